From an optimization exercise on the open Yosys and OpenROAD flow, aimed at small area, a short achievable clock period and few clock cycles; shortcuts taken in it are not production practice.
In this exercise RTL edits were held to simulation tests only and were not proved equivalent to the original.
Runs are listed by start time; runs that overlapped did not see each other's results, and the first one shown may already differ from the original design.
Some runs may be left out. An edit can pass the tests and still lose a function that they never use.

==> design.v <==
module brainshift_core (
    input  wire        clk,
    input  wire        rst,
    input  wire [16:0] cfg_mem_size,
    input  wire [16:0] cfg_prog_len,
    output reg  [15:0] prog_addr,
    input  wire [7:0]  prog_data,
    output reg         out_valid,
    output reg  [7:0]  out_data,
    output wire        in_req,
    input  wire        in_valid,
    input  wire [7:0]  in_data,
    output wire        halted,
    output reg  [2:0]  fault_code,
    output reg  [15:0] fault_pc,
    input  wire [15:0] mem_rd_addr,
    output wire [7:0]  mem_rd_data
);
    localparam MEM_MAX = 64;
    localparam [7:0] OP_INCP = 8'h3E, OP_DECP = 8'h3C, OP_INC  = 8'h2B, OP_DEC  = 8'h2D,
                     OP_OUT  = 8'h2E, OP_IN   = 8'h2C, OP_LOPN = 8'h5B, OP_LCLS = 8'h5D,
                     OP_ZERO = 8'h30, OP_AND  = 8'h26, OP_OR   = 8'h7C, OP_XOR  = 8'h5E,
                     OP_NOT  = 8'h7E, OP_SHR  = 8'h23, OP_SHL  = 8'h40, OP_ADD  = 8'h41,
                     OP_MUL  = 8'h4D, OP_SUB  = 8'h53, OP_DIV  = 8'h44, OP_MOD  = 8'h25,
                     OP_NOTB = 8'h21, OP_JMP  = 8'h4A, OP_CALL = 8'h43, OP_RET  = 8'h52,
                     OP_HALT = 8'h3B;
    localparam [7:0] CH_LF = 8'h0A, CH_COLON = 8'h3A, CH_STAR = 8'h2A,
                     CH_SP = 8'h20, CH_TAB = 8'h09;
    localparam [2:0] F_NONE = 3'd0, F_LABEL = 3'd1, F_BRACKET = 3'd2,
                     F_SOVF = 3'd3, F_SUNF = 3'd4, F_CONFIG = 3'd5;
    localparam [4:0] S_BOOT     = 5'd0,
                     S_FETCH    = 5'd1,
                     S_EXEC     = 5'd2,
                     S_IN       = 5'd3,
                     S_SCANF    = 5'd4,
                     S_SCANB    = 5'd5,
                     S_OP_SKIP  = 5'd6,
                     S_OP_NAME  = 5'd7,
                     S_LINE     = 5'd8,
                     S_CMP_WS   = 5'd9,
                     S_CMP_L    = 5'd10,
                     S_CMP_O    = 5'd11,
                     S_CMP_TAIL = 5'd12,
                     S_NEXTL    = 5'd13,
                     S_LB_DONE  = 5'd14,
                     S_HALT     = 5'd15;
    reg [4:0]  state;
    reg [7:0]  mem [0:MEM_MAX-1];
    reg [6:0]  memsz;        
    reg [15:0] plen;         
    reg        cfg_bad;
    reg [15:0] pc;
    reg [5:0]  dp;
    reg [6:0]  sp;           
    reg [7:0]  op;           
    reg [15:0] idx;          
    reg [15:0] depth;        
    reg [15:0] nstart;       
    reg [15:0] nlen;         
    reg [15:0] nend;         
    reg [15:0] lstart;       
    reg [15:0] lend;         
    reg [15:0] cpos;         
    reg        has_colon;
    reg [15:0] laddr;        
    reg [15:0] t;            
    reg [7:0]  lbyte;        
    reg        found;
    reg [15:0] target;
    wire ws = (prog_data == 8'h09) || (prog_data == 8'h0A) || (prog_data == 8'h0B) ||
              (prog_data == 8'h0C) || (prog_data == 8'h0D) || (prog_data == 8'h20);
    wire [5:0]  dp1     = dp + 6'd1;
    wire [7:0]  a       = mem[dp];
    wire [7:0]  b       = mem[dp1];
    wire        at_top  = ({1'b0, dp} == memsz - 7'd1);
    wire [8:0]  add_r   = {1'b0, a} + {1'b0, b};
    wire [15:0] mul_r   = a * b;
    wire [8:0]  sub_r   = {1'b0, a} - {1'b0, b};
    wire [7:0]  div_q   = (b == 8'd0) ? 8'd0 : a / b;
    wire [7:0]  div_r   = (b == 8'd0) ? 8'd0 : a % b;
    wire        two_op  = (op == OP_AND) || (op == OP_OR)  || (op == OP_XOR) ||
                          (op == OP_ADD) || (op == OP_MUL) || (op == OP_SUB) ||
                          (op == OP_DIV) || (op == OP_MOD);
    wire [5:0]  sp_lo   = sp[5:0];
    wire [5:0]  sp_lo1  = sp_lo + 6'd1;
    wire [6:0]  sp_m2   = sp - 7'd2;
    always @(*) begin
        case (state)
            S_FETCH:  prog_addr = pc;
            S_CMP_O:  prog_addr = nstart + t;
            S_CMP_L, S_CMP_TAIL: prog_addr = idx + t;
            default:  prog_addr = idx;
        endcase
    end
    assign in_req  = (state == S_IN);
    assign halted  = (state == S_HALT);
    assign mem_rd_data = ({1'b0, mem_rd_addr} < {10'd0, memsz}) ? mem[mem_rd_addr[5:0]] : 8'd0;
    integer i;
    always @(posedge clk) begin
        if (rst) begin
            state      <= S_BOOT;
            memsz      <= cfg_mem_size[6:0];
            plen       <= cfg_prog_len[15:0];
            cfg_bad    <= (cfg_mem_size < 17'd16) || (cfg_mem_size > MEM_MAX) ||
                          (cfg_prog_len > 17'd65535);
            pc         <= 16'd0;
            dp         <= 6'd0;
            sp         <= 7'd0;
            op         <= 8'd0;
            out_valid  <= 1'b0;
            out_data   <= 8'd0;
            fault_code <= F_NONE;
            fault_pc   <= 16'd0;
            idx        <= 16'd0;
            depth      <= 16'd0;
            nstart     <= 16'd0;
            nlen       <= 16'd0;
            nend       <= 16'd0;
            lstart     <= 16'd0;
            lend       <= 16'd0;
            cpos       <= 16'd0;
            has_colon  <= 1'b0;
            laddr      <= 16'd0;
            t          <= 16'd0;
            lbyte      <= 8'd0;
            found      <= 1'b0;
            target     <= 16'd0;
            for (i = 0; i < MEM_MAX; i = i + 1)
                mem[i] <= 8'd0;
        end else begin
            out_valid <= 1'b0;
            case (state)
                S_BOOT: begin
                    if (cfg_bad) begin
                        fault_code <= F_CONFIG;
                        state      <= S_HALT;
                    end else begin
                        dp    <= (memsz == 7'd16) ? 6'd0 : 6'd16;
                        sp    <= memsz;
                        state <= S_FETCH;
                    end
                end
                S_FETCH: begin
                    if (pc >= plen) begin
                        state <= S_HALT;
                    end else begin
                        op     <= prog_data;
                        mem[7] <= prog_data;
                        state  <= S_EXEC;
                    end
                end
                S_EXEC: begin
                    state <= S_FETCH;
                    pc    <= pc + 16'd1;
                    if (two_op && at_top) begin
                        mem[6] <= mem[6] | 8'h80;
                    end else begin
                        case (op)
                            OP_INCP: dp <= ({1'b0, dp1} == memsz) ? 6'd0 : dp1;
                            OP_DECP: dp <= (dp == 6'd0) ? memsz[5:0] - 6'd1 : dp - 6'd1;
                            OP_INC:  mem[dp] <= a + 8'd1;
                            OP_DEC:  mem[dp] <= a - 8'd1;
                            OP_ZERO: mem[dp] <= 8'd0;
                            OP_OUT: begin
                                out_valid <= 1'b1;
                                out_data  <= a;
                            end
                            OP_IN: begin
                                pc    <= pc;
                                state <= S_IN;
                            end
                            OP_AND:  mem[dp] <= a & b;
                            OP_OR:   mem[dp] <= a | b;
                            OP_XOR:  mem[dp] <= a ^ b;
                            OP_NOT, OP_NOTB: mem[dp] <= ~a;
                            OP_SHR:  mem[dp] <= {1'b0, a[7:1]};
                            OP_SHL:  mem[dp] <= {a[6:0], 1'b0};
                            OP_ADD: begin
                                mem[dp] <= add_r[7:0];
                                mem[6]  <= {((dp == 6'd6) ? add_r[7:1] : mem[6][7:1]), add_r[8]};
                            end
                            OP_MUL: begin
                                mem[dp] <= mul_r[7:0];
                                mem[6]  <= {((dp == 6'd6) ? mul_r[7:1] : mem[6][7:1]), (mul_r[15:8] != 8'd0)};
                            end
                            OP_SUB: begin
                                mem[dp] <= sub_r[7:0];
                                mem[6]  <= {((dp == 6'd6) ? sub_r[7:1] : mem[6][7:1]), sub_r[8]};
                            end
                            OP_DIV: begin
                                if (b == 8'd0) begin
                                    mem[6] <= mem[6] | 8'h04;
                                end else begin
                                    mem[dp]  <= div_q;
                                    mem[dp1] <= div_r;
                                end
                            end
                            OP_MOD: begin
                                if (b != 8'd0)
                                    mem[dp] <= div_r;
                            end
                            OP_LOPN: begin
                                if (a == 8'd0) begin
                                    pc    <= pc;
                                    idx   <= pc + 16'd1;
                                    depth <= 16'd1;
                                    state <= S_SCANF;
                                end
                            end
                            OP_LCLS: begin
                                if (a != 8'd0) begin
                                    pc <= pc;
                                    if (pc == 16'd0) begin
                                        fault_code <= F_BRACKET;
                                        fault_pc   <= pc;
                                        state      <= S_HALT;
                                    end else begin
                                        idx   <= pc - 16'd1;
                                        depth <= 16'd1;
                                        state <= S_SCANB;
                                    end
                                end
                            end
                            OP_JMP, OP_CALL: begin
                                pc    <= pc;
                                idx   <= pc + 16'd1;
                                state <= S_OP_SKIP;
                            end
                            OP_RET: begin
                                if (sp + 7'd2 > memsz) begin
                                    pc         <= pc;
                                    fault_code <= F_SUNF;
                                    fault_pc   <= pc;
                                    state      <= S_HALT;
                                end else begin
                                    pc <= {mem[sp_lo], mem[sp_lo1]};
                                    sp <= sp + 7'd2;
                                end
                            end
                            OP_HALT: begin
                                pc    <= pc;
                                state <= S_HALT;
                            end
                            default: ;   
                        endcase
                    end
                end
                S_IN: begin
                    if (in_valid) begin
                        mem[dp] <= in_data;
                        pc      <= pc + 16'd1;
                        state   <= S_FETCH;
                    end
                end
                S_SCANF: begin
                    if (idx >= plen) begin
                        fault_code <= F_BRACKET;
                        fault_pc   <= pc;
                        state      <= S_HALT;
                    end else begin
                        if (prog_data == OP_LOPN)
                            depth <= depth + 16'd1;
                        if (prog_data == OP_LCLS) begin
                            depth <= depth - 16'd1;
                            if (depth == 16'd1) begin
                                pc    <= idx + 16'd1;
                                state <= S_FETCH;
                            end
                        end
                        idx <= idx + 16'd1;
                    end
                end
                S_SCANB: begin
                    if (prog_data == OP_LCLS)
                        depth <= depth + 16'd1;
                    if (prog_data == OP_LOPN && depth == 16'd1) begin
                        pc    <= idx + 16'd1;
                        state <= S_FETCH;
                    end else if (idx == 16'd0) begin
                        fault_code <= F_BRACKET;
                        fault_pc   <= pc;
                        state      <= S_HALT;
                    end else begin
                        if (prog_data == OP_LOPN)
                            depth <= depth - 16'd1;
                        idx <= idx - 16'd1;
                    end
                end
                S_OP_SKIP: begin
                    if (idx < plen && (prog_data == CH_SP || prog_data == CH_TAB)) begin
                        idx <= idx + 16'd1;
                    end else if (idx < plen && prog_data == CH_STAR) begin
                        idx    <= idx + 16'd1;
                        nstart <= idx + 16'd1;
                        state  <= S_OP_NAME;
                    end else begin
                        nstart <= idx;
                        state  <= S_OP_NAME;
                    end
                end
                S_OP_NAME: begin
                    if (idx < plen && !ws) begin
                        idx <= idx + 16'd1;
                    end else begin
                        nend      <= idx;
                        nlen      <= idx - nstart;
                        idx       <= 16'd0;
                        lstart    <= 16'd0;
                        laddr     <= 16'd0;
                        has_colon <= 1'b0;
                        found     <= 1'b0;
                        state     <= S_LINE;
                    end
                end
                S_LINE: begin
                    if (idx >= plen || prog_data == CH_LF) begin
                        lend <= idx;
                        if (has_colon) begin
                            idx   <= lstart;
                            state <= S_CMP_WS;
                        end else begin
                            laddr <= laddr + (idx - lstart);
                            if (idx >= plen) begin
                                state <= S_LB_DONE;
                            end else begin
                                idx       <= idx + 16'd1;
                                lstart    <= idx + 16'd1;
                                has_colon <= 1'b0;
                            end
                        end
                    end else begin
                        if (prog_data == CH_COLON && !has_colon) begin
                            has_colon <= 1'b1;
                            cpos      <= idx;
                        end
                        idx <= idx + 16'd1;
                    end
                end
                S_CMP_WS: begin
                    if (idx < cpos && ws) begin
                        idx <= idx + 16'd1;
                    end else begin
                        t     <= 16'd0;
                        state <= S_CMP_L;
                    end
                end
                S_CMP_L: begin
                    if (t == nlen) begin
                        state <= S_CMP_TAIL;
                    end else if (idx + t >= cpos) begin
                        state <= S_NEXTL;
                    end else begin
                        lbyte <= prog_data;
                        state <= S_CMP_O;
                    end
                end
                S_CMP_O: begin
                    if (prog_data == lbyte) begin
                        t     <= t + 16'd1;
                        state <= S_CMP_L;
                    end else begin
                        state <= S_NEXTL;
                    end
                end
                S_CMP_TAIL: begin
                    if (idx + t == cpos) begin
                        found  <= 1'b1;
                        target <= laddr;
                        state  <= S_NEXTL;
                    end else if (ws) begin
                        t <= t + 16'd1;
                    end else begin
                        state <= S_NEXTL;
                    end
                end
                S_NEXTL: begin
                    if (lend >= plen) begin
                        state <= S_LB_DONE;
                    end else begin
                        idx       <= lend + 16'd1;
                        lstart    <= lend + 16'd1;
                        has_colon <= 1'b0;
                        state     <= S_LINE;
                    end
                end
                S_LB_DONE: begin
                    if (!found) begin
                        fault_code <= F_LABEL;
                        fault_pc   <= pc;
                        state      <= S_HALT;
                    end else if (op == OP_CALL) begin
                        if (sp < 7'd18) begin
                            fault_code <= F_SOVF;
                            fault_pc   <= pc;
                            state      <= S_HALT;
                        end else begin
                            sp              <= sp_m2;
                            mem[sp_m2[5:0]] <= nend[15:8];
                            mem[sp_m2[5:0] + 6'd1] <= nend[7:0];
                            pc              <= target;
                            state           <= S_FETCH;
                        end
                    end else begin
                        pc    <= target;
                        state <= S_FETCH;
                    end
                end
                S_HALT: ;
                default: state <= S_HALT;
            endcase
        end
    end
endmodule
==> run.sh <==
#!/bin/bash
# synth_recipe.tcl (not shown) runs the flow's synth.tcl, then flattens the netlist and writes it again
# the make line also repeats each setting of config.mk as NAME=value (left out here)
make -C /OpenROAD-flow-scripts/flow DESIGN_CONFIG=/design/flow/config.mk WORK_HOME=/design/flow/orfs CLKGATE_MAP_FILE= SYNTH_SCRIPT=/design/flow/synth_recipe.tcl finish
==> config.mk <==
export PLATFORM = sky130hd
export DESIGN_NAME = brainshift_core
export DESIGN_NICKNAME = brainshift_core
export VERILOG_FILES = /design/flow/design.v
export SDC_FILE = /design/flow/constraint.sdc
export NUM_CORES = 4
export LEC_CHECK = 0
export CAP_MARGIN = 20
export CORE_MARGIN = 2
export CORE_UTILIZATION = 40
export SLEW_MARGIN = 20
==> constraint.sdc <==
create_clock -name core_clock -period 16.0 [get_ports {clk}]
set_input_delay 3.2000 -clock core_clock [delete_from_list [all_inputs] [get_ports {clk}]]
set_output_delay 3.2000 -clock core_clock [all_outputs]
set_load 0.01 [all_outputs]
==> out/metrics.csv, run 1 <==
stage;metric;value;unit
drt;via count;63050;
finish;final-stage net count;6717;
clocking;Clk pin slew, worst setup/hold paths;0.06;ns
floorplan;Ports;123;
global_route;Remaining Overflow, GRT;0;
drt;wire length per cell;37.1;um
worst_setup_path;slowest cell delay on critical path;0.54;ns
global_route;met2 usage;0.529;
finish;most common cell after layout, fill and taps aside;mux4_2;
global_route;initial antenna violation count;23;
drt;Remaining DRCs;0;
floorplan;full die area;176000;um^2
drt;DRC marker count from the first detailed-route iteration;9909;
synthesis;YS warnings;1;
worst_setup_path;most frequent CP cell;o21a_1;
synthesis;Mapped Area;69000;um^2
timing;final hold vios;0;
worst_setup_path;crit end category;register;
placed_design;DP Wirelength;230000;um
drt;DRT Wirelength;323000;um
timing;Slew @ Worst Pin;1.29;ns
clocking;CTS tree;done;
placed_design;port bufs;122;
floorplan;Chip Width;419;um
floorplan;Die H;419;um
clocking;CTS buffer count;96;
synthesis;ys async rst share;0;
clocking;Clk Latency, worst-skew pair;0.79;ns
timing;Final min period;15.36;ns
floorplan;# rows;152;
clocking;Root Driver;clkbuf_16;
synthesis;ys flop type;edfxtp_1;
synthesis;top cell type's share of synthesized area;0.261;
clocking;hold_buf cts;0;
worst_setup_path;critical path class;reg -> reg;
global_route;largest net degree at the start of global routing;141;
worst_setup_path;Reg2Reg Setup Slack;0.64;ns
global_route;M3 GR Usage;0.119;
timing;Clock Skews;0.0888;ns
worst_setup_path;Startpoint Class;register;
worst_setup_path;Worst path slowest cell;mux4_2;
timing;final number of setup-violating endpoints;0;
timing;relative slew slack;0.139;
floorplan;Initial Util;0.402;
finish;post-route design area;77300;um^2
placed_design;pre-CTS setup slack;0.0425;ns
timing;WHS;0.464;ns
drt;Vias/cell;7.24;
finish;most frequent cells in the layout;mux4_2 (799), edfxtp_1 (536), o22ai_1 (532);
clocking;Clock Sinks;803;
finish;FILL cells;16029;
drt;Pre-Repair DR Iteration Count;9;
timing;Peak Freq;65.1;MHz
global_route;first-pass GRT wire length;453000;um
worst_setup_path;largest fanout on the critical path;31;
placed_design;Placer Congestion;1.03;
clocking;H-tree level count;3;
finish;Synth-to-Final Area Change;11.9;%
synthesis;Avg Inst Size Synth;10.9;um^2
timing;Final Max Tran Viols;0;
outcome;status;no timing/DRC/antenna violations;
job;Max Cap Viol;0;
synthesis;ranking of synthesized cells by area;mux4_2 (26%), edfxtp_1 (23%), dfxtp_1 (7.7%);
global_route;All-Layer GR Usage;0.359;
synthesis;area leader, netlist;mux4_2;
synthesis;Net Count, Synth;6743;
synthesis;Post-synth EDFFs;536;
floorplan;core box area;172000;um^2
placed_design;Placement Cell Area;73300;um^2
clocking;clock tree buffer depth;3;
global_route;GRT busiest layer;met2;
synthesis;Seq/Total Area, Yosys;0.311;
synthesis;flops & latches, synth;803;
worst_setup_path;Worst Path Required;16.49;ns
timing;Final Cycle Share;0.960;
min_path;HP Class;reg -> reg;
synthesis;cell count after synthesis;6338;
finish;share of layout cells above drive strength 1;0.215;
global_route;met1 Resource Use GR;0.447;
synthesis;Yosys cell types;106;
timing;Setup TNS;0;ns
worst_setup_path;arrival time worst endpoint;15.85;ns
global_route;vias in the first global route;58909;
drt;final antenna-violating net count;0;
timing;fin worst setup slack;0.640;ns
finish;max FFs per register;512;
finish;Reg with most FFs;mem;
logic make-up after synthesis:
family | Yosys count | synth area share
AOI/OAI and AO/OA | 1550 | 0.150
adders and majority gates | 336 | 0.0672
xor gates and xnor gates | 253 | 0.0323
muxes | 932 | 0.280
DFF | 803 | 0.311
buffers and inverters | 769 | 0.0467
and+or+nand+nor | 1695 | 0.113
Yosys cell counts (all sizes together) (41+ instances only):
master / count
o21ai: 172
edfxtp: 536
nor2: 499
buf: 212
nand3: 165
ha: 278
o22ai: 532
nor3: 124
inv: 252
nand2b: 42
a21o: 60
a21oi: 261
fa: 58
xnor2: 166
a211oi: 69
and3: 49
mux4: 799
nand2: 532
xor2: 87
mux2i: 117
or3: 46
dfxtp: 267
nand4: 68
clkbuf: 301
nor2b: 41
layout make-up:
type                       count  area [um^2]  area share
clock buffer                 113         2550      0.0330
inverter                     256          962      0.0125
multi-input combinational   4766        44800       0.580
clock inverter                65          654     0.00847
sequential                   803        21500       0.278
timing repair buffer         389         3870      0.0501
tap                         2310         2890      0.0374
antenna                       10         25.0    0.000324
metal layers:
metal	vias to the layer above	share of wire
li1	25249	-
met1	31406	0.35
met2	5207	0.43
met3	1160	0.14
met4	28	0.084
met5	-	0.0011
worst paths after layout:
path / start / end / cells past startpoint
worst max-delay path: dp[1]$_SDFFE_PP0P_ / mem[35][0]$_DFFE_PP_ / 77
worst min-delay path: nlen[13]$_SDFFE_PP0P_ / nlen[13]$_SDFFE_PP0P_ / 2
worst max register to register: dp[1]$_SDFFE_PP0P_ / mem[35][0]$_DFFE_PP_ / 77
worst min register to register: nlen[13]$_SDFFE_PP0P_ / nlen[13]$_SDFFE_PP0P_ / 2
critical path: cells and delay by family (launching register included):
| family | cells | cell delay, ns |
|---|---|---|
| buffers and inverters | 11 | 1.86 |
| muxes | 3 | 1.15 |
| and+or+nand+nor | 20 | 3.07 |
| DFF | 1 | 0.37 |
| AOI/OAI and AO/OA | 35 | 6.27 |
| adders and majority gates | 8 | 2.20 |
stage by stage:
step | instances | util
after floorplan | 6338 | -
after global placement | 8485 | 0.427
after detailed placement | 8485 | 0.427
after CTS | 8671 | 0.447
after global routing | 8704 | 0.450
final | 8712 | 0.450
repair_timing:
action                                  in CTS  in global routing
endpoints found under the setup margin      87                512
pin swaps                                    0                 17
setup buffers                                6                 24
resized for setup                            5                 40
cloned                                       2                  6
Testbench counts, summed over its fixed seeds: cycles 1,576,779.
Power of run 1 is not shown: the default activity estimate is doubtful for this run.
==> run 2: changes to the inputs <==
==> design.v (replaced) <==
module brainshift_core (
    input  wire        clk,
    input  wire        rst,
    input  wire [16:0] cfg_mem_size,
    input  wire [16:0] cfg_prog_len,
    output wire [15:0] prog_addr,
    input  wire [7:0]  prog_data,
    output reg         out_valid,
    output reg  [7:0]  out_data,
    output wire        in_req,
    input  wire        in_valid,
    input  wire [7:0]  in_data,
    output wire        halted,
    output reg  [2:0]  fault_code,
    output wire [15:0] fault_pc,
    input  wire [15:0] mem_rd_addr,
    output wire [7:0]  mem_rd_data
);
    localparam TW = 11;         
    localparam NL = 6;          
    localparam NB = 4;          
    localparam [3:0] S_RUN  = 4'd0,  S_EX2  = 4'd1,  S_DIV2 = 4'd2,  S_RET2 = 4'd3,
                     S_SCF  = 4'd4,  S_SCB  = 4'd5,  S_OPER = 4'd6,  S_PASS = 4'd7,
                     S_LINE = 4'd8,  S_CW   = 4'd9,  S_CL   = 4'd10, S_CO   = 4'd11,
                     S_CT   = 4'd12, S_NXL  = 4'd13, S_LBD  = 4'd14, S_HALT = 4'd15;
    reg [3:0]  state;
    reg [6:0]  memsz;
    reg [15:0] plen;
    reg        cfg_bad;
    reg        plen_ok;           
    reg [15:0] pa;              
    reg [15:0] ipc;             
    reg [5:0]  dp;
    reg [6:0]  sp;
    reg [7:0]  op_reg;
    reg        is_call;
    reg        rdy;             
    reg [7:0]  me [0:31];
    reg [7:0]  mo [0:31];
    reg [5:0]  dq;              
    reg [7:0]  drem;            
    reg [1:0]  dph;             
    reg [5:0]  ra_r;            
    reg [4:0]  eidx_r;          
    reg        oph;             
    reg [2:0]  oplen;           
    reg [23:0] opname;
    reg [15:0] nstart, nend;
    reg [15:0] laddr;           
    reg [15:0] lstart;          
    reg        has_colon;
    reg [15:0] r_lp;            
    reg [15:0] r_op;            
    reg [7:0]  r_lb;            
    reg [15:0] r_cpos;          
    reg [15:0] target;
    reg        found;           
    reg        nm_started;
    reg [2:0]  nlen_all, nlen_com;
    reg        built, ovf;
    reg [2:0]  lcnt;
    reg            lv    [0:NL-1];
    reg [2:0]      llen  [0:NL-1];
    reg [23:0]     lname [0:NL-1];
    reg [TW-1:0]   ladr  [0:NL-1];
    reg            lpend [0:NL-1];
    reg            bv [0:NB-1];
    reg [TW-1:0]   bp [0:NB-1];
    reg [TW-1:0]   bq [0:NB-1];
    reg [1:0]      bptr;
    integer i, j, k;
    wire [7:0] pd = prog_data;
    wire       valid = (pa < plen);
    wire       pws   = (pd == 8'h09) || (pd == 8'h0A) || (pd == 8'h0B) ||
                       (pd == 8'h0C) || (pd == 8'h0D) || (pd == 8'h20);
    function is_real;           
        input [7:0] c;
        begin
            case (c)
                8'h3E, 8'h3C, 8'h2B, 8'h2D, 8'h30, 8'h2E, 8'h2C, 8'h7E, 8'h21,
                8'h23, 8'h40, 8'h26, 8'h7C, 8'h5E, 8'h41, 8'h4D, 8'h53, 8'h44,
                8'h25, 8'h5B, 8'h5D, 8'h4A, 8'h43, 8'h52, 8'h3B: is_real = 1'b1;
                default: is_real = 1'b0;
            endcase
        end
    endfunction
    wire [7:0] ev   = me[eidx_r];
    wire [7:0] ovv  = mo[ra_r[5:1]];
    wire [7:0] a    = ra_r[0] ? ovv : ev;    
    wire [7:0] bb   = ra_r[0] ? ev  : ovv;   
    wire [7:0] hrd  = mem_rd_addr[0] ? mo[mem_rd_addr[5:1]] : me[mem_rd_addr[5:1]];
    assign mem_rd_data = ({1'b0, mem_rd_addr} < {10'd0, memsz}) ? hrd : 8'd0;
    assign prog_addr   = (state == S_CW || state == S_CL || state == S_CT) ? r_lp :
                         (state == S_CO) ? r_op : pa;
    assign halted      = (state == S_HALT);
    assign fault_pc    = (fault_code != 3'd0 && fault_code != 3'd5) ? ipc : 16'd0;
    wire op_sk    = !oph && valid && (pd == 8'h20 || pd == 8'h09);
    wire op_star  = !oph && valid && (pd == 8'h2A);
    wire op_chr   = valid && !pws;                  
    wire oph_done = !op_sk && !op_star && !op_chr;
    wire fast_ok  = plen_ok && (oplen != 3'd4);
    wire       exec  = ((state == S_RUN) && valid && !cfg_bad && dp[5:1] != 5'd3) ||
                       (state == S_EX2);
    wire [7:0] xo    = (state == S_EX2) ? op_reg : pd;
    wire       two   = (xo == 8'h26) || (xo == 8'h7C) || (xo == 8'h5E) || (xo == 8'h41) ||
                       (xo == 8'h4D) || (xo == 8'h53) || (xo == 8'h44) || (xo == 8'h25);
    wire       at_top = ({1'b0, dp} == memsz - 7'd1);
    wire       a_zero = (a == 8'd0);
    wire       b_zero = (bb == 8'd0);
    wire   in_take = in_valid && rdy;
    assign in_req  = exec && (xo == 8'h2C) && rdy;
    wire       x_ok   = exec && !(two && at_top);
    wire [5:0] dp_n   = (x_ok && xo == 8'h3E) ? (({1'b0, dp} + 7'd1 == memsz) ? 6'd0 : dp + 6'd1) :
                        (x_ok && xo == 8'h3C) ? ((dp == 6'd0) ? memsz[5:0] - 6'd1 : dp - 6'd1) : dp;
    wire       go_ret = exec && (xo == 8'h52) && !(sp + 7'd2 > memsz);
    wire [5:0] ra_n   = go_ret ? sp[5:0] : dp_n;
    wire [8:0]  add_r = {1'b0, a} + {1'b0, bb};
    wire [8:0]  sub_r = {1'b0, a} - {1'b0, bb};
    wire [15:0] mul_r = a * bb;
    function [8:0] dstep;       
        input [7:0] r;
        input       bi;
        input [7:0] d;
        reg   [8:0] t;
        reg   [8:0] s;
        begin
            t = {r, bi};
            s = t - {1'b0, d};
            dstep = s[8] ? {1'b0, t[7:0]} : {1'b1, s[7:0]};
        end
    endfunction
    wire       dv_on = (state == S_DIV2);
    wire [7:0] dv_r0 = dv_on ? drem : 8'd0;
    wire [1:0] dv_b  = !dv_on ? a[7:6] : (dph == 2'd0) ? a[5:4] : (dph == 2'd1) ? a[3:2] : a[1:0];
    wire [8:0] ds1 = dstep(dv_r0,     dv_b[1], bb);
    wire [8:0] ds2 = dstep(ds1[7:0],  dv_b[0], bb);
    wire [7:0] quo = {dq, ds1[8], ds2[8]};
    wire [7:0] rmd = ds2[7:0];
    wire       dv_last = dv_on && (dph == 2'd2);
    reg            hit_f, hit_b;
    reg [TW-1:0]   tq, tp;
    always @(*) begin
        hit_f = 1'b0; hit_b = 1'b0; tq = {TW{1'b0}}; tp = {TW{1'b0}};
        for (j = 0; j < NB; j = j + 1) begin
            if (bv[j] && bp[j] == pa[TW-1:0]) begin hit_f = 1'b1; tq = tq | bq[j]; end
            if (bv[j] && bq[j] == pa[TW-1:0]) begin hit_b = 1'b1; tp = tp | bp[j]; end
        end
    end
    wire        key_pass = (state == S_PASS) && valid;
    wire [2:0]  key_len  = key_pass ? nlen_com : oplen;
    wire [23:0] pname_m  = {(nlen_com > 3'd2) ? r_lb : 8'd0,
                            (nlen_com > 3'd1) ? r_op[15:8] : 8'd0,
                            (nlen_com > 3'd0) ? r_op[7:0] : 8'd0};
    wire [23:0] key_name = key_pass ? pname_m : opname;
    reg  [NL-1:0] lhit;
    reg  [TW-1:0] ltgt;
    always @(*) begin
        ltgt = {TW{1'b0}};
        for (k = 0; k < NL; k = k + 1) begin
            lhit[k] = lv[k] && llen[k] == key_len && lname[k] == key_name;
            if (lhit[k]) ltgt = ltgt | ladr[k];
        end
    end
    wire l_found = |lhit;
    reg        weA, weB;
    reg [7:0]  wdA, wdB;
    reg        push;
    reg        st_ov, st_ovv, st_dz, st_imr;
    wire [5:0] wa    = push ? (sp[5:0] - 6'd2) : dp;
    wire [5:0] wa1   = wa + 6'd1;
    wire [7:0] ebus  = wa[0] ? wdB : wdA;
    wire [7:0] obus  = wa[0] ? wdA : wdB;
    reg        rs_do;           
    reg        rs_found;
    reg [15:0] rs_tgt;
    reg [15:0] rs_end;
    always @(*) begin
        weA = 1'b0; weB = 1'b0; wdA = 8'd0; wdB = 8'd0; push = 1'b0;
        st_ov = 1'b0; st_ovv = 1'b0; st_dz = 1'b0; st_imr = 1'b0;
        if (exec) begin
            if (two && at_top) begin
                st_imr = 1'b1;
            end else begin
                case (xo)
                    8'h2B: begin weA = 1'b1; wdA = a + 8'd1; end
                    8'h2D: begin weA = 1'b1; wdA = a - 8'd1; end
                    8'h30: begin weA = 1'b1; wdA = 8'd0; end
                    8'h2C: begin weA = in_take; wdA = in_data; end
                    8'h7E, 8'h21: begin weA = 1'b1; wdA = ~a; end
                    8'h23: begin weA = 1'b1; wdA = {1'b0, a[7:1]}; end
                    8'h40: begin weA = 1'b1; wdA = {a[6:0], 1'b0}; end
                    8'h26: begin weA = 1'b1; wdA = a & bb; end
                    8'h7C: begin weA = 1'b1; wdA = a | bb; end
                    8'h5E: begin weA = 1'b1; wdA = a ^ bb; end
                    8'h41: begin weA = 1'b1; wdA = add_r[7:0]; st_ov = 1'b1; st_ovv = add_r[8]; end
                    8'h4D: begin weA = 1'b1; wdA = mul_r[7:0]; st_ov = 1'b1; st_ovv = |mul_r[15:8]; end
                    8'h53: begin weA = 1'b1; wdA = sub_r[7:0]; st_ov = 1'b1; st_ovv = sub_r[8]; end
                    8'h44: st_dz = b_zero;
                    default: ;
                endcase
            end
        end else if (dv_last) begin
            weA = 1'b1;
            if (op_reg == 8'h44) begin
                wdA = quo; weB = 1'b1; wdB = rmd;
            end else begin
                wdA = rmd;
            end
        end else if (rs_do && rs_found && is_call && sp >= 7'd18) begin
            push = 1'b1; weA = 1'b1; weB = 1'b1;
            wdA = rs_end[15:8]; wdB = rs_end[7:0];
        end
    end
    always @(*) begin
        rs_do = 1'b0; rs_found = 1'b0; rs_tgt = 16'd0; rs_end = nend;
        if (state == S_OPER && oph_done && fast_ok && built && (l_found || !ovf)) begin
            rs_do = 1'b1; rs_found = l_found; rs_tgt = {{(16-TW){1'b0}}, ltgt}; rs_end = pa;
        end else if (state == S_PASS && !valid && (l_found || !ovf)) begin
            rs_do = 1'b1; rs_found = l_found; rs_tgt = {{(16-TW){1'b0}}, ltgt};
        end else if (state == S_LBD) begin
            rs_do = 1'b1; rs_found = found; rs_tgt = target;
        end
    end
    genvar g;
    generate
        for (g = 0; g < 32; g = g + 1) begin : gmem
            localparam [5:0] IE = 2 * g, IO = 2 * g + 1;
            wire en_e = (weA && wa == IE) || (weB && wa1 == IE);
            wire en_o = (weA && wa == IO) || (weB && wa1 == IO);
            if (g == 3) begin : gsr
                wire [7:0] base6 = en_e ? ebus : me[3];
                always @(posedge clk) begin
                    if (rst) begin
                        me[3] <= 8'd0;
                        mo[3] <= 8'd0;
                    end else begin
                        me[3] <= {base6[7] | st_imr, base6[6:3], base6[2] | st_dz, base6[1],
                                  st_ov ? st_ovv : base6[0]};
                        if (state == S_RUN && valid && !cfg_bad)
                            mo[3] <= pd;
                        else if (en_o)
                            mo[3] <= obus;
                    end
                end
            end else begin : gw
                always @(posedge clk) begin
                    if (rst || en_e) me[g] <= rst ? 8'd0 : ebus;
                    if (rst || en_o) mo[g] <= rst ? 8'd0 : obus;
                end
            end
        end
    endgenerate
    always @(posedge clk) begin
        dq    <= {dq[3:0], ds1[8], ds2[8]};
        drem  <= ds2[7:0];
        dp    <= dp_n;
        ra_r  <= ra_n;
        eidx_r <= ra_n[5:1] + {4'd0, ra_n[0]};
        if (rst) begin
            state     <= S_RUN;
            rdy       <= 1'b0;
            memsz     <= cfg_mem_size[6:0];
            plen      <= cfg_prog_len[15:0];
            cfg_bad   <= (cfg_mem_size < 17'd16) || (cfg_mem_size > 17'd64) ||
                         (cfg_prog_len > 17'd65535);
            plen_ok     <= (cfg_prog_len < 17'd2048);
            pa        <= 16'd0;
            ipc       <= 16'd0;
            dp        <= (cfg_mem_size[6:0] == 7'd16) ? 6'd0 : 6'd16;
            ra_r      <= (cfg_mem_size[6:0] == 7'd16) ? 6'd0 : 6'd16;
            eidx_r    <= (cfg_mem_size[6:0] == 7'd16) ? 5'd0 : 5'd8;
            sp        <= cfg_mem_size[6:0];
            op_reg    <= 8'd0;
            is_call   <= 1'b0;
            out_valid <= 1'b0;
            out_data  <= 8'd0;
            fault_code <= 3'd0;
            built     <= 1'b0;
            ovf       <= 1'b0;
            lcnt      <= 3'd0;
            bptr      <= 2'd0;
            for (i = 0; i < NL; i = i + 1) lv[i] <= 1'b0;
            for (i = 0; i < NB; i = i + 1) bv[i] <= 1'b0;
        end else begin
            out_valid <= 1'b0;
            rdy       <= 1'b1;
            case (state)
            S_RUN, S_EX2: begin
                if (state == S_RUN && cfg_bad) begin
                    fault_code <= 3'd5;
                    state      <= S_HALT;
                end else if (state == S_RUN && !valid) begin
                    state <= S_HALT;
                end else if (state == S_RUN && dp[5:1] == 5'd3) begin
                    op_reg <= pd;
                    state  <= S_EX2;
                end else begin
                    state  <= S_RUN;
                    op_reg <= xo;
                    ipc    <= pa;
                    pa     <= pa + 16'd1;
                    if (!(two && at_top)) begin
                        case (xo)
                            8'h2E: begin out_valid <= 1'b1; out_data <= a; end
                            8'h2C: if (!in_take) begin pa <= pa; state <= state; end
                            8'h44, 8'h25: if (!b_zero) begin pa <= pa; dph <= 2'd0; state <= S_DIV2; end
                            8'h5B: if (a_zero) begin
                                if (hit_f && plen_ok) pa <= {{(16-TW){1'b0}}, tq} + 16'd1;
                                else begin
                                    r_cpos <= 16'd1;
                                    state  <= S_SCF;
                                end
                            end
                            8'h5D: if (!a_zero) begin
                                if (hit_b && plen_ok) pa <= {{(16-TW){1'b0}}, tp} + 16'd1;
                                else if (pa == 16'd0) begin
                                    pa         <= pa;
                                    fault_code <= 3'd2;
                                    state      <= S_HALT;
                                end else begin
                                    pa     <= pa - 16'd1;
                                    r_cpos <= 16'd1;
                                    state  <= S_SCB;
                                end
                            end
                            8'h4A, 8'h43: begin
                                is_call <= (xo == 8'h43);
                                oph     <= 1'b0;
                                oplen   <= 3'd0;
                                opname  <= 24'd0;
                                state   <= S_OPER;
                            end
                            8'h52: begin
                                pa <= pa;
                                if (sp + 7'd2 > memsz) begin
                                    fault_code <= 3'd4;
                                    state      <= S_HALT;
                                end else begin
                                    state <= S_RET2;
                                end
                            end
                            8'h3B: begin pa <= pa; state <= S_HALT; end
                            default: ;
                        endcase
                    end
                end
            end
            S_DIV2: begin
                dph <= dph + 2'd1;
                if (dv_last) begin
                    pa    <= pa + 16'd1;
                    state <= S_RUN;
                end
            end
            S_RET2: begin
                pa    <= {a, bb};
                sp    <= sp + 7'd2;
                state <= S_RUN;
            end
            S_SCF: begin
                if (!valid) begin
                    fault_code <= 3'd2;
                    state      <= S_HALT;
                end else begin
                    if (pd == 8'h5B) r_cpos <= r_cpos + 16'd1;
                    if (pd == 8'h5D) begin
                        r_cpos <= r_cpos - 16'd1;
                        if (r_cpos == 16'd1) begin
                            state <= S_RUN;
                            if (plen_ok) begin
                                bv[bptr] <= 1'b1;
                                bp[bptr] <= ipc[TW-1:0];
                                bq[bptr] <= pa[TW-1:0];
                                bptr     <= bptr + 2'd1;
                            end
                        end
                    end
                    pa <= pa + 16'd1;
                end
            end
            S_SCB: begin
                if (pd == 8'h5D) r_cpos <= r_cpos + 16'd1;
                if (pd == 8'h5B && r_cpos == 16'd1) begin
                    pa    <= pa + 16'd1;
                    state <= S_RUN;
                    if (plen_ok) begin
                        bv[bptr] <= 1'b1;
                        bp[bptr] <= pa[TW-1:0];
                        bq[bptr] <= ipc[TW-1:0];
                        bptr     <= bptr + 2'd1;
                    end
                end else if (pa == 16'd0) begin
                    fault_code <= 3'd2;
                    state      <= S_HALT;
                end else begin
                    if (pd == 8'h5B) r_cpos <= r_cpos - 16'd1;
                    pa <= pa - 16'd1;
                end
            end
            S_OPER: begin
                if (op_sk) begin
                    pa <= pa + 16'd1;
                end else if (op_star) begin
                    pa     <= pa + 16'd1;
                    oph    <= 1'b1;
                    nstart <= pa + 16'd1;
                end else begin
                    oph <= 1'b1;
                    if (!oph) nstart <= pa;
                    if (op_chr) begin
                        if (oplen == 3'd0) opname[7:0]   <= pd;
                        if (oplen == 3'd1) opname[15:8]  <= pd;
                        if (oplen == 3'd2) opname[23:16] <= pd;
                        if (oplen != 3'd4) oplen <= oplen + 3'd1;
                        pa <= pa + 16'd1;
                    end else begin
                        nend <= pa;
                        if (fast_ok && built && (l_found || !ovf)) begin
                        end else if (fast_ok && !built) begin
                            pa         <= 16'd0;
                            laddr      <= 16'd0;
                            lstart     <= 16'd0;
                            has_colon  <= 1'b0;
                            nm_started <= 1'b0;
                            nlen_all   <= 3'd0;
                            nlen_com   <= 3'd0;
                            r_op       <= 16'd0;
                            r_lb       <= 8'd0;
                            found      <= 1'b0;
                            state      <= S_PASS;
                        end else begin
                            pa        <= 16'd0;
                            laddr     <= 16'd0;
                            lstart    <= 16'd0;
                            has_colon <= 1'b0;
                            found     <= 1'b0;
                            state     <= S_LINE;
                        end
                    end
                end
            end
            S_PASS: begin
                if (!valid) begin
                    built <= 1'b1;
                    if (!(l_found || !ovf)) begin
                        pa        <= 16'd0;
                        laddr     <= 16'd0;
                        lstart    <= 16'd0;
                        has_colon <= 1'b0;
                        found     <= 1'b0;
                        state     <= S_LINE;
                    end
                end else begin
                    pa <= pa + 16'd1;
                    if (is_real(pd)) begin
                        found <= 1'b1;
                        r_lp  <= pa;
                        for (i = 0; i < NL; i = i + 1)
                            if (lpend[i]) begin
                                ladr[i]  <= pa[TW-1:0];
                                lpend[i] <= 1'b0;
                            end
                    end
                    if (pd == 8'h0A) begin
                        if (!has_colon) laddr <= laddr + (pa - lstart);
                        lstart     <= pa + 16'd1;
                        has_colon  <= 1'b0;
                        nm_started <= 1'b0;
                        nlen_all   <= 3'd0;
                        nlen_com   <= 3'd0;
                        r_op       <= 16'd0;
                        r_lb       <= 8'd0;
                    end else if (!has_colon) begin
                        if (pd == 8'h3A) begin
                            has_colon <= 1'b1;
                            if (nlen_com != 3'd4) begin
                                if (l_found) begin
                                    for (i = 0; i < NL; i = i + 1)
                                        if (lhit[i]) begin
                                            ladr[i]  <= laddr[TW-1:0];
                                            lpend[i] <= !found || (r_lp < laddr);
                                        end
                                end else if (lcnt == NL) begin
                                    ovf <= 1'b1;
                                end else begin
                                    lv[lcnt]    <= 1'b1;
                                    llen[lcnt]  <= nlen_com;
                                    lname[lcnt] <= pname_m;
                                    ladr[lcnt]  <= laddr[TW-1:0];
                                    lpend[lcnt] <= !found || (r_lp < laddr);
                                    lcnt        <= lcnt + 3'd1;
                                end
                            end
                        end else if (pws) begin
                            if (nm_started) begin
                                if (nlen_all == 3'd1) r_op[15:8] <= pd;
                                if (nlen_all == 3'd2) r_lb <= pd;
                                if (nlen_all != 3'd4) nlen_all <= nlen_all + 3'd1;
                            end
                        end else begin
                            nm_started <= 1'b1;
                            if (nlen_all == 3'd0) r_op[7:0]  <= pd;
                            if (nlen_all == 3'd1) r_op[15:8] <= pd;
                            if (nlen_all == 3'd2) r_lb <= pd;
                            if (nlen_all != 3'd4) begin
                                nlen_all <= nlen_all + 3'd1;
                                nlen_com <= nlen_all + 3'd1;
                            end else begin
                                nlen_com <= 3'd4;
                            end
                        end
                    end
                end
            end
            S_LINE: begin
                if (!valid || pd == 8'h0A) begin
                    if (has_colon) begin
                        r_lp  <= lstart;
                        state <= S_CW;
                    end else begin
                        laddr <= laddr + (pa - lstart);
                        if (!valid) begin
                            state <= S_LBD;
                        end else begin
                            pa        <= pa + 16'd1;
                            lstart    <= pa + 16'd1;
                            has_colon <= 1'b0;
                        end
                    end
                end else begin
                    if (pd == 8'h3A && !has_colon) begin
                        has_colon <= 1'b1;
                        r_cpos    <= pa;
                    end
                    pa <= pa + 16'd1;
                end
            end
            S_CW: begin
                if (r_lp < r_cpos && pws) begin
                    r_lp <= r_lp + 16'd1;
                end else begin
                    r_op  <= nstart;
                    state <= S_CL;
                end
            end
            S_CL: begin
                if (r_op == nend) begin
                    state <= S_CT;
                end else if (r_lp >= r_cpos) begin
                    state <= S_NXL;
                end else begin
                    r_lb  <= pd;
                    r_lp  <= r_lp + 16'd1;
                    state <= S_CO;
                end
            end
            S_CO: begin
                if (pd == r_lb) begin
                    r_op  <= r_op + 16'd1;
                    state <= S_CL;
                end else begin
                    state <= S_NXL;
                end
            end
            S_CT: begin
                if (r_lp == r_cpos) begin
                    found  <= 1'b1;
                    target <= laddr;
                    state  <= S_NXL;
                end else if (pws) begin
                    r_lp <= r_lp + 16'd1;
                end else begin
                    state <= S_NXL;
                end
            end
            S_NXL: begin
                if (!valid) begin
                    state <= S_LBD;
                end else begin
                    pa        <= pa + 16'd1;
                    lstart    <= pa + 16'd1;
                    has_colon <= 1'b0;
                    state     <= S_LINE;
                end
            end
            S_LBD: ;
            default: ;
            endcase
            if (rs_do) begin
                if (!rs_found) begin
                    fault_code <= 3'd1;
                    state      <= S_HALT;
                end else if (is_call && sp < 7'd18) begin
                    fault_code <= 3'd3;
                    state      <= S_HALT;
                end else begin
                    if (is_call) sp <= sp - 7'd2;
                    pa    <= rs_tgt;
                    state <= S_RUN;
                end
            end
        end
    end
endmodule
==> out/metrics.csv, run 2 <==
stage;metric;value;unit
clocking;clock tree buffer depth;3;
drt;Remaining DRCs;0;
synthesis;simple-gate share of the synthesized area;0.177;
synthesis;Post-synth top cells;edfxtp_1 (1,029), nor2_1 (542), nand2_1 (509), clkbuf_1 (370), a21oi_1 (364);
synthesis;ys flop type;edfxtp_1;
timing;Final Max Tran Viols;0;
floorplan;# rows;156;
timing;final number of setup-violating endpoints;0;
placed_design;port bufs;122;
synthesis;ranking of synthesized cells by area;edfxtp_1 (42%), xnor2_1 (3.7%), ha_1 (3.3%);
clocking;Clk Latency, worst-skew pair;0.82;ns
clocking;Clock Sinks;1147;
outcome;status;no timing/DRC/antenna violations;
drt;wire length on met3;48300;um
timing;Slew @ Worst Pin;1.29;ns
timing;final hold vios;0;
timing;relative slew slack;0.139;
min_path;worst hold path depth;0;
timing;Setup TNS;0;ns
finish;final-stage net count;7712;
synthesis;multiplexer area fraction after synthesis;0.0232;
finish;most common cell after layout, fill and taps aside;edfxtp_1;
synthesis;Post-synth EDFFs;1029;
clocking;Root Driver;clkbuf_16;
worst_setup_path;Worst path slowest cell;o221ai_1;
drt;via count;69528;
worst_setup_path;crit path from;eidx_r[0]$_SDFF_PP0_;
finish;most frequent cells in the layout;edfxtp_1 (1,029), nor2_1 (525), nand2_1 (509);
finish;Finished Layout Cells;9896;
timing;Final min period;11.09;ns
synthesis;Mapped Area;72900;um^2
placed_design;Placement Cell Area;77800;um^2
synthesis;post-synthesis compound-gate area fraction;0.198;
synthesis;cell count after synthesis;7334;
drt;DRC marker count from the first detailed-route iteration;10855;
drt;DR WL met2;160000;um
floorplan;Die H;431;um
timing;Final Cycle Share;0.693;
synthesis;flops & latches, synth;1147;
placed_design;placed cells;9619;
clocking;CTS buffer count;140;
worst_setup_path;Startpoint Class;register;
finish;Layout Utilization;0.458;
clocking;H-tree level count;4;
worst_setup_path;arrival time worst endpoint;11.41;ns
placed_design;DP Wirelength;277000;um
worst_setup_path;Reg2Reg Setup Slack;4.91;ns
drt;DRT Wirelength;388000;um
synthesis;main combinational cell family by area after synthesis;compound AO/OA/AOI/OAI gates;
synthesis;YS warnings;3;
synthesis;top cell type's share of synthesized area;0.424;
worst_setup_path;slowest cell delay on critical path;0.88;ns
clocking;cts repair resizes;0;
finish;biggest regs;me (256), mo (256), lname (144);
floorplan;Ports;123;
drt;final antenna-violating net count;0;
floorplan;Chip Width;431;um
synthesis;Seq/Total Area, Yosys;0.456;
synthesis;Yosys cell types;120;
synthesis;Net Count, Synth;7651;
clocking;Clk pin slew, worst setup/hold paths;0.06;ns
synthesis;count leader, synth;edfxtp_1;
worst_setup_path;cell count of the worst reg-to-reg path;34;
synthesis;ys async rst share;0;
drt;Pre-Repair DR Iteration Count;10;
floorplan;core box area;181000;um^2
drt;Vias/cell;7.03;
worst_setup_path;worst r2r src;eidx_r[0]$_SDFF_PP0_;
synthesis;area leader, netlist;edfxtp_1;
drt;met1 wire length;149000;um
drt;top routing layer used;met5;
min_path;HP Class;reg -> reg;
worst_setup_path;Worst Path Required;16.32;ns
synthesis;adder-cell share of the synthesized area;0.0483;
global_route;Remaining Overflow, GRT;0;
finish;share of layout cells above drive strength 1;0.103;
min_path;Hold Path Origin;dq[1]$_DFF_P_;
worst_setup_path;worst r2r dst;me[28][4]$_DFFE_PP_;
min_path;Hold Path Sink;dq[3]$_DFF_P_;
worst_setup_path;crit end category;register;
global_route;initial antenna violation count;20;
clocking;Post-CTS Setup Inserts;0;
floorplan;full die area;186000;um^2
timing;RSZ-0062 raised after global routing;false;
worst_setup_path;largest fanout on the critical path;42;
synthesis;Avg Inst Size Synth;9.94;um^2
job;Max Cap Viol;0;
clocking;hold_buf cts;0;
finish;post-route design area;82800;um^2
placed_design;Placer Congestion;1.05;
worst_setup_path;most frequent CP cell;o21ai_0;
clocking;CTS tree;done;
timing;Clock Skews;0.0464;ns
synthesis;xor/xnor share of the synthesized area;0.0510;
global_route;first-pass GRT wire length;529000;um
finish;Synth-to-Final Area Change;13.5;%
global_route;All-Layer GR Usage;0.405;
global_route;largest net degree at the start of global routing;75;
floorplan;Initial Util;0.403;
timing;Peak Freq;90.1;MHz
global_route;vias in the first global route;64770;
worst_setup_path;critical path class;reg -> reg;
drt;wire length per cell;39.2;um
-- run 2: worst max-delay path: cells and delay by family (launching register included) --
| family | cells | cell delay, ns |
|---|---|---|
| AND/OR/NAND/NOR | 8 | 1.17 |
| AO/OA/AOI/OAI | 14 | 4.39 |
| buffers and inverters | 4 | 1.86 |
| flip-flops | 1 | 0.53 |
| multiplexers | 3 | 1.14 |
| adder cells (fa/ha/maj) | 3 | 0.91 |
| XOR/XNOR | 2 | 0.52 |
-- run 2: worst max path at each step --
stage,endpoint,cells past startpoint
3_3_place_gp,me[2][1]$_DFFE_PP_,35
5_1_grt,me[12][1]$_DFFE_PP_,35
2_1_floorplan,mem_rd_data[5],11
4_1_cts,me[12][1]$_DFFE_PP_,35
6_report,me[28][4]$_DFFE_PP_,34
3_5_place_dp,mem_rd_data[6],11
-- run 2: metal layers --
layer | vias to the layer above | track usage
met3 | 1370 | 0.123
met1 | 34468 | 0.528
li1 | 28252 | -
met4 | 6 | 0.257
met2 | 5432 | 0.583
met5 | - | 0
-- run 2: kinds of logic (layout without fill, tap and decap cells) --
logic type	after synthesis	count (layout)
and+or+nand+nor	2512	2512
AOI/OAI and AO/OA	2001	2001
DFF	1147	1147
buffers and inverters	843	1022
xor gates and xnor gates	424	424
adders and majority gates	248	248
muxes	159	159
other	0	13
-- run 2: final cells by class --
cell class,count,area [um^2]
Fill cell,16985,98200
Tap cell,2370,2970
Timing Repair Buffer,414,3430
Sequential cell,1147,33300
Clock inverter,92,1170
Clock buffer,168,3760
Antenna cell,13,32.5
Inverter,348,1310
Multi-Input combinational cell,5344,36800
-- run 2: stage by stage --
stage,hold WS (ns),setup WS (ns)
floorplan,0.330,7.74
global placement,0.347,5.08
detailed placement,0.348,5.24
CTS,0.363,5.21
global route,0.365,4.59
finish,0.365,4.91
Testbench counts for the RTL of run 2, summed over its fixed seeds: cycles 184,383.
Power of run 2 is not shown: the default activity estimate is doubtful for this run.
==> run 3: changes to the inputs <==
--- a/design.v
+++ b/design.v
@@ -6,7 +6,7 @@
     output wire [15:0] prog_addr,
     input  wire [7:0]  prog_data,
     output reg         out_valid,
-    output reg  [7:0]  out_data,
+    output wire [7:0]  out_data,
     output wire        in_req,
     input  wire        in_valid,
     input  wire [7:0]  in_data,
@@ -22,7 +22,7 @@
     localparam [3:0] S_RUN  = 4'd0,  S_EX2  = 4'd1,  S_DIV2 = 4'd2,  S_RET2 = 4'd3,
                      S_SCF  = 4'd4,  S_SCB  = 4'd5,  S_OPER = 4'd6,  S_PASS = 4'd7,
                      S_LINE = 4'd8,  S_CW   = 4'd9,  S_CL   = 4'd10, S_CO   = 4'd11,
-                     S_CT   = 4'd12, S_NXL  = 4'd13, S_LBD  = 4'd14, S_HALT = 4'd15;
+                     S_CT   = 4'd12, S_NXL  = 4'd13, S_FIX  = 4'd14, S_HALT = 4'd15;
     reg [3:0]  state;
     reg [6:0]  memsz;
     reg [15:0] plen;
@@ -37,11 +37,15 @@
     reg        rdy;             
     reg [7:0]  me [0:31];
     reg [7:0]  mo [0:31];
-    reg [5:0]  dq;              
+    reg [4:0]  dq;              
     reg [7:0]  drem;            
-    reg [1:0]  dph;             
-    reg [5:0]  ra_r;            
-    reg [4:0]  eidx_r;          
+    reg        dph;             
+    reg [7:0]  acc, acc1;       
+    reg [4:0]  eix, oix;        
+    reg        rodd;            
+    reg        xodd, yodd;      
+    reg        xy_cf;           
+    reg        x7, y7;          
     reg        oph;             
     reg [2:0]  oplen;           
     reg [23:0] opname;
@@ -53,7 +57,6 @@
     reg [15:0] r_op;            
     reg [7:0]  r_lb;            
     reg [15:0] r_cpos;          
-    reg [15:0] target;
     reg        found;           
     reg        nm_started;
     reg [2:0]  nlen_all, nlen_com;
@@ -68,7 +71,7 @@
     reg [TW-1:0]   bp [0:NB-1];
     reg [TW-1:0]   bq [0:NB-1];
     reg [1:0]      bptr;
-    integer i, j, k;
+    integer i, j, k, m;
     wire [7:0] pd = prog_data;
     wire       valid = (pa < plen);
     wire       pws   = (pd == 8'h09) || (pd == 8'h0A) || (pd == 8'h0B) ||
@@ -84,14 +87,21 @@
             endcase
         end
     endfunction
-    wire [7:0] ev   = me[eidx_r];
-    wire [7:0] ovv  = mo[ra_r[5:1]];
-    wire [7:0] a    = ra_r[0] ? ovv : ev;    
-    wire [7:0] bb   = ra_r[0] ? ev  : ovv;   
-    wire [7:0] hrd  = mem_rd_addr[0] ? mo[mem_rd_addr[5:1]] : me[mem_rd_addr[5:1]];
-    assign mem_rd_data = ({1'b0, mem_rd_addr} < {10'd0, memsz}) ? hrd : 8'd0;
+    wire [4:0] eix_h = halted ? mem_rd_addr[5:1] : eix;
+    wire [4:0] oix_h = halted ? mem_rd_addr[5:1] : oix;
+    wire [7:0] ev   = me[eix_h];
+    wire [7:0] ovv  = mo[oix_h];
+    wire [7:0] p_lo = rodd ? ovv : ev;       
+    wire [7:0] p_hi = rodd ? ev  : ovv;      
+    wire [7:0] a    = acc;
+    wire [7:0] bb   = acc1;
+    wire [7:0] hrd  = mem_rd_addr[0] ? ovv : ev;
+    assign out_data = acc;
+    assign mem_rd_data = (mem_rd_addr[15:6] == 10'd0 && {1'b0, mem_rd_addr[5:0]} < memsz) ? hrd : 8'd0;
+    wire [15:0] ret_a  = {p_lo, p_hi};
+    wire        ret_sk = (ret_a + 16'd1 < plen) && !is_real(pd);
     assign prog_addr   = (state == S_CW || state == S_CL || state == S_CT) ? r_lp :
-                         (state == S_CO) ? r_op : pa;
+                         (state == S_CO) ? r_op : (state == S_RET2) ? ret_a : pa;
     assign halted      = (state == S_HALT);
     assign fault_pc    = (fault_code != 3'd0 && fault_code != 3'd5) ? ipc : 16'd0;
     wire op_sk    = !oph && valid && (pd == 8'h20 || pd == 8'h09);
@@ -109,11 +119,31 @@
     wire       b_zero = (bb == 8'd0);
     wire   in_take = in_valid && rdy;
     assign in_req  = exec && (xo == 8'h2C) && rdy;
+    wire [5:0] ms1  = memsz[5:0] - 6'd1;
+    wire [5:0] ms2  = memsz[5:0] - 6'd2;
+    wire [5:0] ms3  = memsz[5:0] - 6'd3;
+    wire       dz0  = (dp == 6'd0);
+    wire       dz1  = (dp == 6'd1);
+    wire       dt1  = (dp == ms1);
+    wire       dt2  = (dp == ms2);
+    wire       dt3  = (dp == ms3);
+    wire [5:0] dpm2 = dz0 ? ms2 : dz1 ? ms1 : dp - 6'd2;
+    wire [5:0] dpm1 = dz0 ? ms1 : dp - 6'd1;
+    wire [5:0] dp1  = dt1 ? 6'd0 : dp + 6'd1;
+    wire [5:0] dp2  = dt2 ? 6'd0 : dt1 ? 6'd1 : dp + 6'd2;
+    wire [5:0] dp3  = dt3 ? 6'd0 : dt2 ? 6'd1 : dt1 ? 6'd2 : dp + 6'd3;
     wire       x_ok   = exec && !(two && at_top);
-    wire [5:0] dp_n   = (x_ok && xo == 8'h3E) ? (({1'b0, dp} + 7'd1 == memsz) ? 6'd0 : dp + 6'd1) :
-                        (x_ok && xo == 8'h3C) ? ((dp == 6'd0) ? memsz[5:0] - 6'd1 : dp - 6'd1) : dp;
+    wire       mv_r   = exec && xo == 8'h3E;
+    wire       mv_l   = exec && xo == 8'h3C;
+    wire [5:0] dp_n   = mv_r ? dp1 : mv_l ? dpm1 : dp;
     wire       go_ret = exec && (xo == 8'h52) && !(sp + 7'd2 > memsz);
+    wire       go_fix = mv_l && xy_cf;
     wire [5:0] ra_n   = go_ret ? sp[5:0] : dp_n;
+    wire [5:0] x_n    = mv_r ? dp3 : mv_l ? dp1  : dp2;     
+    wire [5:0] y_n    = mv_r ? dp  : mv_l ? dpm2 : dpm1;    
+    wire       pair_n = go_ret || go_fix;
+    wire [7:0] m_x    = (x7 && state == S_RUN) ? pd : (xodd ? ovv : ev);    
+    wire [7:0] m_y    = (y7 && state == S_RUN) ? pd : (yodd ? ovv : ev);    
     wire [8:0]  add_r = {1'b0, a} + {1'b0, bb};
     wire [8:0]  sub_r = {1'b0, a} - {1'b0, bb};
     wire [15:0] mul_r = a * bb;
@@ -131,12 +161,13 @@
     endfunction
     wire       dv_on = (state == S_DIV2);
     wire [7:0] dv_r0 = dv_on ? drem : 8'd0;
-    wire [1:0] dv_b  = !dv_on ? a[7:6] : (dph == 2'd0) ? a[5:4] : (dph == 2'd1) ? a[3:2] : a[1:0];
-    wire [8:0] ds1 = dstep(dv_r0,     dv_b[1], bb);
-    wire [8:0] ds2 = dstep(ds1[7:0],  dv_b[0], bb);
-    wire [7:0] quo = {dq, ds1[8], ds2[8]};
-    wire [7:0] rmd = ds2[7:0];
-    wire       dv_last = dv_on && (dph == 2'd2);
+    wire [2:0] dv_b  = !dv_on ? {1'b0, a[7:6]} : dph ? a[2:0] : a[5:3];
+    wire [8:0] ds1 = dstep(dv_r0,     dv_b[2], bb);
+    wire [8:0] ds2 = dstep(ds1[7:0],  dv_b[1], bb);
+    wire [8:0] ds3 = dstep(ds2[7:0],  dv_b[0], bb);
+    wire [7:0] quo = {dq, ds1[8], ds2[8], ds3[8]};
+    wire [7:0] rmd = ds3[7:0];
+    wire       dv_last = dv_on && dph;
     reg            hit_f, hit_b;
     reg [TW-1:0]   tq, tp;
     always @(*) begin
@@ -170,6 +201,12 @@
     wire [5:0] wa1   = wa + 6'd1;
     wire [7:0] ebus  = wa[0] ? wdB : wdA;
     wire [7:0] obus  = wa[0] ? wdA : wdB;
+    wire       en6   = (weA && wa == 6'd6) || (weB && wa1 == 6'd6);
+    wire       en7   = (weA && wa == 6'd7) || (weB && wa1 == 6'd7);
+    wire [7:0] base6 = en6 ? ebus : me[3];
+    wire [7:0] m6_next = {base6[7] | st_imr, base6[6:3], base6[2] | st_dz, base6[1],
+                          st_ov ? st_ovv : base6[0]};
+    wire [7:0] m7_next = (state == S_RUN && valid && !cfg_bad) ? pd : en7 ? obus : mo[3];
     reg        rs_do;           
     reg        rs_found;
     reg [15:0] rs_tgt;
@@ -217,8 +254,8 @@
             rs_do = 1'b1; rs_found = l_found; rs_tgt = {{(16-TW){1'b0}}, ltgt}; rs_end = pa;
         end else if (state == S_PASS && !valid && (l_found || !ovf)) begin
             rs_do = 1'b1; rs_found = l_found; rs_tgt = {{(16-TW){1'b0}}, ltgt};
-        end else if (state == S_LBD) begin
-            rs_do = 1'b1; rs_found = found; rs_tgt = target;
+        end else if ((state == S_LINE && !valid && !has_colon) || (state == S_NXL && !valid)) begin
+            rs_do = 1'b1; rs_found = found; rs_tgt = opname[15:0];
         end
     end
     genvar g;
@@ -228,18 +265,13 @@
             wire en_e = (weA && wa == IE) || (weB && wa1 == IE);
             wire en_o = (weA && wa == IO) || (weB && wa1 == IO);
             if (g == 3) begin : gsr
-                wire [7:0] base6 = en_e ? ebus : me[3];
                 always @(posedge clk) begin
                     if (rst) begin
                         me[3] <= 8'd0;
                         mo[3] <= 8'd0;
                     end else begin
-                        me[3] <= {base6[7] | st_imr, base6[6:3], base6[2] | st_dz, base6[1],
-                                  st_ov ? st_ovv : base6[0]};
-                        if (state == S_RUN && valid && !cfg_bad)
-                            mo[3] <= pd;
-                        else if (en_o)
-                            mo[3] <= obus;
+                        me[3] <= m6_next;
+                        mo[3] <= m7_next;
                     end
                 end
             end else begin : gw
@@ -251,11 +283,36 @@
         end
     endgenerate
     always @(posedge clk) begin
-        dq    <= {dq[3:0], ds1[8], ds2[8]};
-        drem  <= ds2[7:0];
+        dq    <= {dq[1:0], ds1[8], ds2[8], ds3[8]};
+        drem  <= ds3[7:0];
         dp    <= dp_n;
-        ra_r  <= ra_n;
-        eidx_r <= ra_n[5:1] + {4'd0, ra_n[0]};
+        rodd  <= ra_n[0];
+        xodd  <= x_n[0];
+        yodd  <= y_n[0];
+        xy_cf <= (x_n[0] == y_n[0]);
+        x7    <= (x_n == 6'd7);
+        y7    <= (y_n == 6'd7);
+        if (pair_n) begin
+            eix <= ra_n[5:1] + {4'd0, ra_n[0]};
+            oix <= ra_n[5:1];
+        end else begin
+            eix <= x_n[0] ? y_n[5:1] : x_n[5:1];
+            oix <= x_n[0] ? x_n[5:1] : y_n[5:1];
+        end
+        if (state == S_FIX) begin
+            acc  <= p_lo;
+        end else if (mv_r) begin
+            acc  <= acc1;
+            acc1 <= m_x;
+        end else if (mv_l) begin
+            acc1 <= acc;
+            if (!xy_cf) acc <= m_y;
+        end else begin
+            acc  <= (dp == 6'd6) ? m6_next : (dp == 6'd7) ? m7_next :
+                    (weA && wa == dp) ? wdA : (weB && wa1 == dp) ? wdB : acc;
+            acc1 <= (dp1 == 6'd6) ? m6_next : (dp1 == 6'd7) ? m7_next :
+                    (weA && wa == dp1) ? wdA : (weB && wa1 == dp1) ? wdB : acc1;
+        end
         if (rst) begin
             state     <= S_RUN;
             rdy       <= 1'b0;
@@ -267,13 +324,19 @@
             pa        <= 16'd0;
             ipc       <= 16'd0;
             dp        <= (cfg_mem_size[6:0] == 7'd16) ? 6'd0 : 6'd16;
-            ra_r      <= (cfg_mem_size[6:0] == 7'd16) ? 6'd0 : 6'd16;
-            eidx_r    <= (cfg_mem_size[6:0] == 7'd16) ? 5'd0 : 5'd8;
+            acc       <= 8'd0;
+            acc1      <= 8'd0;
+            xodd      <= (cfg_mem_size[6:0] == 7'd17);
+            yodd      <= 1'b1;
+            xy_cf     <= (cfg_mem_size[6:0] == 7'd17);
+            x7        <= 1'b0;
+            y7        <= 1'b0;
+            eix       <= (cfg_mem_size[6:0] == 7'd16) ? 5'd1 : (cfg_mem_size[6:0] == 7'd18) ? 5'd0 : 5'd9;
+            oix       <= (cfg_mem_size[6:0] == 7'd17) ? 5'd0 : 5'd7;
             sp        <= cfg_mem_size[6:0];
             op_reg    <= 8'd0;
             is_call   <= 1'b0;
             out_valid <= 1'b0;
-            out_data  <= 8'd0;
             fault_code <= 3'd0;
             built     <= 1'b0;
             ovf       <= 1'b0;
@@ -301,9 +364,10 @@
                     pa     <= pa + 16'd1;
                     if (!(two && at_top)) begin
                         case (xo)
-                            8'h2E: begin out_valid <= 1'b1; out_data <= a; end
+                            8'h3C: if (xy_cf) state <= S_FIX;
+                            8'h2E: out_valid <= 1'b1;
                             8'h2C: if (!in_take) begin pa <= pa; state <= state; end
-                            8'h44, 8'h25: if (!b_zero) begin pa <= pa; dph <= 2'd0; state <= S_DIV2; end
+                            8'h44, 8'h25: if (!b_zero) begin pa <= pa; dph <= 1'b0; state <= S_DIV2; end
                             8'h5B: if (a_zero) begin
                                 if (hit_f && plen_ok) pa <= {{(16-TW){1'b0}}, tq} + 16'd1;
                                 else begin
@@ -345,15 +409,16 @@
                     end
                 end
             end
+            S_FIX: state <= S_RUN;
             S_DIV2: begin
-                dph <= dph + 2'd1;
+                dph <= 1'b1;
                 if (dv_last) begin
                     pa    <= pa + 16'd1;
                     state <= S_RUN;
                 end
             end
             S_RET2: begin
-                pa    <= {a, bb};
+                pa    <= ret_sk ? ret_a + 16'd1 : ret_a;
                 sp    <= sp + 7'd2;
                 state <= S_RUN;
             end
@@ -519,9 +584,7 @@
                         state <= S_CW;
                     end else begin
                         laddr <= laddr + (pa - lstart);
-                        if (!valid) begin
-                            state <= S_LBD;
-                        end else begin
+                        if (valid) begin
                             pa        <= pa + 16'd1;
                             lstart    <= pa + 16'd1;
                             has_colon <= 1'b0;
@@ -565,7 +628,7 @@
             S_CT: begin
                 if (r_lp == r_cpos) begin
                     found  <= 1'b1;
-                    target <= laddr;
+                    opname[15:0] <= laddr;    
                     state  <= S_NXL;
                 end else if (pws) begin
                     r_lp <= r_lp + 16'd1;
@@ -574,16 +637,13 @@
                 end
             end
             S_NXL: begin
-                if (!valid) begin
-                    state <= S_LBD;
-                end else begin
+                if (valid) begin
                     pa        <= pa + 16'd1;
                     lstart    <= pa + 16'd1;
                     has_colon <= 1'b0;
                     state     <= S_LINE;
                 end
             end
-            S_LBD: ;
             default: ;
             endcase
             if (rs_do) begin
==> out/metrics.csv, run 3 <==
stage;metric;value;unit
placed_design;port bufs;122;
worst_setup_path;slowest cell delay on critical path;0.88;ns
global_route;vias in the first global route;62462;
global_route;largest net degree at the start of global routing;78;
timing;Setup TNS;0;ns
synthesis;Post-synth top cells;edfxtp_1 (1,012), nor2_1 (575), nand2_1 (514), a21oi_1 (485), o21ai_0 (412);
drt;wire length per cell;34.6;um
drt;Pre-Repair DR Iteration Count;10;
clocking;Post-CTS Setup Inserts;0;
timing;Final Max Tran Viols;0;
floorplan;Initial Util;0.403;
clocking;Root Driver;clkbuf_16;
outcome;status;no timing/DRC/antenna violations;
worst_setup_path;Worst Path Required;12.80;ns
synthesis;flops & latches, synth;1142;
finish;most frequent cells in the layout;edfxtp_1 (1,012), nor2_1 (566), nand2_1 (514);
synthesis;Yosys cell types;120;
finish;biggest regs;me (256), mo (256), lname (144);
worst_setup_path;worst r2r dst;acc1[2]$_SDFFE_PP0P_;
floorplan;Ports;123;
worst_setup_path;arrival time worst endpoint;8.85;ns
clocking;Clk Latency, worst-skew pair;0.83;ns
floorplan;full die area;183000;um^2
min_path;worst hold path depth;0;
timing;Peak Freq;83.0;MHz
worst_setup_path;cell count of the worst reg-to-reg path;39;
worst_setup_path;crit-path cells;clkdlybuf4s50_1 -> or3_1 -> o22ai_1 -> and2_0 -> a22oi_1 -> nand4_1 -> nor2_1 -> a31oi_1 -> mux2i_1 -> a211oi_1 -> a21oi_1 -> a21oi_1 -> clkdlybuf4s50_1;
finish;multi-input logic area;36100;um^2
drt;wire length on met3;35400;um
global_route;All-Layer GR Usage;0.360;
worst_setup_path;critical path class;in -> out;
drt;top routing layer used;met5;
synthesis;Post-synth EDFFs;1012;
timing;Final min period;12.05;ns
finish;FILL cells;16895;
job;Max Cap Viol;0;
clocking;hold_buf cts;0;
synthesis;Net Count, Synth;7635;
timing;final hold vios;0;
floorplan;Chip Width;428;um
min_path;Hold Path Sink;dq[4]$_DFF_P_;
finish;share of layout cells above drive strength 1;0.0953;
min_path;Hold Path Origin;dq[1]$_DFF_P_;
synthesis;YS warnings;3;
worst_setup_path;Startpoint Class;primary input;
worst_setup_path;Worst path slowest cell;a31oi_1;
finish;final-stage net count;7747;
finish;most common cell after layout, fill and taps aside;edfxtp_1;
placed_design;Placer Congestion;1.05;
timing;relative slew slack;0.0931;
global_route;Remaining Overflow, GRT;0;
floorplan;# rows;155;
clocking;CTS tree;done;
timing;Slew @ Worst Pin;1.35;ns
synthesis;count leader, synth;edfxtp_1;
synthesis;ys flop type;edfxtp_1;
global_route;first-pass GRT wire length;476000;um
synthesis;top cell type's share of synthesized area;0.422;
clocking;CTS buffer count;131;
drt;via count;65444;
clocking;cts repair resizes;0;
timing;Final Cycle Share;0.753;
synthesis;ys async rst share;0;
drt;final antenna-violating net count;0;
drt;DRT Wirelength;341000;um
worst_setup_path;largest fanout on the critical path;13;
synthesis;area leader, netlist;edfxtp_1;
placed_design;Placement Cell Area;77000;um^2
drt;Vias/cell;6.64;
worst_setup_path;Bufs and invs on worst path;2;
clocking;clock tree buffer depth;3;
synthesis;Mapped Area;72000;um^2
drt;DR WL met2;150000;um
placed_design;DP Wirelength;251000;um
floorplan;Die H;428;um
synthesis;ranking of synthesized cells by area;edfxtp_1 (42%), xnor2_1 (4.3%), ha_1 (3.9%);
clocking;Clk pin slew, worst setup/hold paths;0.06;ns
clocking;H-tree level count;4;
global_route;initial antenna violation count;18;
worst_setup_path;crit end category;primary output;
timing;final number of setup-violating endpoints;0;
clocking;Clock Sinks;1142;
finish;post-route design area;81600;um^2
synthesis;Avg Inst Size Synth;9.89;um^2
worst_setup_path;worst r2r src;state[2]$_SDFFE_PP0P_;
min_path;HP Class;reg -> reg;
drt;met1 wire length;128000;um
drt;Remaining DRCs;0;
synthesis;cell count after synthesis;7285;
finish;Synth-to-Final Area Change;13.2;%
worst_setup_path;cell family with most CP delay;compound AO/OA/AOI/OAI gates;
worst_setup_path;critical path depth;13;
worst_setup_path;Reg2Reg Setup Slack;4.87;ns
timing;Clock Skews;0.0507;ns
finish;Reg area;33000;um^2
timing;RSZ-0062 raised after global routing;false;
drt;DRC marker count from the first detailed-route iteration;9602;
floorplan;core box area;179000;um^2
synthesis;Seq/Total Area, Yosys;0.458;
-- run 3: changes by cell type in the layout (fill, tap and decap cells not counted), moves of 41 or more --
| cell | change |
|---|---|
| a221o_1 | -54 |
| a21oi_1 | +117 |
| a22oi_1 | +60 |
| xnor2_1 | +49 |
| o21ai_0 | +70 |
| mux2i_1 | +54 |
| nand3_1 | -154 |
| a22o_1 | -69 |
| nor2_1 | +41 |
-- run 3: layout make-up --
type / instances / share of cell area
Timing Repair Buffer: 440 / 0.0443
Tap cell: 2355 / 0.0361
Antenna cell: 8 / 0.000245
Inverter: 357 / 0.0164
Clock inverter: 82 / 0.0135
Sequential cell: 1142 / 0.405
Clock buffer: 153 / 0.0416
Multi-Input combinational cell: 5325 / 0.443
-- run 3: layer usage --
metal,up-vias,track usage
met5,-,0
met4,10,0.244
met3,1165,0.0801
met2,4461,0.554
met1,32136,0.452
li1,27672,-
-- run 3: metrics by stage --
stage                     worst slack [ns]  std cells  hold WS, ns   util
after floorplan                       6.05       7285        0.326      -
after global placement                3.91       9618        0.334  0.431
after detailed placement              3.87       9618        0.334  0.431
after CTS                             4.12       9853        0.357  0.456
after global routing                  3.89       9854        0.359  0.456
final                                 3.95       9862        0.359  0.457
-- run 3: worst max-delay path by stage --
| stage | start | endpoint | slack (ns) |
|---|---|---|---|
| after floorplan | state[2]$_SDFFE_PP0P_ | mo[0][0]$_DFFE_PP_ | 6.05 |
| after detailed placement | mem_rd_addr[5] | pa[13]$_SDFF_PP0_ | 3.87 |
| after global routing | mem_rd_addr[5] | prog_addr[4] | 3.89 |
| after CTS | mem_rd_addr[5] | prog_addr[2] | 4.12 |
| final | mem_rd_addr[5] | prog_addr[2] | 3.95 |
| after global placement | mem_rd_addr[5] | pa[14]$_SDFF_PP0_ | 3.91 |
-- run 3: cells by family (layout without fill, tap and decap cells) --
kind of cell,after synthesis,in the layout,share of synthesized area
compound gates,2061,2061,0.193
xor+xnor,493,493,0.0599
fa+ha+maj,281,281,0.0548
buf+inv,818,1032,0.0439
flops,1142,1142,0.458
mux,223,223,0.0326
other cells,0,8,0
simple gates,2267,2267,0.158
-- run 3: worst register-to-register path, delay by kind of cell, from the launching register on --
kind	cells	cell delay, ns
compound gates	17	5.01
simple gates	12	2.63
fa+ha+maj	4	1.56
mux	2	0.59
flops	1	0.52
buf+inv	3	0.51
xor+xnor	1	0.24
Testbench counts for the RTL of run 3, summed over its fixed seeds: cycles 180,696.
Power of run 3 is not shown: the default activity estimate is doubtful for this run.
==> run 4: changes to the inputs <==
--- a/design.v
+++ b/design.v
@@ -16,7 +16,7 @@
     input  wire [15:0] mem_rd_addr,
     output wire [7:0]  mem_rd_data
 );
-    localparam TW = 11;         
+    localparam TW = 10;         
     localparam NL = 6;          
     localparam NB = 4;          
     localparam [3:0] S_RUN  = 4'd0,  S_EX2  = 4'd1,  S_DIV2 = 4'd2,  S_RET2 = 4'd3,
@@ -63,7 +63,7 @@
     reg        built, ovf;
     reg [2:0]  lcnt;
     reg            lv    [0:NL-1];
-    reg [2:0]      llen  [0:NL-1];
+    reg [1:0]      llen  [0:NL-1];
     reg [23:0]     lname [0:NL-1];
     reg [TW-1:0]   ladr  [0:NL-1];
     reg            lpend [0:NL-1];
@@ -188,7 +188,7 @@
     always @(*) begin
         ltgt = {TW{1'b0}};
         for (k = 0; k < NL; k = k + 1) begin
-            lhit[k] = lv[k] && llen[k] == key_len && lname[k] == key_name;
+            lhit[k] = lv[k] && !key_len[2] && llen[k] == key_len[1:0] && lname[k] == key_name;
             if (lhit[k]) ltgt = ltgt | ladr[k];
         end
     end
@@ -320,7 +320,7 @@
             plen      <= cfg_prog_len[15:0];
             cfg_bad   <= (cfg_mem_size < 17'd16) || (cfg_mem_size > 17'd64) ||
                          (cfg_prog_len > 17'd65535);
-            plen_ok     <= (cfg_prog_len < 17'd2048);
+            plen_ok     <= (cfg_prog_len < 17'd1024);
             pa        <= 16'd0;
             ipc       <= 16'd0;
             dp        <= (cfg_mem_size[6:0] == 7'd16) ? 6'd0 : 6'd16;
@@ -549,7 +549,7 @@
                                     ovf <= 1'b1;
                                 end else begin
                                     lv[lcnt]    <= 1'b1;
-                                    llen[lcnt]  <= nlen_com;
+                                    llen[lcnt]  <= nlen_com[1:0];
                                     lname[lcnt] <= pname_m;
                                     ladr[lcnt]  <= laddr[TW-1:0];
                                     lpend[lcnt] <= !found || (r_lp < laddr);
==> flow/run.sh (new file) <==
#!/bin/bash
# The standard layout (standard.sh, unchanged synthesis and steps), with
# repair_timing asked for more setup slack than the clock needs, so that it sizes
# and buffers the critical paths harder. The SDC and clock period are the design's.
set -euo pipefail
export SETUP_SLACK_MARGIN=8
bash standard.sh > standard.log 2>&1
==> standard.sh (new file) <==
#!/bin/bash
# synth_recipe.tcl (not shown) runs the flow's synth.tcl, then flattens the netlist and writes it again
# the make line also repeats each setting of config.mk as NAME=value (left out here)
make -C /OpenROAD-flow-scripts/flow DESIGN_CONFIG=/design/flow/config.mk WORK_HOME=/design/flow/orfs CLKGATE_MAP_FILE= SYNTH_SCRIPT=/design/flow/synth_recipe.tcl "${@:-finish}"
removed: run.sh
==> out/metrics.csv, run 4 <==
stage;metric;value;unit
finish;final-stage net count;7894;
drt;DRC marker count from the first detailed-route iteration;11239;
synthesis;Post-synth EDFFs;992;
synthesis;Avg Inst Size Synth;10.0;um^2
drt;Pre-Repair DR Iteration Count;10;
drt;final antenna-violating net count;0;
global_route;Remaining Overflow, GRT;0;
placed_design;port bufs;122;
timing;final hold vios;0;
global_route;met1 Resource Use GR;0.482;
floorplan;Chip Width;424;um
timing;RSZ-0062 raised after global routing;true;
timing;Final min period;9.55;ns
synthesis;cell count after synthesis;7030;
global_route;GRT busiest layer;met2;
worst_setup_path;slowest cell delay on critical path;0.44;ns
synthesis;ys flop type;edfxtp_1;
synthesis;ys async rst share;0;
synthesis;count leader, synth;edfxtp_1;
timing;Final Max Tran Viols;0;
drt;wire length per cell;34.9;um
worst_setup_path;Bufs and invs on worst path;6;
timing;Setup TNS;0;ns
finish;Synth-to-Final Area Change;23.9;%
timing;Peak Freq;105;MHz
global_route;vias in the first global route;62147;
synthesis;Net Count, Synth;7380;
floorplan;full die area;179000;um^2
worst_setup_path;largest fanout on the critical path;7;
synthesis;ranking of synthesized cells by area;edfxtp_1 (42%), xnor2_1 (4.2%), ha_1 (4.0%);
global_route;met2 usage;0.560;
clocking;Clk Latency, worst-skew pair;0.83;ns
clocking;Clk pin slew, worst setup/hold paths;0.07;ns
global_route;M3 GR Usage;0.0851;
worst_setup_path;most frequent CP cell;buf_4;
floorplan;Initial Util;0.404;
worst_setup_path;cell family with most CP delay;compound AO/OA/AOI/OAI gates;
finish;FILL cells;15588;
worst_setup_path;Startpoint Class;primary input;
global_route;first-pass GRT wire length;482000;um
floorplan;core box area;174000;um^2
timing;Final Cycle Share;0.597;
drt;Vias/cell;6.68;
worst_setup_path;arrival time worst endpoint;6.35;ns
floorplan;# rows;153;
finish;most common cell after layout, fill and taps aside;edfxtp_1;
synthesis;Mapped Area;70400;um^2
timing;fin worst setup slack;6.45;ns
clocking;CTS tree;done;
worst_setup_path;crit end category;primary output;
finish;share of layout cells above drive strength 1;0.204;
job;Max Cap Viol;0;
placed_design;DP Wirelength;246000;um
synthesis;Post-synth top cells;edfxtp_1 (992), nor2_1 (593), nand2_1 (563), a21oi_1 (452), o21ai_0 (400);
timing;Slew @ Worst Pin;1.36;ns
clocking;clock tree buffer depth;3;
synthesis;area leader, netlist;edfxtp_1;
synthesis;top cell type's share of synthesized area;0.423;
global_route;initial antenna violation count;13;
timing;final number of setup-violating endpoints;0;
synthesis;YS warnings;3;
clocking;hold_buf cts;0;
clocking;Clock Sinks;1122;
placed_design;Placer Congestion;1.04;
worst_setup_path;Worst path slowest cell;o32a_4;
floorplan;Ports;123;
min_path;HP Class;reg -> reg;
clocking;H-tree level count;4;
synthesis;Yosys cell types;123;
outcome;status;no timing/DRC/antenna violations;
drt;via count;66682;
worst_setup_path;Worst Path Required;12.80;ns
finish;Reg area;32400;um^2
finish;multi-input logic area;38700;um^2
placed_design;pre-CTS setup slack;4.15;ns
drt;DRT Wirelength;348000;um
drt;Remaining DRCs;0;
worst_setup_path;crit-path cells;buf_12 -> buf_4 -> a32oi_4 -> buf_12 -> buf_4 -> nor4_4 -> buf_4 -> a22o_1 -> a221oi_2 -> nand4_1 -> o32a_4 -> mux2i_4 -> a211oi_2 -> a21oi_2 -> a21oi_2 -> buf_2;
clocking;Root Driver;clkbuf_16;
worst_setup_path;critical path class;in -> out;
finish;most frequent cells in the layout;edfxtp_1 (992), nand2_1 (553), buf_4 (539);
timing;Clock Skews;0.0298;ns
synthesis;flops & latches, synth;1122;
clocking;CTS buffer count;133;
finish;biggest regs;me (256), mo (256), lname (144);
global_route;All-Layer GR Usage;0.374;
timing;relative slew slack;0.0904;
global_route;largest net degree at the start of global routing;83;
floorplan;Die H;424;um
synthesis;Seq/Total Area, Yosys;0.460;
==> run 4: timing repair <==
| action | 4_1_cts | 5_1_grt |
|---|---|---|
| setup endpoints to repair | 1066 | 717 |
| pin swaps | 177 | 195 |
| cloned | 20 | 4 |
| setup buffers | 273 | 114 |
| resized for setup | 578 | 265 |
==> run 4: worst paths after layout <==
| check | slack, ns | startpoint | to | depth (start not counted) |
|---|---|---|---|---|
| max | 6.45 | mem_rd_addr[2] | prog_addr[1] | 16 |
| min | 0.37 | dq[1]$_DFF_P_ | dq[4]$_DFF_P_ | 0 |
| max reg2reg | 7.78 | state[1]$_SDFFE_PP0P_ | pa[11]$_SDFF_PP0_ | 39 |
| min reg2reg | 0.37 | dq[1]$_DFF_P_ | dq[4]$_DFF_P_ | 0 |
==> run 4: kinds of logic (layout without fill, tap and decap cells) <==
| family | after synthesis | after routing | share of synthesized area |
|---|---|---|---|
| and+or+nand+nor | 2158 | 2168 | 0.153 |
| xor gates and xnor gates | 473 | 473 | 0.0590 |
| buffers and inverters | 763 | 1374 | 0.0427 |
| other | 0 | 6 | 0 |
| DFF | 1122 | 1122 | 0.460 |
| AOI/OAI and AO/OA | 2037 | 2037 | 0.200 |
| muxes | 196 | 196 | 0.0294 |
| adders and majority gates | 281 | 281 | 0.0560 |
==> run 4: routing by layer <==
layer | wire length [um] | vias to the layer above
li1 | - | 27657
met1 | 130000 | 32641
met2 | 150000 | 5146
met3 | 39100 | 1232
met4 | 28900 | 6
met5 | 37 | -
==> run 4: layout make-up <==
| type | count | area share |
|---|---|---|
| inverters | 348 | 0.0154 |
| clock buffers | 152 | 0.0396 |
| repair buffers | 784 | 0.0841 |
| flip-flops and latches | 1122 | 0.372 |
| clock inverters | 90 | 0.0119 |
| multi-input cells | 5155 | 0.444 |
| diodes | 6 | 0.000172 |
| well taps | 2325 | 0.0334 |
==> run 4: through the flow <==
stage          utilization  hold WS [ns]  area [um^2]  cells
6_report             0.500         0.367        87200   9982
5_1_grt              0.500         0.372        87200   9977
4_1_cts              0.487         0.357        84900   9856
3_5_place_dp         0.435         0.341        75900   9321
3_3_place_gp         0.435         0.339        75800   9320
2_1_floorplan            -         0.327        71400   7030
Testbench counts for the RTL of run 4, summed over its fixed seeds: cycles 180,696.
Power of run 4 is not shown: the default activity estimate is doubtful for this run.
==> run 5: changes to the inputs <==
--- a/design.v
+++ b/design.v
@@ -48,7 +48,7 @@
     reg        x7, y7;          
     reg        oph;             
     reg [2:0]  oplen;           
-    reg [23:0] opname;
+    reg [20:0] opname;          
     reg [15:0] nstart, nend;
     reg [15:0] laddr;           
     reg [15:0] lstart;          
@@ -62,15 +62,16 @@
     reg [2:0]  nlen_all, nlen_com;
     reg        built, ovf;
     reg [2:0]  lcnt;
-    reg            lv    [0:NL-1];
     reg [1:0]      llen  [0:NL-1];
-    reg [23:0]     lname [0:NL-1];
+    reg [20:0]     lname [0:NL-1];
     reg [TW-1:0]   ladr  [0:NL-1];
     reg            lpend [0:NL-1];
     reg            bv [0:NB-1];
     reg [TW-1:0]   bp [0:NB-1];
     reg [TW-1:0]   bq [0:NB-1];
     reg [1:0]      bptr;
+    reg            tk_v;
+    reg [TW-1:0]   tk_p;
     integer i, j, k, m;
     wire [7:0] pd = prog_data;
     wire       valid = (pa < plen);
@@ -87,15 +88,20 @@
             endcase
         end
     endfunction
-    wire [4:0] eix_h = halted ? mem_rd_addr[5:1] : eix;
-    wire [4:0] oix_h = halted ? mem_rd_addr[5:1] : oix;
-    wire [7:0] ev   = me[eix_h];
-    wire [7:0] ovv  = mo[oix_h];
+    wire [7:0] ev   = me[eix];
+    wire [7:0] ovv  = mo[oix];
     wire [7:0] p_lo = rodd ? ovv : ev;       
     wire [7:0] p_hi = rodd ? ev  : ovv;      
     wire [7:0] a    = acc;
     wire [7:0] bb   = acc1;
-    wire [7:0] hrd  = mem_rd_addr[0] ? ovv : ev;
+    reg  [7:0] hrd;
+    always @(*) begin
+        hrd = 8'd0;
+        for (m = 0; m < 32; m = m + 1) begin
+            if (mem_rd_addr[5:0] == 2 * m)     hrd = hrd | me[m];
+            if (mem_rd_addr[5:0] == 2 * m + 1) hrd = hrd | mo[m];
+        end
+    end
     assign out_data = acc;
     assign mem_rd_data = (mem_rd_addr[15:6] == 10'd0 && {1'b0, mem_rd_addr[5:0]} < memsz) ? hrd : 8'd0;
     wire [15:0] ret_a  = {p_lo, p_hi};
@@ -177,18 +183,24 @@
             if (bv[j] && bq[j] == pa[TW-1:0]) begin hit_b = 1'b1; tp = tp | bp[j]; end
         end
     end
+    wire ins_scf = (state == S_SCF) && valid && pd == 8'h5D && r_cpos == 16'd1;
+    wire ins_scb = (state == S_SCB) && pd == 8'h5B && r_cpos == 16'd1;
+    wire ins_tk  = exec && xo == 8'h5D && !a_zero && !hit_b && tk_v;
+    wire ins_do  = plen_ok && (ins_scf || ins_scb || ins_tk);
+    wire [TW-1:0] ins_p = ins_scf ? ipc[TW-1:0] : ins_scb ? pa[TW-1:0] : tk_p;
+    wire [TW-1:0] ins_q = ins_scb ? ipc[TW-1:0] : pa[TW-1:0];
     wire        key_pass = (state == S_PASS) && valid;
     wire [2:0]  key_len  = key_pass ? nlen_com : oplen;
-    wire [23:0] pname_m  = {(nlen_com > 3'd2) ? r_lb : 8'd0,
-                            (nlen_com > 3'd1) ? r_op[15:8] : 8'd0,
-                            (nlen_com > 3'd0) ? r_op[7:0] : 8'd0};
-    wire [23:0] key_name = key_pass ? pname_m : opname;
+    wire [20:0] pname_m  = {(nlen_com > 3'd2) ? r_lb[6:0] : 7'd0,
+                            (nlen_com > 3'd1) ? r_op[14:8] : 7'd0,
+                            (nlen_com > 3'd0) ? r_op[6:0] : 7'd0};
+    wire [20:0] key_name = key_pass ? pname_m : opname;
     reg  [NL-1:0] lhit;
     reg  [TW-1:0] ltgt;
     always @(*) begin
         ltgt = {TW{1'b0}};
         for (k = 0; k < NL; k = k + 1) begin
-            lhit[k] = lv[k] && !key_len[2] && llen[k] == key_len[1:0] && lname[k] == key_name;
+            lhit[k] = (lcnt > k) && !key_len[2] && llen[k] == key_len[1:0] && lname[k] == key_name;
             if (lhit[k]) ltgt = ltgt | ladr[k];
         end
     end
@@ -342,7 +354,7 @@
             ovf       <= 1'b0;
             lcnt      <= 3'd0;
             bptr      <= 2'd0;
-            for (i = 0; i < NL; i = i + 1) lv[i] <= 1'b0;
+            tk_v      <= 1'b0;
             for (i = 0; i < NB; i = i + 1) bv[i] <= 1'b0;
         end else begin
             out_valid <= 1'b0;
@@ -377,6 +389,7 @@
                             end
                             8'h5D: if (!a_zero) begin
                                 if (hit_b && plen_ok) pa <= {{(16-TW){1'b0}}, tp} + 16'd1;
+                                else if (tk_v && plen_ok) pa <= {{(16-TW){1'b0}}, tk_p} + 16'd1;
                                 else if (pa == 16'd0) begin
                                     pa         <= pa;
                                     fault_code <= 3'd2;
@@ -391,7 +404,7 @@
                                 is_call <= (xo == 8'h43);
                                 oph     <= 1'b0;
                                 oplen   <= 3'd0;
-                                opname  <= 24'd0;
+                                opname  <= 21'd0;
                                 state   <= S_OPER;
                             end
                             8'h52: begin
@@ -430,15 +443,7 @@
                     if (pd == 8'h5B) r_cpos <= r_cpos + 16'd1;
                     if (pd == 8'h5D) begin
                         r_cpos <= r_cpos - 16'd1;
-                        if (r_cpos == 16'd1) begin
-                            state <= S_RUN;
-                            if (plen_ok) begin
-                                bv[bptr] <= 1'b1;
-                                bp[bptr] <= ipc[TW-1:0];
-                                bq[bptr] <= pa[TW-1:0];
-                                bptr     <= bptr + 2'd1;
-                            end
-                        end
+                        if (r_cpos == 16'd1) state <= S_RUN;
                     end
                     pa <= pa + 16'd1;
                 end
@@ -448,12 +453,6 @@
                 if (pd == 8'h5B && r_cpos == 16'd1) begin
                     pa    <= pa + 16'd1;
                     state <= S_RUN;
-                    if (plen_ok) begin
-                        bv[bptr] <= 1'b1;
-                        bp[bptr] <= pa[TW-1:0];
-                        bq[bptr] <= ipc[TW-1:0];
-                        bptr     <= bptr + 2'd1;
-                    end
                 end else if (pa == 16'd0) begin
                     fault_code <= 3'd2;
                     state      <= S_HALT;
@@ -473,10 +472,10 @@
                     oph <= 1'b1;
                     if (!oph) nstart <= pa;
                     if (op_chr) begin
-                        if (oplen == 3'd0) opname[7:0]   <= pd;
-                        if (oplen == 3'd1) opname[15:8]  <= pd;
-                        if (oplen == 3'd2) opname[23:16] <= pd;
-                        if (oplen != 3'd4) oplen <= oplen + 3'd1;
+                        if (oplen == 3'd0) opname[6:0]   <= pd[6:0];
+                        if (oplen == 3'd1) opname[13:7]  <= pd[6:0];
+                        if (oplen == 3'd2) opname[20:14] <= pd[6:0];
+                        if (oplen != 3'd4) oplen <= pd[7] ? 3'd4 : oplen + 3'd1;    
                         pa <= pa + 16'd1;
                     end else begin
                         nend <= pa;
@@ -548,7 +547,6 @@
                                 end else if (lcnt == NL) begin
                                     ovf <= 1'b1;
                                 end else begin
-                                    lv[lcnt]    <= 1'b1;
                                     llen[lcnt]  <= nlen_com[1:0];
                                     lname[lcnt] <= pname_m;
                                     ladr[lcnt]  <= laddr[TW-1:0];
@@ -567,12 +565,11 @@
                             if (nlen_all == 3'd0) r_op[7:0]  <= pd;
                             if (nlen_all == 3'd1) r_op[15:8] <= pd;
                             if (nlen_all == 3'd2) r_lb <= pd;
-                            if (nlen_all != 3'd4) begin
-                                nlen_all <= nlen_all + 3'd1;
+                            if (nlen_all != 3'd4) nlen_all <= nlen_all + 3'd1;
+                            if (nlen_all == 3'd4 || nlen_com == 3'd4 || pd[7])
+                                nlen_com <= 3'd4;       
+                            else
                                 nlen_com <= nlen_all + 3'd1;
-                            end else begin
-                                nlen_com <= 3'd4;
-                            end
                         end
                     end
                 end
@@ -646,6 +643,20 @@
             end
             default: ;
             endcase
+            if (ins_do) begin
+                bv[bptr] <= 1'b1;
+                bp[bptr] <= ins_p;
+                bq[bptr] <= ins_q;
+                bptr     <= bptr + 2'd1;
+            end
+            if (exec) begin
+                if (xo == 8'h5B) begin
+                    tk_v <= !a_zero;
+                    tk_p <= pa[TW-1:0];
+                end else if (xo == 8'h5D || xo == 8'h4A || xo == 8'h43 || xo == 8'h52) begin
+                    tk_v <= 1'b0;
+                end
+            end
             if (rs_do) begin
                 if (!rs_found) begin
                     fault_code <= 3'd1;
==> out/metrics.csv, run 5 <==
stage;metric;value;unit
timing;final hold vios;0;
timing;Final min period;8.59;ns
synthesis;ranking of synthesized cells by area;edfxtp_1 (41%), ha_1 (4.0%), nand3_1 (3.7%);
placed_design;DP Wirelength;286000;um
finish;most frequent cells in the layout;edfxtp_1 (975), nor2_1 (587), nand3_1 (531);
clocking;hold_buf cts;0;
min_path;Hold Path Origin;dq[1]$_DFF_P_;
floorplan;Chip Width;429;um
finish;most common cell after layout, fill and taps aside;edfxtp_1;
synthesis;Post-synth top cells;edfxtp_1 (975), nor2_1 (634), nand3_1 (540), nand2_1 (481), a21oi_1 (434);
drt;Pre-Repair DR Iteration Count;8;
synthesis;ys flop type;edfxtp_1;
synthesis;Net Count, Synth;7811;
global_route;largest net degree at the start of global routing;84;
synthesis;cell count after synthesis;7455;
clocking;clock tree buffer depth;3;
timing;Peak Freq;116;MHz
worst_setup_path;crit end category;primary output;
worst_setup_path;worst r2r src;nlen_com[2]$_SDFFCE_PN0P_;
drt;final antenna-violating net count;0;
floorplan;Initial Util;0.403;
clocking;CTS buffer count;134;
worst_setup_path;crit-path cells;buf_12 -> nand2b_4 -> buf_12 -> nor2_1 -> buf_6 -> a22o_1 -> a221oi_2 -> nand4_1 -> nor4_4 -> nor2_2 -> buf_2;
global_route;vias in the first global route;66077;
drt;DRC marker count from the first detailed-route iteration;11096;
drt;DRT Wirelength;390000;um
clocking;H-tree level count;4;
timing;Slew @ Worst Pin;1.23;ns
timing;Clock Skews;0.0296;ns
finish;final-stage net count;8022;
worst_setup_path;Bufs and invs on worst path;4;
placed_design;port bufs;122;
drt;via count;70292;
synthesis;top cell type's share of synthesized area;0.406;
drt;wire length per cell;38.4;um
synthesis;area leader, netlist;edfxtp_1;
worst_setup_path;largest fanout on the critical path;8;
timing;RSZ-0062 raised after global routing;true;
worst_setup_path;Worst path slowest cell;nor4_4;
timing;Setup TNS;0;ns
worst_setup_path;critical path class;in -> out;
worst_setup_path;slowest cell delay on critical path;0.56;ns
clocking;Clk pin slew, worst setup/hold paths;0.05;ns
synthesis;flops & latches, synth;1106;
synthesis;count leader, synth;edfxtp_1;
clocking;Clock Sinks;1106;
floorplan;# rows;155;
synthesis;Seq/Total Area, Yosys;0.442;
floorplan;Die H;429;um
worst_setup_path;arrival time worst endpoint;5.39;ns
placed_design;Placer Congestion;1.10;
timing;final number of setup-violating endpoints;0;
global_route;Remaining Overflow, GRT;0;
synthesis;Avg Inst Size Synth;9.67;um^2
drt;Remaining DRCs;0;
job;Max Cap Viol;0;
clocking;Root Driver;clkbuf_16;
timing;relative slew slack;0.160;
worst_setup_path;Worst Path Required;12.80;ns
synthesis;YS warnings;3;
clocking;Clk Latency, worst-skew pair;0.83;ns
floorplan;Ports;123;
min_path;HP Class;reg -> reg;
worst_setup_path;cell family with most CP delay;simple AND/OR/NAND/NOR gates;
synthesis;Yosys cell types;113;
finish;biggest regs;me (256), mo (256), lname (126);
drt;Vias/cell;6.93;
timing;Final Max Tran Viols;0;
floorplan;core box area;179000;um^2
worst_setup_path;Startpoint Class;primary input;
outcome;status;no timing/DRC/antenna violations;
global_route;initial antenna violation count;22;
synthesis;Post-synth EDFFs;975;
worst_setup_path;crit path from;mem_rd_addr[5];
synthesis;ys async rst share;0;
finish;share of layout cells above drive strength 1;0.149;
synthesis;Mapped Area;72100;um^2
worst_setup_path;most frequent CP cell;buf_12;
global_route;first-pass GRT wire length;530000;um
clocking;CTS tree;done;
global_route;All-Layer GR Usage;0.407;
timing;Final Cycle Share;0.537;
floorplan;full die area;184000;um^2
finish;Synth-to-Final Area Change;18.2;%
[run 5: layer usage]
layer | track usage | up-vias | wire [um]
li1 | - | 28891 | -
met1 | 0.501 | 34144 | 140000
met2 | 0.604 | 5709 | 164000
met3 | 0.110 | 1534 | 46700
met4 | 0.320 | 14 | 38500
met5 | 0 | - | 93
[run 5: what timing repair did]
item	4_1_cts	5_1_grt
setup buffers	91	39
endpoints found under the setup margin	1064	1046
pin swaps	61	60
gates cloned	9	8
gates resized for setup	475	197
[run 5: final cells by class]
class                      count  area, um^2
antenna                       12        30.0
multi-input combinational   5562       39600
sequential                  1106       31900
clock inverter                83         774
clock buffer                 164        3540
fill                       16818       93600
inverter                     317        1200
tap                         2355        2950
timing repair buffer         545        5190
[run 5: path summary, 6_finish.rpt]
path	endpoint	slack, ns	cells after the start
worst max-delay path	mem_rd_data[5]	7.41	11
worst max register to register	mo[8][3]$_DFFE_PP_	7.92	19
worst min-delay path	dq[4]$_DFF_P_	0.36	0
worst min register to register	dq[4]$_DFF_P_	0.36	0
[run 5: worst register-to-register path, stage by stage (launching register included)]
cell	delay [ns]
edfxtp_1	0.35
buf_4	0.29
nor3_1	0.71
nand2b_1	0.53
inv_1	0.48
xnor2_1	0.44
o2111ai_1	0.17
nor4_1	0.31
nand4_1	0.21
a221o_1	0.48
nor4b_4	0.88
or4_1	0.43
o311ai_4	0.13
buf_4	0.32
mux2i_1	0.98
o21ai_2	0.17
mux2_4	0.33
buf_4	0.16
and2_2	0.21
buf_12	0.16
[run 5: cell families (layout without fill, tap and decap cells)]
| kind of cell | Yosys count | in the layout | synth area share |
|---|---|---|---|
| simple gates | 2599 | 2604 | 0.179 |
| compound gates | 1976 | 1976 | 0.191 |
| flops | 1106 | 1106 | 0.442 |
| buf+inv | 793 | 1109 | 0.0423 |
| xor+xnor | 486 | 486 | 0.0595 |
| fa+ha+maj | 287 | 287 | 0.0557 |
| mux | 208 | 209 | 0.0299 |
| other cells | 0 | 12 | 0 |
[run 5: per-stage QoR]
step                      cells  utilization  hold slack [ns]  setup WS, ns  area, um^2
after CTS                 10084        0.469            0.355          7.38       83900
after floorplan            7455            -            0.331          7.89       72300
final                     10144        0.477            0.361          7.41       85300
after global routing      10138        0.477            0.362          7.37       85200
after global placement     9734        0.430            0.340          4.55       76900
after detailed placement   9737        0.431            0.343          5.03       77100
Testbench counts for the RTL of run 5, summed over its fixed seeds: cycles 178,140.
Power of run 5 is not shown: the default activity estimate is doubtful for this run.
==> run 6: changes to the inputs <==
==> flow/run.sh (replaced) <==
#!/bin/bash
# The standard layout (standard.sh, unchanged synthesis and steps), with
# repair_timing asked for more setup slack than the clock needs, so that it sizes
# and buffers the critical paths harder. The SDC and clock period are the design's.
set -euo pipefail
export SETUP_SLACK_MARGIN=7.5
bash standard.sh > standard.log 2>&1
--- a/config.mk
+++ b/config.mk
@@ -7,5 +7,5 @@
 export LEC_CHECK = 0
 export CAP_MARGIN = 20
 export CORE_MARGIN = 2
-export CORE_UTILIZATION = 40
+export CORE_UTILIZATION = 55
 export SLEW_MARGIN = 20
==> out/metrics.csv, run 6 <==
stage;metric;value;unit
min_path;HP Class;reg -> reg;
outcome;status;no timing/DRC/antenna violations;
floorplan;# rows;132;
synthesis;Post-synth EDFFs;975;
finish;final-stage net count;7958;
synthesis;Post-synth top cells;edfxtp_1 (975), nor2_1 (634), nand3_1 (540), nand2_1 (481), a21oi_1 (434);
floorplan;Ports;123;
finish;most common cell after layout, fill and taps aside;edfxtp_1;
floorplan;core box area;130000;um^2
timing;Final Max Tran Viols;0;
synthesis;ys async rst share;0;
finish;Reg area;31900;um^2
synthesis;flops & latches, synth;1106;
drt;wire length per cell;38.5;um
synthesis;area leader, netlist;edfxtp_1;
worst_setup_path;crit end category;primary output;
worst_setup_path;largest fanout on the critical path;50;
global_route;Remaining Overflow, GRT;0;
synthesis;ys flop type;edfxtp_1;
drt;Pre-Repair DR Iteration Count;12;
global_route;All-Layer GR Usage;0.523;
global_route;initial antenna violation count;17;
synthesis;count leader, synth;edfxtp_1;
timing;Peak Freq;115;MHz
clocking;H-tree level count;3;
finish;multi-input logic area;38900;um^2
placed_design;port bufs;122;
worst_setup_path;slowest cell delay on critical path;0.63;ns
placed_design;DP Wirelength;265000;um
timing;final number of setup-violating endpoints;0;
drt;via count;72697;
timing;Clock Skews;0.113;ns
drt;Remaining DRCs;0;
worst_setup_path;crit-path cells;and2_2 -> buf_4 -> and2_2 -> a32oi_1 -> nand3_1 -> nor4_1 -> a21oi_2 -> mux2i_1 -> buf_4 -> a211oi_1 -> a21oi_1 -> a21oi_1 -> clkdlybuf4s50_1;
finish;most frequent cells in the layout;edfxtp_1 (975), nor2_1 (584), nand3_1 (534);
timing;Setup TNS;0;ns
timing;Final Cycle Share;0.543;
timing;Final min period;8.69;ns
clocking;Clk Latency, worst-skew pair;0.87;ns
clocking;hold_buf cts;0;
clocking;Clock Sinks;1106;
worst_setup_path;critical path class;reg -> out;
synthesis;Net Count, Synth;7811;
finish;Finished Layout Cells;9459;
placed_design;placed cells;9131;
finish;biggest regs;me (256), mo (256), lname (126);
synthesis;top cell type's share of synthesized area;0.406;
floorplan;Die H;366;um
finish;FILL cells;10611;
global_route;first-pass GRT wire length;503000;um
timing;final hold vios;0;
drt;DRT Wirelength;364000;um
finish;Synth-to-Final Area Change;14.6;%
timing;Slew @ Worst Pin;1.27;ns
global_route;largest net degree at the start of global routing;77;
global_route;vias in the first global route;66708;
clocking;Clk pin slew, worst setup/hold paths;0.06;ns
worst_setup_path;cell family with most CP delay;buffers and inverters;
clocking;Root Driver;clkbuf_16;
floorplan;Initial Util;0.556;
worst_setup_path;Worst Path Required;12.80;ns
synthesis;Seq/Total Area, Yosys;0.442;
drt;Vias/cell;7.69;
floorplan;full die area;134000;um^2
drt;DRC marker count from the first detailed-route iteration;14749;
worst_setup_path;Startpoint Class;register;
floorplan;Chip Width;366;um
synthesis;YS warnings;3;
placed_design;Placer Congestion;1.14;
worst_setup_path;Worst path slowest cell;dfxtp_1;
synthesis;cell count after synthesis;7455;
clocking;CTS buffer count;120;
worst_setup_path;arrival time worst endpoint;5.49;ns
synthesis;Yosys cell types;113;
synthesis;ranking of synthesized cells by area;edfxtp_1 (41%), ha_1 (4.0%), nand3_1 (3.7%);
worst_setup_path;Bufs and invs on worst path;3;
clocking;CTS tree;done;
clocking;clock tree buffer depth;3;
finish;share of layout cells above drive strength 1;0.126;
synthesis;Avg Inst Size Synth;9.67;um^2
drt;final antenna-violating net count;0;
synthesis;Mapped Area;72100;um^2
job;Max Cap Viol;0;
timing;RSZ-0062 raised after global routing;true;
timing;relative slew slack;0.144;
==> run 6: cell families after synthesis <==
logic type,after synthesis,synth area share
buffers and inverters,793,0.0423
flip-flops,1106,0.442
adder cells (fa/ha/maj),287,0.0557
XOR/XNOR,486,0.0595
multiplexers,208,0.0299
AND/OR/NAND/NOR,2599,0.179
AO/OA/AOI/OAI,1976,0.191
==> run 6: stage by stage <==
step	instance area (um^2)	utilization	hold slack, ns	setup WS, ns
3_3_place_gp	76200	0.587	0.335	4.74
5_1_grt	82600	0.637	0.359	7.40
3_5_place_dp	76200	0.587	0.341	4.61
4_1_cts	81400	0.627	0.353	7.43
6_report	82700	0.637	0.353	7.31
2_1_floorplan	72100	-	0.331	7.52
==> run 6: worst reg2reg max path, delay by kind of cell (launching register included) <==
kind                     cells  cell delay [ns]
buffers and inverters        2             1.00
adder cells (fa/ha/maj)      2             0.73
AO/OA/AOI/OAI                5             1.75
multiplexers                 3             1.37
XOR/XNOR                     2             0.42
flip-flops                   1             0.31
AND/OR/NAND/NOR              6             2.66
==> run 6: final cells by class <==
class	count	area share
multi-input combinational	5562	0.471
inverter	317	0.0145
tap	1742	0.0264
antenna	9	0.000272
clock inverter	82	0.0106
timing repair buffer	495	0.0530
sequential	1106	0.386
clock buffer	146	0.0381
==> run 6: per-layer routing <==
metal / wire [um] / GRT usage
met1: 121000 / 0.639
met2: 143000 / 0.726
met3: 63300 / 0.237
met4: 36500 / 0.380
met5: 176 / 0
==> run 6: path summary, 6_finish.rpt <==
| check | slack, ns | endpoint | cells after the start | startpoint |
|---|---|---|---|---|
| setup / recovery | 7.31 | prog_addr[11] | 13 | eix[4]$_SDFF_PP0_ |
| hold / removal | 0.35 | dq[4]$_DFF_P_ | 0 | dq[1]$_DFF_P_ |
| setup reg to reg | 7.33 | mo[25][2]$_DFFE_PP_ | 20 | pa[6]$_SDFF_PP0_ |
| hold reg to reg | 0.35 | dq[4]$_DFF_P_ | 0 | dq[1]$_DFF_P_ |
==> run 6: what timing repair did <==
action                                   CTS  global route
hold endpoints to repair                   0             0
endpoints found under the setup margin  1049           854
setup buffers                             39            42
pin swaps                                 41            62
gates cloned                               6             2
resized for setup                        264           165
Power of run 6 is not shown: the default activity estimate is doubtful for this run.
==> run 7: changes to the inputs <==
--- a/design.v
+++ b/design.v
@@ -98,12 +98,12 @@
     always @(*) begin
         hrd = 8'd0;
         for (m = 0; m < 32; m = m + 1) begin
-            if (mem_rd_addr[5:0] == 2 * m)     hrd = hrd | me[m];
-            if (mem_rd_addr[5:0] == 2 * m + 1) hrd = hrd | mo[m];
+            if (mem_rd_addr[5:0] == 2 * m && 2 * m < memsz)         hrd = hrd | me[m];
+            if (mem_rd_addr[5:0] == 2 * m + 1 && 2 * m + 1 < memsz) hrd = hrd | mo[m];
         end
     end
     assign out_data = acc;
-    assign mem_rd_data = (mem_rd_addr[15:6] == 10'd0 && {1'b0, mem_rd_addr[5:0]} < memsz) ? hrd : 8'd0;
+    assign mem_rd_data = (mem_rd_addr[15:6] == 10'd0) ? hrd : 8'd0;
     wire [15:0] ret_a  = {p_lo, p_hi};
     wire        ret_sk = (ret_a + 16'd1 < plen) && !is_real(pd);
     assign prog_addr   = (state == S_CW || state == S_CL || state == S_CT) ? r_lp :
==> flow/run.sh (replaced) <==
#!/bin/bash
# The standard layout (standard.sh, unchanged synthesis and steps), with
# repair_timing asked for more setup slack than the clock needs, so that it sizes
# and buffers the critical paths harder. The SDC and clock period are the design's.
set -euo pipefail
export SETUP_SLACK_MARGIN=8
bash standard.sh > standard.log 2>&1
--- a/config.mk
+++ b/config.mk
@@ -7,5 +7,5 @@
 export LEC_CHECK = 0
 export CAP_MARGIN = 20
 export CORE_MARGIN = 2
-export CORE_UTILIZATION = 55
+export CORE_UTILIZATION = 40
 export SLEW_MARGIN = 20
==> out/metrics.csv, run 7 <==
stage;metric;value;unit
finish;Synth-to-Final Area Change;20.8;%
drt;wire length per cell;40.7;um
worst_setup_path;most frequent CP cell;buf_12;
synthesis;Yosys cell types;113;
synthesis;cell count after synthesis;7575;
worst_setup_path;largest fanout on the critical path;8;
clocking;Root Driver;clkbuf_16;
global_route;Remaining Overflow, GRT;0;
timing;final number of setup-violating endpoints;0;
clocking;CTS tree;done;
clocking;Clock Sinks;1106;
timing;Final min period;8.96;ns
synthesis;flops & latches, synth;1106;
worst_setup_path;cell family with most CP delay;simple AND/OR/NAND/NOR gates;
global_route;All-Layer GR Usage;0.443;
finish;final-stage net count;8270;
synthesis;Net Count, Synth;7932;
clocking;CTS buffer count;134;
timing;Final Max Tran Viols;0;
min_path;HP Class;reg -> reg;
synthesis;Seq/Total Area, Yosys;0.442;
worst_setup_path;Worst Path Required;12.80;ns
clocking;clock tree buffer depth;3;
global_route;largest net degree at the start of global routing;65;
drt;DRT Wirelength;423000;um
synthesis;ys flop type;edfxtp_1;
floorplan;# rows;155;
clocking;Clk pin slew, worst setup/hold paths;0.06;ns
worst_setup_path;crit-path cells;buf_8 -> nand3b_1 -> buf_12 -> buf_12 -> a211oi_2 -> buf_6 -> a222oi_1 -> nand4_1 -> nor4_4 -> a21oi_4 -> buf_2;
synthesis;ys async rst share;0;
outcome;status;no timing/DRC/antenna violations;
worst_setup_path;slowest cell delay on critical path;0.72;ns
worst_setup_path;Startpoint Class;primary input;
job;Max Cap Viol;0;
drt;Vias/cell;7.00;
finish;biggest regs;me (256), mo (256), lname (126);
clocking;H-tree level count;4;
synthesis;count leader, synth;edfxtp_1;
timing;Setup TNS;0;ns
drt;DRC marker count from the first detailed-route iteration;11743;
finish;most frequent cells in the layout;edfxtp_1 (975), nand3_1 (623), nor2_1 (553);
synthesis;top cell type's share of synthesized area;0.406;
timing;relative slew slack;0.143;
synthesis;ranking of synthesized cells by area;edfxtp_1 (41%), nand3_1 (4.5%), xnor2_1 (4.2%);
timing;Clock Skews;0.0646;ns
worst_setup_path;crit end category;primary output;
clocking;Clk Latency, worst-skew pair;0.85;ns
synthesis;Mapped Area;72200;um^2
global_route;vias in the first global route;67693;
floorplan;Initial Util;0.404;
timing;Final Cycle Share;0.560;
finish;share of layout cells above drive strength 1;0.165;
synthesis;Post-synth top cells;edfxtp_1 (975), nand3_1 (643), nor2_1 (592), nand2_1 (552), a21oi_1 (432);
worst_setup_path;critical path class;in -> out;
timing;Peak Freq;112;MHz
worst_setup_path;arrival time worst endpoint;5.76;ns
drt;final antenna-violating net count;0;
floorplan;Chip Width;429;um
finish;most common cell after layout, fill and taps aside;edfxtp_1;
timing;RSZ-0062 raised after global routing;true;
synthesis;Avg Inst Size Synth;9.53;um^2
timing;Slew @ Worst Pin;1.28;ns
global_route;first-pass GRT wire length;570000;um
worst_setup_path;Bufs and invs on worst path;5;
placed_design;port bufs;122;
drt;Remaining DRCs;0;
worst_setup_path;Worst path slowest cell;nand4_1;
synthesis;area leader, netlist;edfxtp_1;
placed_design;Placer Congestion;1.06;
drt;Pre-Repair DR Iteration Count;10;
global_route;initial antenna violation count;20;
floorplan;full die area;184000;um^2
floorplan;core box area;179000;um^2
drt;via count;72734;
timing;final hold vios;0;
synthesis;Post-synth EDFFs;975;
synthesis;YS warnings;3;
floorplan;Die H;429;um
floorplan;Ports;123;
placed_design;DP Wirelength;307000;um
## run 7: cell types whose count changed in the layout (fill, tap and decap cells not counted), moves of 30 or more
cell      previous run  this run
a221oi_1           111        65
a22o_1             124        63
a22oi_1            120       253
a32oi_1             66        19
buf_12              16        53
buf_4              326       421
mux2i_1            151        80
nand2_1            469       533
nand2b_1            73        43
nand3_1            534       623
nor2_1             584       553
xnor2_1            302       342
xor2_1             180       135
## run 7: cell type report
cell class	instances	area, um^2
Sequential cell	1106	31900
Multi-Input combinational cell	5650	40100
Timing Repair Buffer	671	6430
Tap cell	2355	2950
Antenna cell	15	37.5
Clock inverter	86	1010
Inverter	350	1320
Clock buffer	161	3480
Fill cell	16680	91600
## run 7: routing by layer
layer  up-vias  share of wire  GRT usage
met1     35601           0.35      0.524
met3      1673           0.11      0.109
met4        16           0.11      0.384
met2      5922           0.43      0.674
met5         -        0.00032          0
li1      29522              -          -
## run 7: timing repair
action,CTS,global route
gates cloned,14,12
resized for setup,474,214
hold buffers,0,0
setup buffers,151,93
pin swaps,120,124
endpoints found under the setup margin,1067,1014
## run 7: through the flow
step,worst slack [ns],cell area (um^2),utilization,std cells,hold slack (ns)
floorplan,7.95,72400,-,7575,0.326
global placement,5.39,77200,0.432,9860,0.340
detailed placement,5.42,77300,0.432,9862,0.348
CTS,7.44,85200,0.476,10274,0.361
global route,7.05,87200,0.488,10381,0.372
finish,7.04,87200,0.488,10394,0.367
## run 7: path summary, 6_finish.rpt
kind / start / endpoint / slack, ns / cells past startpoint
max reg2reg: dph$_DFFE_PP_ / acc1[2]$_SDFFE_PP0P_ / 7.87 / 39
max: mem_rd_addr[5] / mem_rd_data[2] / 7.04 / 11
min: dq[1]$_DFF_P_ / dq[4]$_DFF_P_ / 0.37 / 0
min reg2reg: dq[1]$_DFF_P_ / dq[4]$_DFF_P_ / 0.37 / 0
## run 7: cells by family after synthesis
family,after synthesis,share of synthesized area
mux,144,0.0206
flops,1106,0.442
simple gates,2663,0.181
buf+inv,833,0.0456
xor+xnor,479,0.0581
fa+ha+maj,288,0.0558
compound gates,2062,0.197
Testbench counts for the RTL of run 7, summed over its fixed seeds: cycles 178,140.
Power of run 7 is not shown: the default activity estimate is doubtful for this run.

[separate check: timing with driven ports]
The flow's constraints put no driver on any port. The routed layouts listed below were extracted and timed again, unchanged, in two steps. Step 1, drivers: a clkbuf_16 drives clk and a buf_2 each remaining input, both assumed. Step 2 times the ports against the registers' clock, not the clock port: input delays grow and output delays shrink by t, the midpoint of the rising clock arrivals with the driver on. Three values: no drivers, after step 1, after step 2; two values: the first two.
| run | t (ns) | slack for setup (ns) | slew at the worst register clock pin (ns) |
|---|---|---|---|
| run 1 | 0.837 | 0.640 / 0.640 / 0.640 | 0.07 / 0.07 |
| run 2 | 0.887 | 4.905 / 4.842 / 4.842 | 0.07 / 0.07 |
| run 3 | 0.905 | 3.954 / 3.906 / 3.620 | 0.07 / 0.07 |
| run 4 | 0.905 | 6.453 / 6.377 / 6.027 | 0.07 / 0.07 |
| run 5 | 0.901 | 7.407 / 7.344 / 7.077 | 0.07 / 0.07 |
| run 6 | 0.902 | 7.309 / 7.219 / 6.664 | 0.07 / 0.07 |
| run 7 | 0.915 | 7.041 / 6.870 / 6.870 | 0.07 / 0.07 |
After both steps setup and hold are still met in every run listed. The setup slack of run 6, which loses most, moves by -0.090 ns with the drivers and by -0.645 ns with both steps.
